Background: an optimization exercise with open tools, aiming at small area. Do not read the settings as production practice.
Only simulation tests tie the RTL to the original design; equivalence was not proved.
Order is by start time. A run may have started before the one above it ended, and the first run may already hold edits.
Some runs may be left out. An edit can pass the tests and still lose a function that they never use.
In runs 7 and 11 to 13 the design's own scripts or RTL, not TritonCTS, make the clock network.
The clock port is modelled as an ideal driver, which makes a skipped or thinned clock tree look cheaper than it is; a real chip needs a root buffer or a tree.
No activity file was given, so power comes from the tool's default toggle rates.

==> flow/design.v <==
module servo_frame_core (
    input  wire       clk,
    input  wire       rst,
    input  wire       tick,
    input  wire       btn_n,
    input  wire       cmd_valid,
    input  wire       cmd_we,
    input  wire [3:0] cmd_addr,
    input  wire [7:0] cmd_wdata,
    output reg  [7:0] cmd_rdata,
    output reg        cmd_ok,
    output reg  [4:0] servo,
    output wire [2:0] phase,
    output wire       win_open,
    output wire [2:0] mode,
    output wire [2:0] tent,
    output wire       sel,
    output wire       cal,
    output wire [3:0] ev
);
    localparam integer FRAME_US      = 20000;
    localparam integer OVH_US        = 2500;
    localparam integer PULSE_MIN_US  = 540;
    localparam integer PULSE_STEP_US = 6;
    localparam integer POS_MAX       = 255;
    localparam integer HOLD_THRESH   = 20;
    localparam integer MODE_COUNT    = 3;
    localparam [2:0] PH_OVH    = 3'd0;
    localparam [2:0] PH_PULSE0 = 3'd1;
    localparam [2:0] PH_PULSE4 = 3'd5;
    localparam [2:0] PH_IDLE   = 3'd6;
    reg [4:0][7:0] pos;      
    reg [2:0]  ph_q;         
    reg [14:0] cnt_q;        
    reg [2:0]  mode_q;       
    reg [2:0]  tent_q;       
    reg [4:0]  hold_q;       
    reg        sel_q;        
    reg        cal_q;        
    reg        btn_q;        
    reg        rel_q;        
    reg [3:0]  ev_q;         
    function [14:0] on_time(input [7:0] p);
        on_time = PULSE_MIN_US + PULSE_STEP_US * (POS_MAX - p);
    endfunction
    assign win_open = (ph_q == PH_OVH) && !sel_q && !cal_q;
    assign phase    = ph_q;
    assign mode     = mode_q;
    assign tent     = tent_q;
    assign sel      = sel_q;
    assign cal      = cal_q;
    assign ev       = ev_q;
    always @(*) begin
        servo = 5'b00000;
        case (ph_q)
            3'd1: servo = 5'b00001;
            3'd2: servo = 5'b00010;
            3'd3: servo = 5'b00100;
            3'd4: servo = 5'b01000;
            3'd5: servo = 5'b10000;
            default: servo = 5'b00000;
        endcase
    end
    reg       wr_pos;       
    reg       cal_clear;    
    always @(*) begin
        cmd_rdata = 8'h00;
        cmd_ok    = 1'b0;
        wr_pos    = 1'b0;
        cal_clear = 1'b0;
        if (!rst && cmd_valid) begin
            if (!cmd_we) begin
                cmd_ok = 1'b1;
                case (cmd_addr)
                    4'h0: cmd_rdata = pos[0];
                    4'h1: cmd_rdata = pos[1];
                    4'h2: cmd_rdata = pos[2];
                    4'h3: cmd_rdata = pos[3];
                    4'h4: cmd_rdata = pos[4];
                    4'h5: cmd_rdata = {5'b0, mode_q};
                    4'h6: cmd_rdata = {5'b0, tent_q};
                    4'h7: cmd_rdata = {3'b0, win_open, rel_q, btn_q, cal_q, sel_q};
                    4'h8: cmd_rdata = {3'b0, hold_q};
                    4'h9: cmd_rdata = {4'b0, ev_q};
                    4'hA: cmd_rdata = {5'b0, ph_q};
                    default: cmd_ok = 1'b0;           
                endcase
            end else begin
                if (cmd_addr <= 4'h4) begin
                    cmd_ok = win_open;
                    wr_pos = win_open;
                end else if (cmd_addr == 4'hB) begin
                    cmd_ok    = 1'b1;
                    cal_clear = cmd_wdata[0];
                end
            end
        end
    end
    reg [4:0][7:0] pos1;
    reg       cal1;
    integer   k;
    always @(*) begin
        for (k = 0; k < 5; k = k + 1)
            pos1[k] = pos[k];
        if (wr_pos)
            pos1[cmd_addr[2:0]] = cmd_wdata;
        cal1 = cal_clear ? 1'b0 : cal_q;
    end
    reg [14:0] on_sum;
    reg [14:0] idle_time;
    always @(*) begin
        on_sum = on_time(pos1[0]) + on_time(pos1[1]) + on_time(pos1[2])
               + on_time(pos1[3]) + on_time(pos1[4]);
        if (on_sum >= FRAME_US - OVH_US)
            idle_time = 15'd0;
        else
            idle_time = FRAME_US - OVH_US - on_sum;
    end
    reg [4:0][7:0] pos_n;
    reg [2:0]  ph_n;
    reg [14:0] cnt_n;
    reg [2:0]  mode_n, tent_n;
    reg [4:0]  hold_n;
    reg        sel_n, cal_n, btn_n_q, rel_n;
    reg [3:0]  ev_n;
    reg        boundary;
    reg        pressed;
    reg [2:0]  tent_inc;
    always @(*) begin
        for (k = 0; k < 5; k = k + 1)
            pos_n[k] = pos1[k];
        ph_n     = ph_q;
        cnt_n    = cnt_q;
        mode_n   = mode_q;
        tent_n   = tent_q;
        hold_n   = hold_q;
        sel_n    = sel_q;
        cal_n    = cal1;
        btn_n_q  = btn_q;
        rel_n    = rel_q;
        ev_n     = ev_q;
        boundary = 1'b0;
        if (tick) begin
            if (cnt_q > 15'd1) begin
                cnt_n = cnt_q - 15'd1;
            end else begin
                case (ph_q)
                    PH_OVH: begin
                        ph_n  = PH_PULSE0;
                        cnt_n = on_time(pos1[0]);
                    end
                    3'd1, 3'd2, 3'd3, 3'd4: begin
                        ph_n  = ph_q + 3'd1;
                        cnt_n = on_time(pos1[ph_q]);    
                    end
                    PH_PULSE4: begin
                        if (idle_time != 15'd0) begin
                            ph_n  = PH_IDLE;
                            cnt_n = idle_time;
                        end else begin
                            boundary = 1'b1;
                        end
                    end
                    default: begin                       
                        boundary = 1'b1;
                    end
                endcase
            end
        end
        if (boundary) begin
            ph_n     = PH_OVH;
            cnt_n    = OVH_US;
            pressed  = !btn_n;
            tent_inc = (tent_q == MODE_COUNT - 1) ? 3'd0 : tent_q + 3'd1;
            ev_n     = 4'b0000;
            if (pressed) begin
                btn_n_q = 1'b1;
                if (!rel_q) begin
                end else if (hold_q != HOLD_THRESH - 1) begin
                    hold_n = hold_q + 5'd1;                  
                end else if (!sel_q) begin
                    sel_n  = 1'b1;
                    hold_n = 5'd0;
                    rel_n  = 1'b0;
                    ev_n   = 4'b0001;
                    for (k = 0; k < 5; k = k + 1)
                        pos_n[k] = (k == tent_q) ? 8'd255 : 8'd0;
                end else begin
                    sel_n  = 1'b0;
                    mode_n = tent_q;
                    cal_n  = (tent_q == 3'd0);
                    hold_n = 5'd0;
                    rel_n  = 1'b0;
                    ev_n   = 4'b0010;
                    for (k = 0; k < 5; k = k + 1)
                        pos_n[k] = 8'd0;
                end
            end else begin
                btn_n_q = 1'b0;
                rel_n   = 1'b1;
                hold_n  = 5'd0;
                if (sel_q) begin
                    if (hold_q != 5'd0) begin
                        tent_n = tent_inc;
                        ev_n   = 4'b0100;
                        for (k = 0; k < 5; k = k + 1)
                            pos_n[k] = (k == tent_inc) ? 8'd255 : 8'd0;
                    end
                end else begin
                    if (hold_q != 5'd0)
                        ev_n = 4'b1000;                       
                end
            end
        end else begin
            pressed  = 1'b0;
            tent_inc = 3'd0;
        end
    end
    always @(posedge clk) begin
        if (rst) begin
            for (k = 0; k < 5; k = k + 1)
                pos[k] <= 8'd0;
            ph_q   <= PH_OVH;
            cnt_q  <= OVH_US;
            mode_q <= 3'd0;
            tent_q <= 3'd0;
            hold_q <= 5'd0;
            sel_q  <= 1'b0;
            cal_q  <= 1'b0;
            btn_q  <= 1'b0;
            rel_q  <= 1'b1;
            ev_q   <= 4'b0000;
        end else begin
            for (k = 0; k < 5; k = k + 1)
                pos[k] <= pos_n[k];
            ph_q   <= ph_n;
            cnt_q  <= cnt_n;
            mode_q <= mode_n;
            tent_q <= tent_n;
            hold_q <= hold_n;
            sel_q  <= sel_n;
            cal_q  <= cal_n;
            btn_q  <= btn_n_q;
            rel_q  <= rel_n;
            ev_q   <= ev_n;
        end
    end
endmodule
==> flow/run.sh <==
#!/bin/bash
# synth_recipe.tcl (not shown) runs the flow's synth.tcl, then flattens the netlist and writes it again
# the make line also repeats each setting of config.mk as NAME=value (left out here)
make -C /OpenROAD-flow-scripts/flow DESIGN_CONFIG=/design/flow/config.mk WORK_HOME=/design/flow/orfs CLKGATE_MAP_FILE= SYNTH_SCRIPT=/design/flow/synth_recipe.tcl finish
==> flow/config.mk <==
export PLATFORM = sky130hd
export DESIGN_NAME = servo_frame_core
export DESIGN_NICKNAME = servo_frame_core
export VERILOG_FILES = /design/flow/design.v
export SDC_FILE = /design/flow/constraint.sdc
export NUM_CORES = 4
export LEC_CHECK = 0
export CAP_MARGIN = 20
export CORE_MARGIN = 2
export CORE_UTILIZATION = 40
export PLACE_DENSITY = 0.6
export SLEW_MARGIN = 20
==> flow/constraint.sdc <==
create_clock -name core_clock -period 12.0 [get_ports {clk}]
set_input_delay 2.4000 -clock core_clock [delete_from_list [all_inputs] [get_ports {clk}]]
set_output_delay 2.4000 -clock core_clock [all_outputs]
set_load 0.01 [all_outputs]
==> impl_metrics.csv, run 1 <==
group,metric,value,unit
logic_synthesis,ys.flop_type,"dfxtp_1",
clock_tree,cts_tree,"built",
clock_tree,postCtsSetupBuffers,0,
timing,finalCriticalPeriod,10470,ps
floorplan,start_util,40.5,%
timing,maxSlewHeadroom,27.1,%
clock_tree,cts_resized,0,
floorplan,io_pins,48,
clock_tree,cts_buffers,9,
routing,wirelength,29.1,mm
logic_synthesis,netlist_area,0.00910,mm2
outcome,status,"no timing/DRC/antenna violations",
global_route,grt_pass1_vias,8270,
worst_setup_path,endpoint_kind,"flop",
logic_synthesis,avgSynthCellArea,7.76,um2
pwr,peakVddDrop,0.0606,mV
timing,finalHoldViolations,0,
logic_synthesis,synth_cells,1173,
routing,dr_wl_met2,13.5,mm
cells_and_area,fill_cells,2283,
clock_tree,cts_max_path_buffers,2,
clock_tree,clock_tree.root_cell,"clkbuf_16",
routing,wl_met3,2.12,mm
pwr,p_int,0.528,mW
logic_synthesis,yosysWarnings,1,
floorplan,die-area,0.0240,mm2
floorplan,chipHeight,155,um
logic_synthesis,yosysSeqAreaShare,16.9,%
clock_tree,clkTransAtPathRegs,70,ps
logic_synthesis,synth_comb_area_leader,"compound AO/OA/AOI/OAI gates",
timing,max_freq,95.5,MHz
global_route,antenna_found_initial,0,
routing,dr.pass1.iters,5,
pwr,leakage,4.23,nW
routing,wl_met1,12.7,mm
routing,drt_iter0_drc,770,
worst_setup_path,cp_top_family,"adder cells",
cells_and_area,num_antenna_cells,0,
logic_synthesis,synth-adder-area-share,19.8,%
worst_setup_path,worstPathBufferInverterCount,4,
worst_setup_path,start_kind,"input pin",
routing,vias_per_cell,5.86,
place,place_hpwl,23.0,mm
pwr,p_sw,0.279,mW
global_route,grt_max_degree,35,
hold_path,hold_class,"reg -> reg",
logic_synthesis,ys_types,77,
routing,drc_errors,0,
timing,whs,510,ps
clock_tree,cts_max_level,3,
worst_setup_path,path_max_fanout,27,
worst_setup_path,arrival,10760,ps
clock_tree,clock_latency,360,ps
logic_synthesis,synth_compound_area_share,23.8,%
worst_setup_path,slowest_delay,910,ps
floorplan,rows,55,
timing,worst_pin_slew,1080,ps
logic_synthesis,synthArstFlopShare,0,%
pwr,clkPwrFrac,36.8,%
timing,grt_setup_unrepaired,"false",
logic_synthesis,synthXorXnorAreaFrac,6.52,%
timing,skew,14.1,ps
worst_setup_path,crit_required,12300,ps
clock_tree,holdBufCountCts,0,
worst_setup_path,crit_top_cell,"ha_1",
cells_and_area,final_area,0.0102,mm2
cells_and_area,drive_above_1_share,5.34,%
pwr,p_comb_share,30.8,%
clock_tree,clkSinkCount,77,
routing,dr.max_layer_used,"met4",
logic_synthesis,synth_mux_area_share,8.19,%
timing,fin_crit_sh,87.2,%
global_route,grt_use_total,24.5,%
place,portBuffers,47,
global_route,overflow,0,
floorplan,die_w,155,um
routing,vias,8693,
place,place.gp.congestion,0.902,
worst_setup_path,path_cells,"clkdlybuf4s50_1 > buf_4 > or4_1 > nor3_4 > mux2i_1 > ha_1 > ha_1 > a211oi_1 > o41ai_1 > xnor2_1 > xnor2_1 > ha_1 > fa_1 > inv_1 > fa_1 > inv_1 > ha_1 > o311ai_0 > nand2b_1 > or3_1 > a21oi_1 > a41oi_1 > a2bb2oi_1 > nor2_1",
cells_and_area,area.growth.synth_to_final,11.5,%
worst_setup_path,cpMaxStageDelayCell,"o41ai_1",
pwr,power_density,79.5,mW/mm2
routing,avgRoutedWirePerCell,19.6,um
logic_synthesis,synth_edf_count,0,
pwr,swShare,34.6,%
floorplan,core_area,0.0225,mm2
worst_setup_path,criticalPathCategory,"in -> reg",
cells_and_area,fin_nets,1335,
logic_synthesis,synthSimpleGateAreaFrac,18.1,%
routing,ant_nets,0,
timing,fin_tns_setup,0,ps
pwr,fin_total_pwr,0.807,mW
place,dpl_cell_area,0.00984,mm2
timing,setup_viol,0,
job,cap_viol_max_count,0,
pwr,p_seq_share,32.3,%
logic_synthesis,ys_seq_elements,77,
global_route,grt_pass1_wl,45.9,mm
timing,drv_slew,0,
[cell type report]
class                   instances  area [um2]  area share, %
clock inverters                 7        86.3          0.850
clock buffers                   9         225           2.22
well taps                     285         357           3.51
inverters                     102         383           3.77
multi-input cells             940        6960           68.6
repair buffers                 64         598           5.89
flip-flops and latches         77        1540           15.2
[cell usage in the layout, fill, tap and decap left out, drive strengths merged, types with 7 or more instances in the layout]
cell type      synthesis  final
a211oi                 9      9
a21o                  17     17
a21oi                120    120
a221oi                14     14
a22oi                 14     14
a31oi                 14     14
and2                   8      8
buf                    8     17
clkbuf                46      9
clkdlybuf4s50          0     47
dfxtp                 77     77
fa                    35     35
ha                    88     88
inv                  100    105
mux2                  10     10
mux2i                 58     58
nand2                 69     69
nand2b                 8      8
nand3                 15     15
nand4                 12     12
nor2                 128    128
nor2b                 25     25
nor3                  29     29
nor4                  13     13
o211ai                 8      8
o21a                   7      7
o21ai                 65     65
o21bai                10     10
o221ai                 8      8
o22ai                 10     10
o31ai                  9      9
xnor2                 42     42
xor2                  24     24
[state kept, by name, summed over array words and instances, names as in the netlist]
signal,count
btn_q,1
cal_q,1
cnt_q,15
ev_q,4
hold_q,5
mode_q,3
ph_q,3
pos,40
rel_q,1
sel_q,1
tent_q,3
[metrics by stage]
step           worst slack (ps)  instances  util (%)
2_1_floorplan              3020       1173         -
3_3_place_gp               1410       1468      43.7
3_5_place_dp               1330       1468      43.7
4_1_cts                    1690       1484      45.1
5_1_grt                    1020       1484      45.1
6_report                   1530       1484      45.1
[routing by layer]
metal	vias to the layer above	track usage, %
met5	-	0
met1	4089	32.4
li1	4241	-
met4	0	8.11
met2	313	39.9
met3	50	5.21
[worst register-to-register path: stages, from the launching register on]
cell and delay (ps):
dfxtp_1 550, inv_1 390, ha_1 390, or4b_4 570
nor3_4 670, mux2i_1 530, ha_1 330, ha_1 320
a211oi_1 100, o41ai_1 910, xnor2_1 220, xnor2_1 510
ha_1 350, fa_1 480, inv_1 50, fa_1 520
inv_1 50, ha_1 340, o311ai_0 620, nand2b_1 200
or3_1 380, a21oi_1 240, a41oi_1 150, a2bb2oi_1 150
nor2_1 80
[kinds of logic after synthesis]
logic type                 count (synthesis)
AOI/OAI and AO/OA                        342
and+or+nand+nor                          339
buffers and inverters                    156
adders and majority gates                123
DFF                                       77
muxes                                     70
xor gates and xnor gates                  66
[final timing paths]
path | startpoint | to | slack [ps] | cells after the start
min reg2reg | ev_q[1] | ev_q[1] | 510 | 2
max | cmd_addr[3] | cnt_q[14] | 1530 | 24
min | ev_q[1] | ev_q[1] | 510 | 2
max reg2reg | ph_q[1] | cnt_q[14] | 2850 | 24
[cells in the mapped netlist, types with 3 or more instances]
master | number | area (um2)
dfxtp_1 | 77 | 1540
o31ai_1 | 9 | 67.6
a22oi_1 | 14 | 105
nand2b_1 | 8 | 50.1
a221oi_1 | 14 | 123
nand3b_1 | 4 | 30.0
o31a_1 | 3 | 26.3
o211ai_1 | 8 | 60.1
clkbuf_1 | 46 | 173
fa_1 | 35 | 701
nand4_1 | 11 | 68.8
a21o_1 | 17 | 128
mux2i_1 | 56 | 561
a21oi_1 | 120 | 601
a32oi_1 | 4 | 35.0
a31oi_1 | 13 | 81.3
buf_1 | 4 | 15.0
ha_1 | 88 | 1100
and2_1 | 7 | 43.8
a22o_1 | 5 | 43.8
xnor2_1 | 41 | 359
a211oi_1 | 9 | 67.6
o22a_1 | 4 | 35.0
o21ai_0 | 64 | 320
o221ai_1 | 8 | 70.1
inv_1 | 99 | 372
nor3b_1 | 5 | 37.5
xor2_1 | 23 | 201
o21a_1 | 7 | 52.6
nor2b_1 | 25 | 156
and3_1 | 3 | 18.8
nand2_1 | 68 | 255
mux2_2 | 10 | 113
nor2_1 | 128 | 480
nor4_1 | 13 | 81.3
or4_1 | 5 | 37.5
or3_1 | 3 | 18.8
nand3_1 | 14 | 70.1
or2_2 | 4 | 25.0
o22ai_1 | 10 | 62.6
nor4b_1 | 3 | 26.3
o21bai_1 | 10 | 75.1
nor3_1 | 28 | 140
[power groups by stage]
stage	combinational [mW]	clock, mW	sequential (mW)
3_3_place_gp	0.246	0	0.267
2_1_floorplan	0.194	0	0.266
5_1_grt	0.283	0.312	0.261
3_5_place_dp	0.248	0	0.267
6_report	0.249	0.297	0.261
4_1_cts	0.249	0.299	0.261
==> run 2, diff against run 1 <==
==> flow/design.v (replaced) <==
module servo_frame_core (
    input  wire       clk,
    input  wire       rst,
    input  wire       tick,
    input  wire       btn_n,
    input  wire       cmd_valid,
    input  wire       cmd_we,
    input  wire [3:0] cmd_addr,
    input  wire [7:0] cmd_wdata,
    output reg  [7:0] cmd_rdata,
    output reg        cmd_ok,
    output wire [4:0] servo,
    output wire [2:0] phase,
    output wire       win_open,
    output wire [2:0] mode,
    output wire [2:0] tent,
    output wire       sel,
    output wire       cal,
    output wire [3:0] ev
);
    localparam [9:0] TERM      = 10'd600;   
    localparam [9:0] L_OVH     = 10'd184;   
    localparam [9:0] L_IDLE_C  = 10'd115;   
    reg [7:0] p0, p1, p2, p3, p4;    
    reg [3:0] q;                     
    reg [9:0] c;                     
    reg [2:0] js;                    
    reg [1:0] mode_q;                
    reg [1:0] tent_q;                
    reg [4:0] hold_q;                
    reg       sel_q, cal_q, btn_q, rel_q;
    reg [3:0] ev_q;                  
    wire idle = q[3];
    wire ovh  = (q == 4'd0);
    assign phase    = {q[2] | idle, q[1] | idle, q[0] & ~idle};
    assign win_open = ovh & ~sel_q & ~cal_q;
    assign mode     = {1'b0, mode_q};
    assign tent     = {1'b0, tent_q};
    assign sel      = sel_q;
    assign cal      = cal_q;
    assign ev       = ev_q;
    assign servo[0] = (q == 4'd1);
    assign servo[1] = (q == 4'd2);
    assign servo[2] = (q == 4'd3);
    assign servo[3] = (q == 4'd4);
    assign servo[4] = (q == 4'd5);
    wire cmd   = cmd_valid & ~rst;
    wire wr    = cmd & cmd_we;
    wire wr_ok = wr & win_open & (cmd_addr <= 4'h4);
    wire caldone = wr & (cmd_addr == 4'hB) & cmd_wdata[0];
    always @(*) begin
        cmd_rdata = 8'h00;
        cmd_ok    = 1'b0;
        if (cmd) begin
            if (!cmd_we) begin
                cmd_ok = (cmd_addr <= 4'hA);
                case (cmd_addr)
                    4'h0: cmd_rdata = p0;
                    4'h1: cmd_rdata = p1;
                    4'h2: cmd_rdata = p2;
                    4'h3: cmd_rdata = p3;
                    4'h4: cmd_rdata = p4;
                    4'h5: cmd_rdata = {6'b0, mode_q};
                    4'h6: cmd_rdata = {6'b0, tent_q};
                    4'h7: cmd_rdata = {3'b0, win_open, rel_q, btn_q, cal_q, sel_q};
                    4'h8: cmd_rdata = {3'b0, hold_q};
                    4'h9: cmd_rdata = {4'b0, ev_q};
                    4'hA: cmd_rdata = {5'b0, phase};
                    default: cmd_rdata = 8'h00;
                endcase
            end else begin
                cmd_ok = (cmd_addr <= 4'h4) ? win_open : (cmd_addr == 4'hB);
            end
        end
    end
    wire uend  = tick & js[2] & ~js[1];
    wire term  = c[9] & c[6] & c[4] & c[3];
    wire pend  = uend & term;                
    wire bnd   = pend & (q == 4'd13);        
    wire pr     = ~btn_n;
    wire h19    = hold_q[4] & hold_q[1] & hold_q[0];
    wire hnz    = |hold_q;
    wire e_inc  = pr & rel_q & ~h19;
    wire e_ent  = pr & rel_q & h19 & ~sel_q;
    wire e_com  = pr & rel_q & h19 & sel_q;
    wire e_taps = ~pr & sel_q & hnz;
    wire e_tapn = ~pr & ~sel_q & hnz;
    wire [1:0] tent_inc = (tent_q == 2'd2) ? 2'd0 : tent_q + 2'd1;
    wire [1:0] rtent = e_taps ? tent_inc : tent_q;
    wire rnd = bnd & (e_ent | e_com | e_taps);           
    wire set_any = bnd & (e_ent | e_taps);
    wire we0 = wr_ok & (cmd_addr[2:0] == 3'd0);
    wire we1 = wr_ok & (cmd_addr[2:0] == 3'd1);
    wire we2 = wr_ok & (cmd_addr[2:0] == 3'd2);
    wire we3 = wr_ok & (cmd_addr[2:0] == 3'd3);
    wire we4 = wr_ok & (cmd_addr[2:0] == 3'd4);
    wire kp  = ~rst & ~rnd;
    wire [7:0] pn0 = (p0 & {8{kp & ~we0}}) | (cmd_wdata & {8{we0}}) | {8{set_any & (rtent == 2'd0)}};
    wire [7:0] pn1 = (p1 & {8{kp & ~we1}}) | (cmd_wdata & {8{we1}}) | {8{set_any & (rtent == 2'd1)}};
    wire [7:0] pn2 = (p2 & {8{kp & ~we2}}) | (cmd_wdata & {8{we2}}) | {8{set_any & (rtent == 2'd2)}};
    wire [7:0] pn3 = (p3 & {8{kp & ~we3}}) | (cmd_wdata & {8{we3}});
    wire [7:0] pn4 = (p4 & {8{kp & ~we4}}) | (cmd_wdata & {8{we4}});
    reg [7:0] psel;
    always @(*) begin
        case (q[2:0])
            3'd0: psel = pn0;
            3'd1: psel = p1;
            3'd2: psel = p2;
            3'd3: psel = p3;
            default: psel = p4;
        endcase
    end
    reg [9:0] c_ld;
    always @(*) begin
        if (q == 4'd5)
            c_ld = L_IDLE_C;
        else if (q == 4'd13)
            c_ld = L_OVH;
        else if (idle)
            c_ld = {1'b0, q[2:0] != 3'd0, ~psel};
        else
            c_ld = {2'b01, psel};
    end
    wire [3:0] q_nx = (q == 4'd5) ? 4'd8 : (q == 4'd13) ? 4'd0 : q + 4'd1;
    always @(posedge clk) begin
        if (rst) begin
            q  <= 4'd0;
            c  <= L_OVH;
            js <= 3'b011;
        end else if (tick) begin
            if (pend) begin
                q <= q_nx;
                c <= c_ld;
            end else if (uend) begin
                c <= c + 10'd1;
            end
            if (pend && (q == 4'd5 || q == 4'd13))
                js <= 3'b011;
            else
                js <= {js[1:0], ~js[2]};
        end
    end
    always @(posedge clk) begin
        p0 <= pn0;
        p1 <= pn1;
        p2 <= pn2;
        p3 <= pn3;
        p4 <= pn4;
    end
    always @(posedge clk) begin
        if (rst) begin
            mode_q <= 2'd0;
            tent_q <= 2'd0;
            hold_q <= 5'd0;
            sel_q  <= 1'b0;
            cal_q  <= 1'b0;
            btn_q  <= 1'b0;
            rel_q  <= 1'b1;
            ev_q   <= 4'b0000;
        end else begin
            if (caldone)
                cal_q <= 1'b0;
            if (bnd) begin
                btn_q  <= pr;
                ev_q   <= {e_tapn, e_taps, e_com, e_ent};
                hold_q <= e_inc ? hold_q + 5'd1 : (pr & ~rel_q) ? hold_q : 5'd0;
                if (~pr)
                    rel_q <= 1'b1;
                else if (e_ent | e_com)
                    rel_q <= 1'b0;
                if (e_ent)
                    sel_q <= 1'b1;
                if (e_com) begin
                    sel_q  <= 1'b0;
                    mode_q <= tent_q;
                    cal_q  <= (tent_q == 2'd0);
                end
                if (e_taps)
                    tent_q <= tent_inc;
            end
        end
    end
endmodule
==> impl_metrics.csv, run 2 <==
group,metric,value,unit
logic_synthesis,synth_compound_area_share,26.6,%
timing,finalCriticalPeriod,7610,ps
routing,drt_iter0_drc,369,
global_route,antenna_found_initial,0,
timing,grt_setup_unrepaired,"false",
clock_tree,cts_resized,0,
cells_and_area,area.growth.synth_to_final,17.0,%
worst_setup_path,endpoint_kind,"output pin",
clock_tree,clock_latency,360,ps
timing,fin_tns_setup,0,ps
clock_tree,holdBufCountCts,0,
worst_setup_path,criticalPathCategory,"in -> out",
global_route,overflow,0,
worst_setup_path,cpMaxStageDelayCell,"clkdlybuf4s50_1",
global_route,grt_max_degree,32,
timing,setup_viol,0,
routing,dr.pass1.iters,7,
routing,vias,4561,
pwr,power_density,100,mW/mm2
cells_and_area,fin_nets,614,
global_route,grt_use_total,25.6,%
floorplan,die-area,0.0121,mm2
clock_tree,cts_tree,"built",
clock_tree,cts_buffers,9,
outcome,status,"no timing/DRC/antenna violations",
logic_synthesis,ys_types,74,
place,place.gp.congestion,0.892,
logic_synthesis,synth_cells,570,
global_route,grt_pass1_wl,23.5,mm
routing,drc_errors,0,
timing,fin_crit_sh,63.4,%
timing,finalHoldViolations,0,
timing,skew,12.2,ps
logic_synthesis,netlist_area,0.00450,mm2
hold_path,hold_class,"reg -> reg",
worst_setup_path,crit_top_cell,"clkdlybuf4s50_1",
worst_setup_path,arrival,5210,ps
worst_setup_path,slowest_delay,1100,ps
floorplan,rows,38,
timing,drv_slew,0,
pwr,leakage,1.81,nW
timing,setup_slack,4390,ps
place,dp_slack,4430,ps
logic_synthesis,ys.flop_type,"dfxtp_1",
timing,max_freq,131,MHz
pwr,peakVddDrop,0.0568,mV
routing,wirelength,14.8,mm
logic_synthesis,synth_top_cell_by_area,"dfxtp_1",
cells_and_area,largest_reg_flops,10,
worst_setup_path,crit_required,9600,ps
global_route,grt_pass1_vias,4172,
logic_synthesis,ys_seq_elements,74,
clock_tree,cts_max_level,3,
logic_synthesis,synth_edf_count,0,
job,cap_viol_max_count,0,
place,portBuffers,45,
cells_and_area,multi_input_area,0.00280,mm2
worst_setup_path,path_max_fanout,26,
logic_synthesis,avgSynthCellArea,7.90,um2
cells_and_area,layout_commonest_cell,"dfxtp_1",
cells_and_area,regArea,0.00148,mm2
clock_tree,cts_max_path_buffers,2,
clock_tree,clkSinkCount,74,
cells_and_area,largest-register,"c",
floorplan,core_area,0.0109,mm2
floorplan,start_util,41.3,%
cells_and_area,drive_above_1_share,9.05,%
worst_setup_path,path_cells,"clkdlybuf4s50_1 > nand2b_1 > nor2_1 > a22oi_1 > o21ai_0 > nor2b_1 > clkdlybuf4s50_1",
timing,maxSlewHeadroom,33.3,%
logic_synthesis,synthXorXnorAreaFrac,1.17,%
floorplan,io_pins,48,
logic_synthesis,synth-adder-area-share,1.11,%
logic_synthesis,synthArstFlopShare,0,%
logic_synthesis,yosysWarnings,1,
clock_tree,clkTransAtPathRegs,80,ps
timing,worst_pin_slew,998,ps
clock_tree,postCtsSetupBuffers,0,
floorplan,chipHeight,110,um
routing,avgRoutedWirePerCell,20.1,um
routing,vias_per_cell,6.19,
logic_synthesis,yosysSeqAreaShare,32.9,%
cells_and_area,num_antenna_cells,0,
logic_synthesis,netlist.area_leader.share,32.9,%
floorplan,die_w,110,um
place,place_hpwl,10.7,mm
logic_synthesis,synth_comb_area_leader,"simple AND/OR/NAND/NOR gates",
cells_and_area,fill_cells,1074,
logic_synthesis,synthSimpleGateAreaFrac,27.3,%
logic_synthesis,synth_area_leaders,"dfxtp_1, nor2_1, nand2_1",
worst_setup_path,start_kind,"input pin",
pwr,fin_total_pwr,0.528,mW
logic_synthesis,synth.most_common_cell,"dfxtp_1",
logic_synthesis,synth_common_cells,"dfxtp_1, nor2_1, nand2_1, a21oi_1, o21ai_0",
routing,ant_nets,0,
cells_and_area,final_cell_mix,"dfxtp_1, nor2_1, nand2_1",
clock_tree,clock_tree.root_cell,"clkbuf_8",
logic_synthesis,synth_mux_area_share,5.92,%
## run 2: metrics by stage
stage | utilization, % | cell area (um2) | cells | hold slack [ps]
floorplan | - | 4500 | 571 | 428
global placement | 46.1 | 5020 | 721 | 460
detailed placement | 46.1 | 5020 | 721 | 470
CTS | 48.3 | 5260 | 737 | 479
global route | 48.3 | 5260 | 737 | 501
finish | 48.3 | 5260 | 737 | 483
## run 2: cell families after synthesis
family	Yosys count
XOR/XNOR	6
flip-flops	74
adder cells (fa/ha/maj)	4
multiplexers	23
AND/OR/NAND/NOR	235
AO/OA/AOI/OAI	172
other	1
buffers and inverters	55
## run 2: power by group
group | switching [mW] | internal (mW)
Clock | 0.101 | 0.145
Sequential | 0.00159 | 0.247
Combinational | 0.0209 | 0.0124
Total | 0.124 | 0.404
## run 2: worst paths after layout
path               start      endpoint  slack [ps]  cells after the start
min reg2reg      ev_q[1]       ev_q[1]         480                      2
max          cmd_addr[1]  cmd_rdata[4]        4390                      7
max reg2reg         q[0]         p2[5]        8760                      6
min              ev_q[1]       ev_q[1]         480                      2
## run 2: area by class of cell
class | count | share of cell area [%]
Clock buffer | 12 | 2.76
Clock inverter | 4 | 1.88
Inverter | 10 | 0.713
Multi-Input combinational cell | 442 | 53.2
Sequential cell | 74 | 28.1
Tap cell | 140 | 3.33
Timing Repair Buffer | 55 | 9.98
## run 2: critical path, delay by kind of cell
family	cells	cell delay, ps
AOI/OAI and AO/OA	2	250
buffers and inverters	2	1660
and+or+nand+nor	3	910
## run 2: metal layers
layer  part of all wire (%)  GRT usage (%)  vias to the layer above  wire length (um)
met5                      0              0                        -                 0
met4                    1.3           8.59                        0               199
met3                    7.3           3.53                       20              1080
met2                     45           38.5                      197              6720
met1                     46           37.3                     2160              6770
li1                       -              -                     2184                 -
==> run 3, diff against run 2 <==
==> flow/flow/run.sh (new file) <==
#!/bin/bash
# Own layout flow: the standard ORFS flow (standard.sh) with
#  - synthesis through flow/synth.tcl (area-oriented ABC script),
#  - port buffers made from the smallest buffer cell,
#  - a clock tree without dummy loads.
# Each make run's full output goes to a log file in the work folder; ORFS
# keeps each tool's own log under orfs/logs/.
set -euo pipefail
here=$(pwd)
export OWN_FLOW_DIR=$here/flow
export FLOW_SYNTH_TCL=$here/synth_recipe.tcl
export BUFFER_PORTS_ARGS="-buffer_cell sky130_fd_sc_hd__buf_1"
export CTS_ARGS="-sink_clustering_enable -repair_clock_nets -dont_use_dummy_load"
sed "s#SYNTH_SCRIPT=[^ ]*#SYNTH_SCRIPT=$here/flow/synth.tcl#" standard.sh > standard_own.sh
grep -q "SYNTH_SCRIPT=$here/flow/synth.tcl" standard_own.sh
bash ./standard_own.sh > flow_make.log 2>&1
==> flow/flow/abc_area.script (new file) <==
strash
ifraig
scorr
dc2
dretime
strash
&get -n
&dch -f
&nf
&put
==> flow/flow/synth.tcl (new file) <==
# Synthesis for this flow: the standard synthesis script, with the
# combinational mapping done by an area-oriented ABC script and without the
# full/half-adder extraction. Registers are made exactly as in the standard
# synthesis (the changes only touch the steps after flip-flop mapping).
proc extract_fa {args} {}
proc abc {args} {
  set i [lsearch -exact $args -script]
  if {$i >= 0} {
    lset args [expr {$i + 1}] [file join $::env(OWN_FLOW_DIR) abc_area.script]
  }
  set j [lsearch -exact $args -D]
  if {$j >= 0} {
    set args [lreplace $args $j [expr {$j + 1}]]
  }
  set k [lsearch -exact $args -constr]
  if {$k >= 0} {
    set args [lreplace $args $k [expr {$k + 1}]]
  }
  yosys abc {*}$args
}
source $::env(FLOW_SYNTH_TCL)
==> flow/standard.sh (new file) <==
#!/bin/bash
# synth_recipe.tcl (not shown) runs the flow's synth.tcl, then flattens the netlist and writes it again
# the make line also repeats each setting of config.mk as NAME=value (left out here)
make -C /OpenROAD-flow-scripts/flow DESIGN_CONFIG=/design/flow/config.mk WORK_HOME=/design/flow/orfs CLKGATE_MAP_FILE= SYNTH_SCRIPT=/design/flow/synth_recipe.tcl "${@:-finish}"
--- a/flow/config.mk
+++ b/flow/config.mk
@@ -8,5 +8,6 @@
 export CAP_MARGIN = 20
 export CORE_MARGIN = 2
 export CORE_UTILIZATION = 40
+export GPL_TIMING_DRIVEN = 0
 export PLACE_DENSITY = 0.6
 export SLEW_MARGIN = 20
removed: flow/run.sh
==> impl_metrics.csv, run 3 <==
group,metric,value,unit
outcome,status,"no timing/DRC/antenna violations",
clock_tree,clock_latency,360,ps
floorplan,core_area,0.00911,mm2
timing,fin_crit_sh,57.5,%
worst_setup_path,worstSetupStartpoint,"cmd_addr[2]",
hold_path,hold_class,"reg -> reg",
clock_tree,cts_buffers,9,
clock_tree,clock_tree.root_cell,"clkbuf_8",
pwr,peakVddDrop,0.0411,mV
worst_setup_path,start_kind,"input pin",
cells_and_area,utilization,46.0,%
clock_tree,cts_tree,"built",
timing,worst_pin_slew,870,ps
timing,drv_slew,0,
worst_setup_path,arrival,4500,ps
logic_synthesis,yosysWarnings,1,
floorplan,io_pins,48,
logic_synthesis,netlist_area,0.00370,mm2
cells_and_area,num_antenna_cells,0,
worst_setup_path,path_max_fanout,12,
place,portBuffers,45,
timing,grt_setup_unrepaired,"false",
global_route,grt_pass1_vias,3620,
logic_synthesis,synthArstFlopShare,0,%
logic_synthesis,avgSynthCellArea,8.48,um2
clock_tree,cts_max_path_buffers,2,
floorplan,die_w,100,um
routing,ant_nets,0,
worst_setup_path,crit_required,9600,ps
floorplan,die-area,0.0100,mm2
timing,max_freq,145,MHz
clock_tree,clkSinkCount,74,
global_route,grt_use_total,24.2,%
job,cap_viol_max_count,0,
pwr,power_density,102,mW/mm2
logic_synthesis,synth.most_common_cell,"dfxtp_1",
clock_tree,cts_resized,0,
worst_setup_path,reg2reg_to,"c[0]",
routing,avgRoutedWirePerCell,19.9,um
place,place.gp.congestion,0.936,
cells_and_area,largest_reg_flops,10,
logic_synthesis,synth_cells,436,
logic_synthesis,ys_seq_elements,74,
floorplan,chipHeight,100,um
logic_synthesis,synth_common_cells,"dfxtp_1, nand2_1, nor2_1, a21oi_1, a221o_1",
global_route,grt_max_degree,31,
worst_setup_path,cp-endpoint,"cmd_rdata[2]",
cells_and_area,layout_commonest_cell,"dfxtp_1",
routing,vias,3863,
routing,vias_per_cell,6.39,
logic_synthesis,netlist.area_leader.share,40.1,%
cells_and_area,area.growth.synth_to_final,13.4,%
worst_setup_path,reg2reg_depth,9,
timing,maxSlewHeadroom,41.5,%
clock_tree,holdBufCountCts,0,
routing,wirelength,12.1,mm
cells_and_area,final_cell_mix,"dfxtp_1, nand2_1, buf_1",
timing,fin_tns_setup,0,ps
floorplan,rows,35,
logic_synthesis,synth_area_leaders,"dfxtp_1, a221o_1, nand2_1",
place,place_hpwl,8.72,mm
cells_and_area,fin_nets,514,
worst_setup_path,rr_startpoint,"q[2]",
pwr,leakage,1.51,nW
floorplan,start_util,40.6,%
timing,finalHoldViolations,0,
cells_and_area,largest-register,"c",
worst_setup_path,criticalPathCategory,"in -> out",
routing,drt_iter0_drc,342,
clock_tree,cts_max_level,3,
logic_synthesis,ys_types,46,
logic_synthesis,yosysSeqAreaShare,40.1,%
routing,dr.pass1.iters,8,
global_route,antenna_found_initial,0,
timing,finalCriticalPeriod,6900,ps
place,dpl.cell_count,596,
worst_setup_path,reg2reg_slack,8200,ps
cells_and_area,fill_cells,939,
global_route,overflow,0,
routing,drc_errors,0,
logic_synthesis,synth_top_cell_by_area,"dfxtp_1",
clock_tree,clkTransAtPathRegs,50,ps
clock_tree,postCtsSetupBuffers,0,
worst_setup_path,endpoint_kind,"output pin",
cells_and_area,fin_cells,605,
timing,skew,30.3,ps
cells_and_area,drive_above_1_share,4.45,%
timing,setup_viol,0,
logic_synthesis,synth_edf_count,0,
logic_synthesis,ys.flop_type,"dfxtp_1",
global_route,grt_pass1_wl,19.0,mm
## run 3: power by group
part           internal (mW)  leakage, nW  switching, mW
clock network         0.0670       0.0647         0.0829
logic                0.00740        0.851         0.0190
registers              0.248        0.597        0.00180
## run 3: cells by family after synthesis
| kind of cell | share of synthesized area, % |
|---|---|
| compound gates | 31.8 |
| xor+xnor | 1.18 |
| buf+inv | 1.02 |
| flops | 40.1 |
| mux | 2.71 |
| other cells | 0.101 |
| simple gates | 23.2 |
## run 3: how the worst min path moves through the flow
| stage | from | to | slack, ps | depth (start not counted) |
|---|---|---|---|---|
| final | ev_q[3] | ev_q[3] | 480 | 2 |
| after global routing | btn_q | btn_q | 500 | 1 |
| after CTS | ev_q[3] | ev_q[3] | 480 | 2 |
| after detailed placement | btn_q | btn_q | 470 | 1 |
| after global placement | js[0] | js[0] | 460 | 2 |
| after floorplan | btn_q | btn_q | 440 | 1 |
## run 3: per-layer routing
metal	routed length [um]	share of wire [%]	up-vias	track usage (%)
met1	5230	43	1832	32.8
met5	0	0	-	0
met3	1010	8.4	40	4.81
met2	5340	44	176	37.0
li1	-	-	1815	-
met4	483	4.0	0	11.6
## run 3: through the flow
step | cell area [um2] | power, mW | worst slack [ps] | hold slack (ps)
after global placement | 4010 | 0.279 | 4700 | 463
after floorplan | 3700 | 0.267 | 5770 | 442
after detailed placement | 4060 | 0.280 | 5020 | 472
after CTS | 4180 | 0.428 | 5020 | 483
after global routing | 4190 | 0.442 | 5010 | 497
final | 4190 | 0.426 | 5100 | 481
## run 3: worst max-delay path, stage by stage
cell and delay [ps]:
buf_1 440, nand2b_1 170, nor3_2 650, a22oi_1 210, nand2_1 100, a221oi_1 70, a31oi_1 270, buf_1 180
## run 3: final cells by class
class	count	area, um2	area share (%)
multi-input combinational	355	2220	53.0
sequential	74	1480	35.3
timing repair buffer	48	190	4.54
tap	111	139	3.31
clock buffer	9	124	2.95
inverter	6	22.5	0.537
buffer	2	15.0	0.358
==> run 4, diff against run 3 <==
--- a/flow/design.v
+++ b/flow/design.v
@@ -28,8 +28,9 @@
     reg [1:0] mode_q;                
     reg [1:0] tent_q;                
     reg [4:0] hold_q;                
-    reg       sel_q, cal_q, btn_q, rel_q;
-    reg [3:0] ev_q;                  
+    reg       sel_q, cal_q;          
+    reg       lat_q;                 
+    reg       evf_q;                 
     wire idle = q[3];
     wire ovh  = (q == 4'd0);
     assign phase    = {q[2] | idle, q[1] | idle, q[0] & ~idle};
@@ -38,6 +39,10 @@
     assign tent     = {1'b0, tent_q};
     assign sel      = sel_q;
     assign cal      = cal_q;
+    wire hnz   = |hold_q;
+    wire rel_q = ~lat_q;
+    wire btn_q = lat_q | hnz;
+    wire [3:0] ev_q = {4{evf_q}} & {~lat_q & ~sel_q, ~lat_q & sel_q, lat_q & ~sel_q, lat_q & sel_q};
     assign ev       = ev_q;
     assign servo[0] = (q == 4'd1);
     assign servo[1] = (q == 4'd2);
@@ -79,7 +84,6 @@
     wire bnd   = pend & (q == 4'd13);        
     wire pr     = ~btn_n;
     wire h19    = hold_q[4] & hold_q[1] & hold_q[0];
-    wire hnz    = |hold_q;
     wire e_inc  = pr & rel_q & ~h19;
     wire e_ent  = pr & rel_q & h19 & ~sel_q;
     wire e_com  = pr & rel_q & h19 & sel_q;
@@ -154,20 +158,18 @@
             hold_q <= 5'd0;
             sel_q  <= 1'b0;
             cal_q  <= 1'b0;
-            btn_q  <= 1'b0;
-            rel_q  <= 1'b1;
-            ev_q   <= 4'b0000;
+            lat_q  <= 1'b0;
+            evf_q  <= 1'b0;
         end else begin
             if (caldone)
                 cal_q <= 1'b0;
             if (bnd) begin
-                btn_q  <= pr;
-                ev_q   <= {e_tapn, e_taps, e_com, e_ent};
-                hold_q <= e_inc ? hold_q + 5'd1 : (pr & ~rel_q) ? hold_q : 5'd0;
+                evf_q  <= e_ent | e_com | e_taps | e_tapn;
+                hold_q <= e_inc ? hold_q + 5'd1 : 5'd0;
                 if (~pr)
-                    rel_q <= 1'b1;
+                    lat_q <= 1'b0;
                 else if (e_ent | e_com)
-                    rel_q <= 1'b0;
+                    lat_q <= 1'b1;
                 if (e_ent)
                     sel_q <= 1'b1;
                 if (e_com) begin
--- a/flow/config.mk
+++ b/flow/config.mk
@@ -7,7 +7,7 @@
 export LEC_CHECK = 0
 export CAP_MARGIN = 20
 export CORE_MARGIN = 2
-export CORE_UTILIZATION = 40
+export CORE_UTILIZATION = 75
 export GPL_TIMING_DRIVEN = 0
-export PLACE_DENSITY = 0.6
+export PLACE_DENSITY = 0.88
 export SLEW_MARGIN = 20
==> impl_metrics.csv, run 4 <==
group,metric,value,unit
outcome,status,"no timing/DRC/antenna violations",
routing,wl_met3,1.58,mm
worst_setup_path,slowest_delay,710,ps
worst_setup_path,arrival,4780,ps
routing,wirelength,11.4,mm
pwr,power_density,100,mW/mm2
hold_path,hold_class,"reg -> reg",
cells_and_area,regArea,0.00140,mm2
logic_synthesis,synth_compound_area_share,27.1,%
logic_synthesis,synthSimpleGateAreaFrac,29.8,%
place,place.gp.congestion,1.03,
clock_tree,cts_max_level,3,
logic_synthesis,avgSynthCellArea,7.93,um2
routing,drc_errors,0,
cells_and_area,drive_above_1_share,3.12,%
routing,vias_per_cell,7.41,
timing,fin_tns_setup,0,ps
cells_and_area,largest-register,"c",
pwr,leakage,1.53,nW
pwr,p_int,0.307,mW
cells_and_area,final_cell_mix,"nand2_1, dfxtp_1, buf_1",
clock_tree,clkTransAtPathRegs,60,ps
routing,drt_iter0_drc,763,
worst_setup_path,path_max_fanout,11,
clock_tree,cts_buffers,9,
floorplan,core_area,0.00469,mm2
logic_synthesis,synth.most_common_cell,"nand2_1",
pwr,fin_total_pwr,0.402,mW
worst_setup_path,crit_required,9600,ps
timing,max_freq,139,MHz
logic_synthesis,synthXorXnorAreaFrac,1.21,%
cells_and_area,largest_reg_flops,10,
routing,avgRoutedWirePerCell,20.1,um
logic_synthesis,synth-adder-area-share,0,%
logic_synthesis,ys_types,46,
logic_synthesis,synth_area_leaders,"dfxtp_1, nand2_1, a22oi_1",
floorplan,io_pins,48,
worst_setup_path,cp_top_family,"simple AND/OR/NAND/NOR gates",
floorplan,die-area,0.00540,mm2
cells_and_area,fin_nets,533,
clock_tree,cts_resized,0,
timing,fin_crit_sh,59.9,%
logic_synthesis,yosysSeqAreaShare,38.7,%
worst_setup_path,worstPathBufferInverterCount,2,
routing,dr_wl_met2,5.08,mm
worst_setup_path,endpoint_kind,"output pin",
timing,grt_setup_unrepaired,"false",
global_route,grt_use_total,42.8,%
logic_synthesis,synth_cells,457,
pwr,clkPwrFrac,35.6,%
logic_synthesis,synth_common_cells,"nand2_1, dfxtp_1, nor2_1, a21oi_1, nand3_1",
routing,dr.pass1.iters,7,
timing,maxSlewHeadroom,32.9,%
logic_synthesis,netlist_area,0.00362,mm2
pwr,p_seq_share,58.7,%
pwr,peakVddDrop,0.104,mV
logic_synthesis,netlist.area_leader.share,38.7,%
logic_synthesis,synth_top_cell_by_area,"dfxtp_1",
timing,worst_pin_slew,1000,ps
global_route,antenna_found_initial,0,
global_route,grt_pass1_wl,17.7,mm
worst_setup_path,start_kind,"input pin",
timing,finalCriticalPeriod,7180,ps
logic_synthesis,synth_edf_count,0,
floorplan,chipHeight,73.5,um
global_route,grt_pass1_vias,3580,
logic_synthesis,synth_mux_area_share,2.04,%
routing,ant_nets,0,
place,place_hpwl,8.01,mm
place,portBuffers,45,
cells_and_area,fill_cells,296,
cells_and_area,layout_commonest_cell,"nand2_1",
floorplan,die_w,73.5,um
worst_setup_path,criticalPathCategory,"in -> out",
floorplan,rows,25,
cells_and_area,multi_input_area,0.00220,mm2
timing,drv_slew,0,
pwr,swShare,23.5,%
routing,dr.max_layer_used,"met4",
timing,skew,13.5,ps
logic_synthesis,ys.flop_type,"dfxtp_1",
pwr,p_comb_share,5.7,%
logic_synthesis,synth_comb_area_leader,"simple AND/OR/NAND/NOR gates",
job,cap_viol_max_count,0,
routing,wl_met1,4.18,mm
logic_synthesis,ys_seq_elements,70,
clock_tree,holdBufCountCts,0,
clock_tree,cts_tree,"built",
global_route,overflow,0,
routing,vias,4199,
logic_synthesis,synthArstFlopShare,0,%
timing,finalHoldViolations,0,
pwr,p_sw,0.0946,mW
worst_setup_path,cpMaxStageDelayCell,"nor3b_2",
worst_setup_path,path_cells,"buf_1 > nor2b_1 > nor3b_2 > a22oi_1 > nand4_1 > a211oi_1 > a31oi_1 > buf_1",
clock_tree,clkSinkCount,70,
worst_setup_path,crit_top_cell,"buf_1",
clock_tree,clock_tree.root_cell,"clkbuf_8",
cells_and_area,area.growth.synth_to_final,10.7,%
cells_and_area,num_antenna_cells,0,
logic_synthesis,yosysWarnings,1,
timing,setup_viol,0,
clock_tree,postCtsSetupBuffers,0,
floorplan,start_util,77.2,%
global_route,grt_max_degree,33,
clock_tree,cts_max_path_buffers,2,
clock_tree,clock_latency,350,ps
==> run 4: changes by cell type after synthesis, sizes merged, moves of 5 or more <==
cell   delta
nand2    +33
o21a      -5
nand3    +15
nor2      -5
a22oi     +6
a21oi     -6
o21ai     -9
nand4     +8
mux2i     -6
and3      +7
a221o    -21
==> run 4: kinds of logic (layout without fill, tap and decap cells) <==
family,count (synthesis),after routing
simple gates,227,227
compound gates,139,139
flops,70,70
buf+inv,8,63
mux,7,7
xor+xnor,5,5
other cells,1,2
==> run 4: path summary, 6_finish.rpt <==
path	start	end	depth (start not counted)	slack [ps]
hold / removal	js[0]	js[0]	2	480
hold reg to reg	js[0]	js[0]	2	480
setup reg to reg	q[2]	c[7]	9	8430
setup / recovery	cmd_addr[2]	cmd_rdata[0]	8	4820
==> run 4: cell type report <==
| class | count | area share [%] |
|---|---|---|
| tap | 54 | 1.69 |
| clock buffer | 9 | 3.09 |
| multi-input combinational | 380 | 55.0 |
| sequential | 70 | 35.0 |
| timing repair buffer | 46 | 4.37 |
| inverter | 6 | 0.562 |
| buffer | 2 | 0.375 |
==> run 4: worst reg2reg max path, cell delays in order (launching register included) <==
cell,delay [ps]
dfxtp_1,520
or2_0,430
nor4_1,830
nand3_1,480
nand4_1,270
a31oi_1,120
o22ai_1,200
mux2_1,340
a21oi_1,140
o21ai_0,80
==> run 4: power groups by stage <==
stage                     clock network (mW)  logic (mW)  registers [mW]
after floorplan                            0      0.0112           0.241
after global placement                     0      0.0207           0.241
after detailed placement                   0      0.0218           0.241
after CTS                              0.141      0.0220           0.236
after global routing                   0.150      0.0248           0.236
final                                  0.143      0.0230           0.236
==> run 4: through the flow <==
step           setup slack [ps]  instances  utilization [%]  hold slack (ps)  cell area (um2)
2_1_floorplan              5560        458                -              448             3630
3_3_place_gp               4530        557             82.3              465             3860
3_5_place_dp               4940        558             82.7              466             3880
4_1_cts                    4930        567             85.3              481             4000
5_1_grt                    4680        567             85.4              517             4010
6_report                   4820        567             85.4              479             4010
==> run 4: per-layer routing <==
metal	vias to the layer above	global-route usage (%)
li1	1857	-
met1	1874	56.4
met2	400	65.0
met3	68	10.6
met4	0	22.2
met5	-	0
==> run 5, diff against run 4 <==
--- a/flow/config.mk
+++ b/flow/config.mk
@@ -7,7 +7,7 @@
 export LEC_CHECK = 0
 export CAP_MARGIN = 20
 export CORE_MARGIN = 2
-export CORE_UTILIZATION = 75
+export CORE_UTILIZATION = 60
 export GPL_TIMING_DRIVEN = 0
-export PLACE_DENSITY = 0.88
+export PLACE_DENSITY = 0.75
 export SLEW_MARGIN = 20
==> impl_metrics.csv, run 5 <==
group,metric,value,unit
global_route,grt_use_total,34.1,%
timing,setup_viol,0,
worst_setup_path,rr_startpoint,"q[2]",
floorplan,chipHeight,81.7,um
clock_tree,clock_latency,360,ps
worst_setup_path,reg2reg_slack,8230,ps
floorplan,io_pins,48,
cells_and_area,fin_nets,533,
clock_tree,postCtsSetupBuffers,0,
worst_setup_path,reg2reg_to,"c[7]",
cells_and_area,final_cell_mix,"nand2_1, dfxtp_1, buf_1",
pwr,peakVddDrop,0.0763,mV
clock_tree,cts_resized,0,
hold_path,min_to,"js[1]",
pwr,leakage,1.53,nW
logic_synthesis,netlist.area_leader.share,38.7,%
logic_synthesis,ys_types,46,
place,place_hpwl,7.96,mm
floorplan,die-area,0.00667,mm2
routing,dr.pass1.iters,7,
logic_synthesis,ys_seq_elements,70,
cells_and_area,fin_cells,588,
logic_synthesis,yosysSeqAreaShare,38.7,%
floorplan,start_util,61.5,%
worst_setup_path,reg2reg_depth,9,
cells_and_area,largest-register,"c",
timing,drv_slew,0,
worst_setup_path,arrival,4770,ps
routing,drt_iter0_drc,592,
logic_synthesis,synth_top_cell_by_area,"dfxtp_1",
timing,maxSlewHeadroom,24.8,%
routing,wirelength,11.1,mm
routing,drc_errors,0,
worst_setup_path,start_kind,"input pin",
global_route,grt_pass1_wl,17.3,mm
outcome,status,"no timing/DRC/antenna violations",
worst_setup_path,path_max_fanout,11,
clock_tree,cts_max_path_buffers,2,
logic_synthesis,synth_area_leaders,"dfxtp_1, nand2_1, a22oi_1",
logic_synthesis,yosysWarnings,1,
timing,fin_crit_sh,59.7,%
cells_and_area,drive_above_1_share,2.92,%
routing,vias_per_cell,6.78,
global_route,overflow,0,
timing,finalCriticalPeriod,7170,ps
timing,max_freq,139,MHz
worst_setup_path,crit_required,9600,ps
logic_synthesis,ys.flop_type,"dfxtp_1",
place,portBuffers,45,
clock_tree,clkSinkCount,70,
logic_synthesis,avgSynthCellArea,7.93,um2
hold_path,min_from,"js[0]",
hold_path,min_path_cells,2,
cells_and_area,layout_commonest_cell,"nand2_1",
logic_synthesis,synth.most_common_cell,"nand2_1",
global_route,grt_pass1_vias,3512,
global_route,grt_max_degree,33,
cells_and_area,area.growth.synth_to_final,11.3,%
routing,vias,3984,
clock_tree,cts_max_level,3,
timing,finalHoldViolations,0,
worst_setup_path,endpoint_kind,"output pin",
cells_and_area,largest_reg_flops,10,
logic_synthesis,netlist_area,0.00362,mm2
logic_synthesis,synth_common_cells,"nand2_1, dfxtp_1, nor2_1, a21oi_1, nand3_1",
clock_tree,cts_tree,"built",
hold_path,hold_class,"reg -> reg",
global_route,antenna_found_initial,0,
cells_and_area,num_antenna_cells,0,
place,place.gp.congestion,0.955,
routing,ant_nets,0,
worst_setup_path,criticalPathCategory,"in -> out",
logic_synthesis,synth_edf_count,0,
timing,worst_pin_slew,1120,ps
clock_tree,holdBufCountCts,0,
timing,grt_setup_unrepaired,"false",
logic_synthesis,synth_cells,457,
timing,skew,22.5,ps
timing,fin_tns_setup,0,ps
floorplan,rows,28,
pwr,power_density,101,mW/mm2
clock_tree,clock_tree.root_cell,"clkbuf_8",
logic_synthesis,synthArstFlopShare,0,%
routing,avgRoutedWirePerCell,18.8,um
floorplan,core_area,0.00589,mm2
floorplan,die_w,81.7,um
clock_tree,clkTransAtPathRegs,70,ps
place,dpl.cell_count,579,
job,cap_viol_max_count,0,
clock_tree,cts_buffers,9,
==> run 5: area by class of cell <==
type | count | area [um2]
tap | 75 | 93.8
fill | 532 | 1850
timing repair buffer | 46 | 178
clock buffer | 9 | 124
buffer | 2 | 15.0
multi-input combinational | 380 | 2200
inverter | 6 | 22.5
sequential | 70 | 1400
==> run 5: per-stage QoR <==
step | utilization (%) | cell area (um2) | setup slack [ps] | power, mW | hold WS, ps
finish | 68.5 | 4030 | 4830 | 0.406 | 471
global route | 68.5 | 4030 | 4700 | 0.416 | 489
CTS | 68.5 | 4030 | 4940 | 0.405 | 472
detailed placement | 66.4 | 3910 | 4970 | 0.263 | 479
global placement | 66.1 | 3890 | 4460 | 0.262 | 464
floorplan | - | 3630 | 5560 | 0.252 | 448
==> run 5: how the worst max path moves through the flow <==
stage	startpoint	endpoint	slack [ps]	cells after the start
global placement	cmd_addr[2]	cmd_rdata[1]	4460	8
detailed placement	cmd_addr[2]	cmd_rdata[1]	4970	8
global route	cmd_addr[2]	cmd_rdata[1]	4700	8
CTS	cmd_addr[2]	cmd_rdata[1]	4940	8
floorplan	cmd_addr[2]	cmd_rdata[1]	5560	6
finish	cmd_addr[2]	cmd_rdata[1]	4830	8
==> run 5: routing by layer <==
metal,share of wire (%),up-vias,global-route usage [%]
li1,-,1869,-
met1,44,1841,47.1
met2,44,229,52.5
met3,8.4,45,4.95
met4,3.5,0,15.8
met5,0,-,0
==> run 5: critical path, cell delays in order <==
cell	delay [ps]
buf_1	330
nor2b_1	370
nor3b_2	760
a22oi_1	200
nand4_1	150
a221oi_1	70
a41oi_1	310
buf_1	180
==> run 5: power by group <==
| part | switching (mW) | internal (mW) | leakage, nW |
|---|---|---|---|
| sequential | 0.00161 | 0.234 | 0.565 |
| combinational | 0.0167 | 0.00637 | 0.897 |
| clock | 0.0799 | 0.0669 | 0.0647 |
| total | 0.0982 | 0.307 | 1.53 |
==> run 5: cells by family (layout without fill, tap and decap cells) <==
| group | after synthesis | after routing | synth area share, % |
|---|---|---|---|
| simple gates | 227 | 227 | 29.8 |
| compound gates | 139 | 139 | 27.1 |
| flops | 70 | 70 | 38.7 |
| buf+inv | 8 | 63 | 1.04 |
| mux | 7 | 7 | 2.04 |
| xor+xnor | 5 | 5 | 1.21 |
| other cells | 1 | 2 | 0.104 |
==> run 6, diff against run 5 <==
==> flow/flow/abc_area.script (replaced) <==
strash
&get -n
&st
&dc2
&dch -f
&nf
&st
&dc2
&dch -f
&nf
&put
--- a/flow/config.mk
+++ b/flow/config.mk
@@ -7,7 +7,7 @@
 export LEC_CHECK = 0
 export CAP_MARGIN = 20
 export CORE_MARGIN = 2
-export CORE_UTILIZATION = 60
+export CORE_UTILIZATION = 75
 export GPL_TIMING_DRIVEN = 0
-export PLACE_DENSITY = 0.75
+export PLACE_DENSITY = 0.88
 export SLEW_MARGIN = 20
==> impl_metrics.csv, run 6 <==
group,metric,value,unit
global_route,grt_pass1_vias,3645,
timing,setup_slack,4950,ps
clock_tree,cts_tree,"built",
routing,avgRoutedWirePerCell,21.6,um
floorplan,core_area,0.00444,mm2
pwr,swShare,23.8,%
clock_tree,cts_max_path_buffers,2,
logic_synthesis,synth_cells,404,
cells_and_area,multi_input_area,0.00213,mm2
global_route,grt_pass1_wl,17.5,mm
floorplan,io_pins,48,
logic_synthesis,yosysWarnings,1,
routing,ant_nets,0,
timing,fin_tns_setup,0,ps
routing,wirelength,11.0,mm
logic_synthesis,netlist.area_leader.share,39.7,%
routing,dr_wl_met2,5.18,mm
worst_setup_path,reg2reg_depth,9,
timing,finalHoldViolations,0,
hold_path,hold_class,"reg -> reg",
timing,fin_crit_sh,58.8,%
logic_synthesis,avgSynthCellArea,8.74,um2
timing,grt_setup_unrepaired,"false",
job,cap_viol_max_count,0,
pwr,p_sw,0.0961,mW
floorplan,rows,24,
cells_and_area,final_area,0.00394,mm2
timing,max_freq,142,MHz
logic_synthesis,synth_common_cells,"dfxtp_1, nand2_1, a21oi_1, nor2_1, a221o_1",
outcome,status,"no timing/DRC/antenna violations",
routing,drt_iter0_drc,731,
logic_synthesis,synth_top_cell_by_area,"dfxtp_1",
cells_and_area,drive_above_1_share,4.35,%
logic_synthesis,yosysSeqAreaShare,39.7,%
logic_synthesis,synth.most_common_cell,"dfxtp_1",
clock_tree,clkTransAtPathRegs,60,ps
floorplan,die_w,72.6,um
routing,vias_per_cell,7.72,
cells_and_area,regArea,0.00140,mm2
routing,dr.pass1.iters,7,
floorplan,start_util,79.4,%
logic_synthesis,ys_types,48,
pwr,peakVddDrop,0.0901,mV
logic_synthesis,ys.flop_type,"dfxtp_1",
place,place_hpwl,7.53,mm
timing,maxSlewHeadroom,17.2,%
routing,wl_met1,3.93,mm
logic_synthesis,synth_edf_count,0,
logic_synthesis,netlist_area,0.00353,mm2
cells_and_area,largest_reg_flops,10,
routing,drc_errors,0,
pwr,clkPwrFrac,35.8,%
worst_setup_path,reg2reg_slack,7700,ps
clock_tree,cts_buffers,9,
place,dpl_cell_area,0.00379,mm2
place,portBuffers,45,
worst_setup_path,crit_required,9600,ps
logic_synthesis,synthArstFlopShare,0,%
floorplan,chipHeight,72.6,um
global_route,overflow,0,
clock_tree,postCtsSetupBuffers,0,
timing,skew,17.2,ps
place,place.gp.congestion,1.05,
routing,dr.max_layer_used,"met4",
routing,wl_met3,1.42,mm
global_route,grt_use_total,43.4,%
pwr,power_density,102,mW/mm2
timing,finalCriticalPeriod,7050,ps
clock_tree,clock_latency,360,ps
worst_setup_path,criticalPathCategory,"in -> out",
cells_and_area,fin_nets,480,
worst_setup_path,path_max_fanout,10,
place,dp_slack,5190,ps
pwr,p_int,0.308,mW
global_route,antenna_found_initial,0,
pwr,p_seq_share,58.5,%
cells_and_area,area.growth.synth_to_final,11.6,%
floorplan,die-area,0.00527,mm2
hold_path,min_path_cells,2,
clock_tree,cts_max_level,3,
clock_tree,cts_resized,0,
timing,setup_viol,0,
logic_synthesis,synth_area_leaders,"dfxtp_1, a221o_1, a21oi_1",
clock_tree,clock_tree.root_cell,"clkbuf_8",
cells_and_area,final_cell_mix,"dfxtp_1, buf_1, nand2_1",
timing,drv_slew,0,
cells_and_area,fill_cells,236,
worst_setup_path,arrival,4650,ps
timing,worst_pin_slew,1240,ps
pwr,p_comb_share,5.8,%
worst_setup_path,start_kind,"input pin",
cells_and_area,layout_commonest_cell,"dfxtp_1",
clock_tree,clkSinkCount,70,
routing,vias,3951,
clock_tree,holdBufCountCts,0,
worst_setup_path,endpoint_kind,"output pin",
cells_and_area,largest-register,"c",
logic_synthesis,ys_seq_elements,70,
global_route,grt_max_degree,33,
cells_and_area,num_antenna_cells,0,
pwr,leakage,1.40,nW
==> run 6: changes by cell type after synthesis, sizes merged, moves of 11 or more <==
| cell | previous run | this run |
|---|---|---|
| nand4 | 12 | 1 |
| a22oi | 23 | 8 |
| nand3 | 28 | 8 |
| a221o | 0 | 24 |
| nand2 | 84 | 39 |
==> run 6: worst max-delay path: stages <==
cell and delay [ps]:
buf_1 330, nor2b_1 430, nor3b_2 650, o21ai_0 370, nand2_1 160, or2_0 150
buf_1 160
==> run 6: worst paths after layout <==
check	endpoint	start
worst max-delay path	cmd_ok	cmd_addr[2]
worst min-delay path	mode_q[0]	mode_q[0]
worst max register to register	c[6]	q[2]
worst min register to register	mode_q[0]	mode_q[0]
==> run 6: cell families (layout without fill, tap and decap cells) <==
logic type      Yosys count  after routing  share of synthesized area, %
compound gates          158            158                          33.4
buf+inv                   9             64                          1.17
other cells               1              2                         0.106
mux                       6              6                          1.74
xor+xnor                  4              4                         0.992
flops                    70             70                          39.7
simple gates            156            156                          22.9
==> run 6: area by class of cell <==
| cell class | instances | share of cell area, % |
|---|---|---|
| tap | 52 | 1.65 |
| sequential | 70 | 35.6 |
| buffer | 2 | 0.381 |
| clock buffer | 9 | 3.14 |
| multi-input combinational | 326 | 54.1 |
| inverter | 7 | 0.667 |
| timing repair buffer | 46 | 4.51 |
==> run 6: per-layer routing <==
metal  track usage [%]  up-vias
met4              25.5        0
li1                  -     1730
met2              68.6      359
met1              51.1     1771
met3              14.8       91
met5                 0        -
==> run 6: stage by stage <==
| step | hold WS (ps) | utilization (%) | instances | total power [mW] |
|---|---|---|---|---|
| 2_1_floorplan | 447 | - | 405 | 0.252 |
| 3_3_place_gp | 458 | 84.8 | 502 | 0.261 |
| 3_5_place_dp | 466 | 85.4 | 503 | 0.262 |
| 4_1_cts | 474 | 88.2 | 512 | 0.401 |
| 5_1_grt | 498 | 88.7 | 512 | 0.414 |
| 6_report | 472 | 88.7 | 512 | 0.404 |
==> run 6: power by group through the flow <==
stage / Combinational, mW / Sequential, mW / Clock, mW
2_1_floorplan: 0.0111 / 0.240 / 0
3_3_place_gp: 0.0207 / 0.241 / 0
3_5_place_dp: 0.0216 / 0.241 / 0
4_1_cts: 0.0221 / 0.236 / 0.143
5_1_grt: 0.0251 / 0.236 / 0.153
6_report: 0.0234 / 0.236 / 0.144
==> run 7, diff against run 6 <==
==> flow/flow/run.sh (replaced) <==
#!/bin/bash
# Own layout flow: the standard ORFS flow (standard.sh) with
#  - synthesis through flow/synth.tcl (area-oriented ABC script),
#  - port buffers made from the smallest buffer cell,
#  - a small clock tree of its own in place of TritonCTS (flow/pre_cts.tcl).
# Each make run's full output goes to a log file in the work folder; ORFS
# keeps each tool's own log under orfs/logs/.
set -euo pipefail
here=$(pwd)
export OWN_FLOW_DIR=$here/flow
export FLOW_SYNTH_TCL=$here/synth_recipe.tcl
export BUFFER_PORTS_ARGS="-buffer_cell sky130_fd_sc_hd__buf_1"
export PRE_CTS_TCL=$here/flow/pre_cts.tcl
export OWN_CTS_GROUPS=6
export OWN_CTS_BUF=sky130_fd_sc_hd__clkbuf_8
export OWN_CTS_ROOT=sky130_fd_sc_hd__clkbuf_2
sed "s#SYNTH_SCRIPT=[^ ]*#SYNTH_SCRIPT=$here/flow/synth.tcl#" standard.sh > standard_own.sh
grep -q "SYNTH_SCRIPT=$here/flow/synth.tcl" standard_own.sh
bash ./standard_own.sh > flow_make.log 2>&1
==> flow/flow/clock_buffers.tcl (new file) <==
# A small clock tree for this small design, used in place of TritonCTS's
# H-tree: the registers are split into OWN_CTS_GROUPS groups of nearby
# registers (recursive bisection along the longer side), each group's clock
# pins are driven by one OWN_CTS_BUF buffer placed at the group's centre, and
# the group buffers are driven by one OWN_CTS_ROOT buffer placed at their
# centre, which the clock port drives.

proc own_cts_split {sinks k} {
  if {$k <= 1} { return [list $sinks] }
  set xs {}; set ys {}
  foreach s $sinks { lappend xs [lindex $s 1]; lappend ys [lindex $s 2] }
  set xs [lsort -integer $xs]; set ys [lsort -integer $ys]
  set dx [expr {[lindex $xs end] - [lindex $xs 0]}]
  set dy [expr {[lindex $ys end] - [lindex $ys 0]}]
  set idx [expr {$dx >= $dy ? 1 : 2}]
  set sorted [lsort -integer -index $idx $sinks]
  set k1 [expr {$k / 2}]
  set n1 [expr {[llength $sorted] * $k1 / $k}]
  return [concat [own_cts_split [lrange $sorted 0 [expr {$n1 - 1}]] $k1] \
                 [own_cts_split [lrange $sorted $n1 end] [expr {$k - $k1}]]]
}

proc own_cts_centre {points} {
  set sx 0; set sy 0
  foreach p $points { set sx [expr {$sx + [lindex $p 1]}]; set sy [expr {$sy + [lindex $p 2]}] }
  return [list [expr {$sx / [llength $points]}] [expr {$sy / [llength $points]}]]
}

proc own_clock_tree {} {
  set k $::env(OWN_CTS_GROUPS)
  set db [ord::get_db]
  set block [ord::get_db_block]
  set leaf [$db findMaster $::env(OWN_CTS_BUF)]
  set root [$db findMaster $::env(OWN_CTS_ROOT)]
  set clk [$block findNet clk]
  set sinks {}
  foreach it [$clk getITerms] {
    set bb [[$it getInst] getBBox]
    lappend sinks [list $it [expr {([$bb xMin] + [$bb xMax]) / 2}] [expr {([$bb yMin] + [$bb yMax]) / 2}]]
  }
  set trunk [odb::dbNet_create $block "clknet_own_root"]
  $trunk setSigType CLOCK
  set centres {}
  set g 0
  foreach grp [own_cts_split $sinks $k] {
    lassign [own_cts_centre $grp] cx cy
    lappend centres [list {} $cx $cy]
    set buf [odb::dbInst_create $block $leaf "clkbuf_own_$g"]
    set net [odb::dbNet_create $block "clknet_own_$g"]
    $net setSigType CLOCK
    foreach s $grp {
      set it [lindex $s 0]
      $it disconnect
      $it connect $net
    }
    [$buf findITerm A] connect $trunk
    [$buf findITerm X] connect $net
    $buf setLocation $cx $cy
    $buf setPlacementStatus PLACED
    incr g
  }
  lassign [own_cts_centre $centres] cx cy
  set rbuf [odb::dbInst_create $block $root "clkbuf_own_root"]
  [$rbuf findITerm A] connect $clk
  [$rbuf findITerm X] connect $trunk
  $rbuf setLocation $cx $cy
  $rbuf setPlacementStatus PLACED
  $clk setSigType CLOCK
}
==> flow/flow/pre_cts.tcl (new file) <==
# Run before cts.tcl's clock_tree_synthesis call: replace that call with the
# small clock tree of clock_buffers.tcl.
source [file join $::env(OWN_FLOW_DIR) clock_buffers.tcl]
rename clock_tree_synthesis triton_clock_tree_synthesis
proc clock_tree_synthesis {args} {
  own_clock_tree
  set_propagated_clock [all_clocks]
}
==> impl_metrics.csv, run 7 <==
group,metric,value,unit
clock_tree,holdBufCountCts,0,
worst_setup_path,criticalPathCategory,"in -> out",
logic_synthesis,synth_top_cell_by_area,"dfxtp_1",
clock_tree,clock_latency,530,ps
worst_setup_path,start_kind,"input pin",
timing,max_freq,145,MHz
global_route,grt_use_total,39.1,%
timing,drv_slew,0,
cells_and_area,largest_reg_flops,10,
logic_synthesis,netlist_area,0.00353,mm2
global_route,overflow,0,
worst_setup_path,worstPathBufferInverterCount,2,
logic_synthesis,netlist.area_leader.share,39.7,%
global_route,grt_use_met2,63.0,%
worst_setup_path,path_cells,"buf_1 > nor2b_1 > nor3b_2 > o21ai_0 > nand2_1 > or2_0 > buf_1",
job,cap_viol_max_count,0,
worst_setup_path,crit_required,9600,ps
global_route,grt_busiest_layer,"met2",
logic_synthesis,yosysWarnings,1,
hold_path,hold_class,"reg -> reg",
routing,drt_iter0_drc,652,
logic_synthesis,synth_cells,404,
routing,vias,3856,
timing,finalHoldViolations,0,
cells_and_area,final_area,0.00390,mm2
logic_synthesis,ys_seq_elements,70,
global_route,grt_max_degree,33,
routing,avgRoutedWirePerCell,20.5,um
logic_synthesis,synth_edf_count,0,
global_route,grt.met1_usage,49.4,%
logic_synthesis,ys.flop_type,"dfxtp_1",
timing,whs,483,ps
clock_tree,postCtsSetupBuffers,0,
logic_synthesis,ys_types,48,
floorplan,die-area,0.00527,mm2
timing,setup_slack,5080,ps
outcome,status,"no timing/DRC/antenna violations",
pwr,p_comb_share,6.1,%
logic_synthesis,synth.most_common_cell,"dfxtp_1",
pwr,swShare,23.9,%
floorplan,start_util,79.4,%
pwr,p_int,0.287,mW
floorplan,rows,24,
pwr,p_seq_share,62.6,%
global_route,grtUsageMet3,8.84,%
cells_and_area,final_cell_mix,"dfxtp_1, buf_1, nand2_1",
pwr,fin_total_pwr,0.377,mW
pwr,leakage,1.38,nW
logic_synthesis,avgSynthCellArea,8.74,um2
timing,fin_tns_setup,0,ps
logic_synthesis,synth_common_cells,"dfxtp_1, nand2_1, a21oi_1, nor2_1, a221o_1",
cells_and_area,num_antenna_cells,0,
floorplan,core_area,0.00444,mm2
logic_synthesis,synthArstFlopShare,0,%
timing,finalCriticalPeriod,6920,ps
pwr,peakVddDrop,0.0913,mV
pwr,p_sw,0.0901,mW
place,place.gp.congestion,1.05,
floorplan,io_pins,48,
global_route,grt_pass1_vias,3544,
logic_synthesis,synth_area_leaders,"dfxtp_1, a221o_1, a21oi_1",
cells_and_area,drive_above_1_share,3.92,%
routing,ant_nets,0,
floorplan,chipHeight,72.6,um
cells_and_area,area.growth.synth_to_final,10.6,%
timing,fin_crit_sh,57.6,%
global_route,antenna_found_initial,0,
timing,setup_viol,0,
place,dpl_cell_area,0.00379,mm2
pwr,power_density,96.5,mW/mm2
worst_setup_path,crit_top_cell,"buf_1",
timing,skew,13.2,ps
routing,drc_errors,0,
worst_setup_path,slowest_delay,640,ps
routing,vias_per_cell,7.55,
worst_setup_path,cpMaxStageDelayCell,"nor3b_2",
worst_setup_path,cp_top_family,"simple AND/OR/NAND/NOR gates",
clock_tree,clkTransAtPathRegs,90,ps
clock_tree,cts_resized,0,
worst_setup_path,endpoint_kind,"output pin",
timing,worst_pin_slew,1190,ps
logic_synthesis,yosysSeqAreaShare,39.7,%
pwr,clkPwrFrac,31.3,%
cells_and_area,largest-register,"c",
timing,grt_setup_unrepaired,"false",
cells_and_area,fin_nets,479,
place,portBuffers,45,
worst_setup_path,arrival,4520,ps
place,place_hpwl,7.53,mm
timing,maxSlewHeadroom,20.4,%
global_route,grt_pass1_wl,16.6,mm
place,dp_slack,5190,ps
routing,dr.pass1.iters,7,
routing,wirelength,10.5,mm
worst_setup_path,path_max_fanout,10,
floorplan,die_w,72.6,um
cells_and_area,layout_commonest_cell,"dfxtp_1",
run 7: cell counts after synthesis:
No cell type changed its count.
run 7: worst reg2reg max path: cells and delay by family (launching register included):
family           cells  cell delay [ps]
AND/OR/NAND/NOR      4             2220
AO/OA/AOI/OAI        5             1210
flip-flops           1              830
run 7: per-layer routing:
metal / vias to the layer above / routed length, um
met5: - / 0
met4: 0 / 391
met3: 59 / 1270
met2: 304 / 4930
met1: 1758 / 3900
li1: 1735 / -
run 7: path summary, 6_finish.rpt:
path	startpoint	end	slack (ps)	cells after the start
worst max-delay path	cmd_addr[2]	cmd_ok	5080	7
worst min-delay path	mode_q[0]	mode_q[0]	480	2
worst min register to register	mode_q[0]	mode_q[0]	480	2
worst max register to register	q[2]	c[6]	7650	9
run 7: layout make-up:
type                       instances  area (um2)
timing repair buffer              47         183
buffer                             9         103
fill                             240         541
inverter                           7        26.3
tap                               52        65.1
sequential                        70        1400
multi-input combinational        326        2130
run 7: power groups by stage:
stage / clock network, mW / logic, mW / registers [mW]
floorplan: 0 / 0.0111 / 0.240
global placement: 0 / 0.0207 / 0.241
detailed placement: 0 / 0.0216 / 0.241
CTS: 0.118 / 0.0219 / 0.236
global route: 0.127 / 0.0249 / 0.236
finish: 0.118 / 0.0230 / 0.236
run 7: kinds of logic after synthesis:
| group | after synthesis | share of synthesized area [%] |
|---|---|---|
| and+or+nand+nor | 156 | 22.9 |
| xor gates and xnor gates | 4 | 0.992 |
| AOI/OAI and AO/OA | 158 | 33.4 |
| DFF | 70 | 39.7 |
| muxes | 6 | 1.74 |
| other | 1 | 0.106 |
| buffers and inverters | 9 | 1.17 |
run 7: metrics by stage:
stage / cells / util (%)
6_report: 511 / 87.8
5_1_grt: 511 / 87.8
4_1_cts: 510 / 87.4
3_5_place_dp: 503 / 85.4
3_3_place_gp: 502 / 84.8
2_1_floorplan: 405 / -
==> run 8, diff against run 7 <==
--- a/flow/design.v
+++ b/flow/design.v
@@ -81,7 +81,8 @@
     wire uend  = tick & js[2] & ~js[1];
     wire term  = c[9] & c[6] & c[4] & c[3];
     wire pend  = uend & term;                
-    wire bnd   = pend & (q == 4'd13);        
+    wire last  = q[2] & q[0];                
+    wire bnd   = pend & idle & last;         
     wire pr     = ~btn_n;
     wire h19    = hold_q[4] & hold_q[1] & hold_q[0];
     wire e_inc  = pr & rel_q & ~h19;
@@ -116,29 +117,32 @@
     end
     reg [9:0] c_ld;
     always @(*) begin
-        if (q == 4'd5)
-            c_ld = L_IDLE_C;
-        else if (q == 4'd13)
-            c_ld = L_OVH;
+        if (last)
+            c_ld = idle ? L_OVH : L_IDLE_C;
         else if (idle)
             c_ld = {1'b0, q[2:0] != 3'd0, ~psel};
         else
             c_ld = {2'b01, psel};
     end
-    wire [3:0] q_nx = (q == 4'd5) ? 4'd8 : (q == 4'd13) ? 4'd0 : q + 4'd1;
+    wire [3:0] q_nx = last ? {~idle, 3'd0} : q + 4'd1;
+    wire [9:0] tgl;
+    assign tgl[0] = uend;
+    genvar gi;
+    generate
+        for (gi = 1; gi < 10; gi = gi + 1) begin : g_tgl
+            assign tgl[gi] = tgl[gi-1] & c[gi-1];
+        end
+    endgenerate
     always @(posedge clk) begin
         if (rst) begin
             q  <= 4'd0;
             c  <= L_OVH;
             js <= 3'b011;
         end else if (tick) begin
-            if (pend) begin
+            if (pend)
                 q <= q_nx;
-                c <= c_ld;
-            end else if (uend) begin
-                c <= c + 10'd1;
-            end
-            if (pend && (q == 4'd5 || q == 4'd13))
+            c <= c ^ (pend ? (c_ld ^ TERM) : tgl);
+            if (pend && last)
                 js <= 3'b011;
             else
                 js <= {js[1:0], ~js[2]};
==> flow/flow/abc_area.script (replaced) <==
strash
&get -n
&st
&dc2
&dch -f
&nf -R 200
&st
&dc2
&dch -f
&nf -R 200
&put
==> flow/config.mk (replaced) <==
export PLATFORM = sky130hd
export DESIGN_NAME = servo_frame_core
export DESIGN_NICKNAME = servo_frame_core
export VERILOG_FILES = /design/flow/design.v
export SDC_FILE = /design/flow/constraint.sdc
export NUM_CORES = 4
export LEC_CHECK = 0
export CAP_MARGIN = 0
export CORE_MARGIN = 2
export CORE_UTILIZATION = 85
export GPL_TIMING_DRIVEN = 0
export PLACE_DENSITY = 0.95
export SLEW_MARGIN = 0
==> impl_metrics.csv, run 8 <==
group,metric,value,unit
logic_synthesis,synth_cells,415,
outcome,error,"[ERROR GPL-0301] Utilization 102.262 % exceeds 100%.",
logic_synthesis,synthArstFlopShare,0,%
logic_synthesis,synth_edf_count,0,
logic_synthesis,synth.most_common_cell,"dfxtp_1",
floorplan,die_w,67.4,um
logic_synthesis,netlist_area,0.00342,mm2
logic_synthesis,synth_top_cell_by_area,"dfxtp_1",
floorplan,rows,23,
logic_synthesis,yosysSeqAreaShare,41.0,%
logic_synthesis,ys.flop_type,"dfxtp_1",
logic_synthesis,synth_area_leaders,"dfxtp_1, a221o_1, nor2_1",
floorplan,start_util,86.7,%
floorplan,chipHeight,67.4,um
outcome,status,"aborted with a tool error",
logic_synthesis,ys_seq_elements,70,
logic_synthesis,avgSynthCellArea,8.24,um2
logic_synthesis,ys_types,42,
outcome,lastStage,"global placement without I/O",
logic_synthesis,yosysWarnings,1,
logic_synthesis,netlist.area_leader.share,41.0,%
logic_synthesis,synth_common_cells,"dfxtp_1, nor2_1, nand2_1, a21oi_1, o21ai_0",
-- run 8: cell families after synthesis --
group	count (synthesis)	synth area share [%]
AO/OA/AOI/OAI	152	32.7
other	1	0.110
AND/OR/NAND/NOR	178	24.1
XOR/XNOR	2	0.512
flip-flops	70	41.0
buffers and inverters	12	1.54
==> run 9, diff against run 8 <==
==> flow/flow/abc_area.script (replaced) <==
strash
&get -n
&st
&dc2
&dch -f
&nf -R 200 -E 20
&st
&dc2
&dch -f
&nf -R 200 -E 20
&put
--- a/flow/config.mk
+++ b/flow/config.mk
@@ -6,8 +6,10 @@
 export NUM_CORES = 4
 export LEC_CHECK = 0
 export CAP_MARGIN = 0
+export CELL_PAD_IN_SITES_DETAIL_PLACEMENT = 0
+export CELL_PAD_IN_SITES_GLOBAL_PLACEMENT = 0
 export CORE_MARGIN = 2
-export CORE_UTILIZATION = 85
+export CORE_UTILIZATION = 82
 export GPL_TIMING_DRIVEN = 0
-export PLACE_DENSITY = 0.95
+export PLACE_DENSITY = 0.92
 export SLEW_MARGIN = 0
==> impl_metrics.csv, run 9 <==
group,metric,value,unit
outcome,status,"aborted with a tool error",
outcome,lastStage,"global placement",
outcome,error,"[ERROR GPL-0301] Utilization 104.020 % exceeds 100%.",
floorplan,die_w,68.4,um
logic_synthesis,synth_top_cell_by_area,"dfxtp_1",
logic_synthesis,synth_common_cells,"dfxtp_1, nor2_1, nand2_1, a21oi_1, a221o_1",
logic_synthesis,netlist_area,0.00340,mm2
logic_synthesis,avgSynthCellArea,8.60,um2
place,portBuffers,45,
floorplan,io_pins,48,
floorplan,start_util,84.9,%
logic_synthesis,yosysSeqAreaShare,41.3,%
logic_synthesis,ys.flop_type,"dfxtp_1",
logic_synthesis,ys_types,46,
logic_synthesis,synth.most_common_cell,"dfxtp_1",
logic_synthesis,synth_cells,395,
logic_synthesis,synth_edf_count,0,
floorplan,rows,23,
logic_synthesis,synthArstFlopShare,0,%
logic_synthesis,netlist.area_leader.share,41.3,%
logic_synthesis,synth_area_leaders,"dfxtp_1, a221o_1, nor2_1",
logic_synthesis,ys_seq_elements,70,
logic_synthesis,yosysWarnings,1,
floorplan,chipHeight,68.4,um
-- run 9: cells by family after synthesis --
group,share of synthesized area [%]
AOI/OAI and AO/OA,34.5
and+or+nand+nor,21.1
DFF,41.3
buffers and inverters,1.66
xor gates and xnor gates,0.774
muxes,0.626
other,0.110
==> run 10, diff against run 9 <==
==> flow/config.mk (replaced) <==
export PLATFORM = sky130hd
export DESIGN_NAME = servo_frame_core
export DESIGN_NICKNAME = servo_frame_core
export VERILOG_FILES = /design/flow/design.v
export SDC_FILE = /design/flow/constraint.sdc
export NUM_CORES = 4
export LEC_CHECK = 0
export CAP_MARGIN = 10
export CORE_MARGIN = 2
export CORE_UTILIZATION = 78
export GPL_TIMING_DRIVEN = 0
export PLACE_DENSITY = 0.9
export SLEW_MARGIN = 10
==> impl_metrics.csv, run 10 <==
group,metric,value,unit
floorplan,die_w,70.0,um
logic_synthesis,ys_seq_elements,70,
outcome,lastStage,"global placement",
outcome,status,"aborted with a tool error",
logic_synthesis,ys_types,46,
logic_synthesis,ys.flop_type,"dfxtp_1",
logic_synthesis,netlist.area_leader.share,41.3,%
logic_synthesis,synth_top_cell_by_area,"dfxtp_1",
logic_synthesis,synth_cells,395,
place,portBuffers,45,
logic_synthesis,avgSynthCellArea,8.60,um2
floorplan,io_pins,48,
logic_synthesis,synth.most_common_cell,"dfxtp_1",
logic_synthesis,yosysSeqAreaShare,41.3,%
logic_synthesis,synthArstFlopShare,0,%
floorplan,start_util,83.1,%
logic_synthesis,synth_area_leaders,"dfxtp_1, a221o_1, nor2_1",
floorplan,chipHeight,70.0,um
outcome,error,"[ERROR GPL-0301] Utilization 101.788 % exceeds 100%.",
logic_synthesis,synth_common_cells,"dfxtp_1, nor2_1, nand2_1, a21oi_1, a221o_1",
floorplan,rows,23,
logic_synthesis,yosysWarnings,1,
logic_synthesis,synth_edf_count,0,
logic_synthesis,netlist_area,0.00340,mm2
## run 10: cell counts after synthesis
No cell type changed its count.
## run 10: logic make-up after synthesis
| group | count (synthesis) | synth area share [%] |
|---|---|---|
| flops | 70 | 41.3 |
| xor+xnor | 3 | 0.774 |
| mux | 2 | 0.626 |
| simple gates | 153 | 21.1 |
| other cells | 1 | 0.110 |
| compound gates | 153 | 34.5 |
| buf+inv | 13 | 1.66 |
==> run 11, diff against run 10 <==
--- a/flow/flow/run.sh
+++ b/flow/flow/run.sh
@@ -11,7 +11,7 @@
 export FLOW_SYNTH_TCL=$here/synth_recipe.tcl
 export BUFFER_PORTS_ARGS="-buffer_cell sky130_fd_sc_hd__buf_1"
 export PRE_CTS_TCL=$here/flow/pre_cts.tcl
-export OWN_CTS_GROUPS=6
+export OWN_CTS_GROUPS=5
 export OWN_CTS_BUF=sky130_fd_sc_hd__clkbuf_8
 export OWN_CTS_ROOT=sky130_fd_sc_hd__clkbuf_2
 sed "s#SYNTH_SCRIPT=[^ ]*#SYNTH_SCRIPT=$here/flow/synth.tcl#" standard.sh > standard_own.sh
==> flow/flow/abc_area.script (replaced) <==
strash
&get -n
&st
&dc2
&dc2
&dch -f
&nf -R 200 -E 20
&st
&dc2
&dc2
&dch -f
&nf -R 200 -E 20
&put
--- a/flow/config.mk
+++ b/flow/config.mk
@@ -7,7 +7,7 @@
 export LEC_CHECK = 0
 export CAP_MARGIN = 10
 export CORE_MARGIN = 2
-export CORE_UTILIZATION = 78
+export CORE_UTILIZATION = 72
 export GPL_TIMING_DRIVEN = 0
-export PLACE_DENSITY = 0.9
+export PLACE_DENSITY = 0.85
 export SLEW_MARGIN = 10
==> impl_metrics.csv, run 11 <==
group,metric,value,unit
place,place_hpwl,7.66,mm
cells_and_area,fin_cells,496,
timing,grt_setup_unrepaired,"false",
timing,maxSlewHeadroom,9.67,%
worst_setup_path,start_kind,"input pin",
worst_setup_path,slowest_delay,1040,ps
pwr,peakVddDrop,0.0729,mV
global_route,grt_pass1_vias,3564,
cells_and_area,largest-register,"c",
floorplan,io_pins,48,
place,dpl_cell_area,0.00363,mm2
logic_synthesis,synth_compound_area_share,34.6,%
logic_synthesis,netlist_area,0.00338,mm2
routing,avgRoutedWirePerCell,21.6,um
logic_synthesis,ys.flop_type,"dfxtp_1",
floorplan,die-area,0.00526,mm2
global_route,grt_use_total,40.0,%
place,dpl.cell_count,490,
cells_and_area,layout_commonest_cell,"dfxtp_1",
routing,dr.pass1.iters,12,
clock_tree,cts_resized,0,
job,cap_viol_max_count,0,
cells_and_area,drive_above_1_share,2.48,%
hold_path,hold_class,"reg -> reg",
place,place.gp.congestion,0.990,
timing,finalCriticalPeriod,7180,ps
worst_setup_path,crit_top_cell,"buf_1",
worst_setup_path,path_max_fanout,11,
global_route,grt_max_degree,23,
global_route,overflow,0,
logic_synthesis,synthXorXnorAreaFrac,0.518,%
logic_synthesis,synth.most_common_cell,"dfxtp_1",
worst_setup_path,arrival,4780,ps
cells_and_area,utilization,83.4,%
floorplan,chipHeight,72.5,um
logic_synthesis,synth_top_cell_by_area,"dfxtp_1",
timing,setup_viol,0,
cells_and_area,final_cell_mix,"dfxtp_1, nor2_1, buf_1",
global_route,grt_pass1_wl,16.9,mm
timing,fin_crit_sh,59.9,%
pwr,power_density,101,mW/mm2
pwr,fin_total_pwr,0.373,mW
place,portBuffers,45,
logic_synthesis,yosysSeqAreaShare,41.5,%
global_route,antenna_found_initial,0,
routing,wirelength,10.7,mm
worst_setup_path,crit_required,9600,ps
clock_tree,postCtsSetupBuffers,0,
logic_synthesis,netlist.area_leader.share,41.5,%
logic_synthesis,synth_common_cells,"dfxtp_1, nor2_1, nand2_1, a221o_1, a21oi_1",
logic_synthesis,synth_comb_area_leader,"compound AO/OA/AOI/OAI gates",
clock_tree,clkTransAtPathRegs,100,ps
logic_synthesis,ys_types,43,
floorplan,start_util,76.0,%
logic_synthesis,avgSynthCellArea,8.64,um2
logic_synthesis,synth-adder-area-share,0,%
worst_setup_path,endpoint_kind,"output pin",
clock_tree,clock_latency,510,ps
timing,finalHoldViolations,0,
logic_synthesis,synth_cells,391,
logic_synthesis,synth_edf_count,0,
timing,max_freq,139,MHz
logic_synthesis,synthArstFlopShare,0,%
logic_synthesis,synthSimpleGateAreaFrac,21.4,%
worst_setup_path,worstPathBufferInverterCount,2,
clock_tree,holdBufCountCts,0,
timing,skew,18.5,ps
routing,drc_errors,0,
routing,vias_per_cell,7.79,
routing,ant_nets,0,
logic_synthesis,synth_area_leaders,"dfxtp_1, a221o_1, nor2_1",
routing,drt_iter0_drc,622,
cells_and_area,area.growth.synth_to_final,9.74,%
floorplan,core_area,0.00444,mm2
worst_setup_path,criticalPathCategory,"in -> out",
routing,vias,3863,
cells_and_area,largest_reg_flops,10,
worst_setup_path,path_cells,"buf_1 > nand2_1 > nor3_1 > a222oi_1 > nand4_1 > a21oi_1 > nor2_1 > buf_1",
logic_synthesis,synth_mux_area_share,0.592,%
cells_and_area,num_antenna_cells,0,
timing,worst_pin_slew,1340,ps
floorplan,rows,24,
cells_and_area,fin_nets,464,
timing,drv_slew,0,
logic_synthesis,yosysWarnings,1,
timing,fin_tns_setup,0,ps
floorplan,die_w,72.5,um
worst_setup_path,cpMaxStageDelayCell,"nor3_1",
outcome,status,"no timing/DRC/antenna violations",
pwr,leakage,1.34,nW
cells_and_area,fill_cells,288,
logic_synthesis,ys_seq_elements,70,
worst_setup_path,cp_top_family,"simple AND/OR/NAND/NOR gates",
cells_and_area,final_area,0.00371,mm2
[run 11: cell types whose count changed after synthesis, sizes merged, moves of 3 or more]
| cell | delta |
|---|---|
| nor2b | -4 |
| nor2 | -6 |
| a32oi | -3 |
| clkinv | -3 |
| and3 | +4 |
| o22ai | +3 |
| a221o | +4 |
[run 11: logic make-up after synthesis]
logic type                count (synthesis)
buffers and inverters                    10
and+or+nand+nor                         153
AOI/OAI and AO/OA                       153
muxes                                     2
DFF                                      70
other                                     1
xor gates and xnor gates                  2
[run 11: path summary, 6_finish.rpt]
| kind | start | end | slack [ps] | cells past startpoint |
|---|---|---|---|---|
| min reg2reg | c[2] | c[2] | 460 | 1 |
| max reg2reg | q[2] | c[5] | 6960 | 13 |
| min | c[2] | c[2] | 460 | 1 |
| max | cmd_addr[2] | cmd_rdata[2] | 4820 | 8 |
[run 11: routing by layer]
layer	track usage, %	up-vias	part of all wire (%)
met5	0	-	0
met4	14.2	0	4.5
met3	7.36	74	14
met2	65.5	359	44
met1	52.9	1766	37
li1	-	1664	-
[run 11: power by group]
part           internal [mW]  leakage [nW]  switching (mW)  total [mW]
Clock                 0.0390        0.0401          0.0747       0.114
Combinational        0.00653         0.736          0.0169      0.0235
Sequential             0.234         0.565         0.00207       0.236
[run 11: final cells by class]
type,count,area [um2],area share [%]
Multi-Input combinational cell,312,1950,52.6
Sequential cell,70,1400,37.8
Timing Repair Buffer,46,174,4.69
Buffer,8,88.8,2.40
Tap cell,52,65.1,1.75
Inverter,8,30.0,0.810
[run 11: metrics by stage]
| stage | setup WS (ps) | hold slack [ps] |
|---|---|---|
| 5_1_grt | 4690 | 497 |
| 2_1_floorplan | 5820 | 415 |
| 4_1_cts | 5030 | 462 |
| 6_report | 4820 | 461 |
| 3_5_place_dp | 5060 | 449 |
| 3_3_place_gp | 4840 | 432 |
==> run 12, diff against run 11 <==
--- a/flow/flow/synth.tcl
+++ b/flow/flow/synth.tcl
@@ -1,8 +1,10 @@
 # Synthesis for this flow: the standard synthesis script, with the
-# combinational mapping done by an area-oriented ABC script and without the
-# full/half-adder extraction. Registers are made exactly as in the standard
+# combinational mapping done by an area-oriented ABC script, without the
+# full/half-adder extraction, and with the smallest buffer for the buffers
+# that synthesis puts on constant outputs. Registers are made exactly as in the standard
 # synthesis (the changes only touch the steps after flip-flop mapping).
 proc extract_fa {args} {}
+proc insbuf {args} { yosys insbuf -buf sky130_fd_sc_hd__buf_1 A X }
 proc abc {args} {
   set i [lsearch -exact $args -script]
   if {$i >= 0} {
--- a/flow/config.mk
+++ b/flow/config.mk
@@ -7,7 +7,7 @@
 export LEC_CHECK = 0
 export CAP_MARGIN = 10
 export CORE_MARGIN = 2
-export CORE_UTILIZATION = 72
+export CORE_UTILIZATION = 55
 export GPL_TIMING_DRIVEN = 0
-export PLACE_DENSITY = 0.85
+export PLACE_DENSITY = 0.7
 export SLEW_MARGIN = 10
==> impl_metrics.csv, run 12 <==
group,metric,value,unit
outcome,status,"no timing/DRC/antenna violations",
cells_and_area,layout_commonest_cell,"dfxtp_1",
logic_synthesis,netlist.area_leader.share,41.6,%
global_route,grt_pass1_wl,16.2,mm
timing,max_freq,141,MHz
place,place.gp.congestion,0.926,
timing,setup_viol,0,
logic_synthesis,yosysSeqAreaShare,41.6,%
worst_setup_path,reg2reg_slack,7470,ps
routing,dr.pass1.iters,6,
logic_synthesis,synth_cells,391,
global_route,antenna_found_initial,0,
cells_and_area,largest_reg_flops,10,
clock_tree,cts_resized,0,
floorplan,die-area,0.00677,mm2
cells_and_area,fill_cells,557,
routing,drt_iter0_drc,454,
pwr,clkPwrFrac,30.7,%
worst_setup_path,worstSetupStartpoint,"cmd_addr[2]",
logic_synthesis,avgSynthCellArea,8.62,um2
cells_and_area,multi_input_area,0.00195,mm2
worst_setup_path,cpMaxStageDelayCell,"nor3_1",
worst_setup_path,slowest_delay,980,ps
logic_synthesis,ys_seq_elements,70,
pwr,leakage,1.34,nW
routing,wirelength,10.7,mm
cells_and_area,num_antenna_cells,0,
cells_and_area,largest-register,"c",
clock_tree,postCtsSetupBuffers,0,
worst_setup_path,path_max_fanout,11,
timing,grt_setup_unrepaired,"false",
worst_setup_path,criticalPathCategory,"in -> out",
worst_setup_path,crit_top_cell,"buf_1",
cells_and_area,drive_above_1_share,2.25,%
pwr,p_int,0.280,mW
floorplan,io_pins,48,
timing,maxSlewHeadroom,14.7,%
routing,ant_nets,0,
timing,worst_pin_slew,1270,ps
worst_setup_path,worstPathBufferInverterCount,2,
timing,skew,13.6,ps
timing,drv_slew,0,
logic_synthesis,synth_edf_count,0,
place,dpl.cell_count,513,
clock_tree,clock_latency,510,ps
pwr,p_comb_share,6.1,%
routing,vias_per_cell,6.77,
cells_and_area,fin_nets,465,
timing,fin_tns_setup,0,ps
pwr,p_sw,0.0943,mW
global_route,grt_pass1_vias,3131,
place,portBuffers,45,
logic_synthesis,ys_types,43,
logic_synthesis,synth_area_leaders,"dfxtp_1, a221o_1, nor2_1",
cells_and_area,area.growth.synth_to_final,10.8,%
global_route,grt_use_total,31.0,%
pwr,p_seq_share,63.2,%
worst_setup_path,rr_startpoint,"q[2]",
cells_and_area,final_cell_mix,"dfxtp_1, nor2_1, buf_1",
logic_synthesis,synthArstFlopShare,0,%
worst_setup_path,arrival,4710,ps
worst_setup_path,crit_required,9600,ps
floorplan,rows,28,
logic_synthesis,ys.flop_type,"dfxtp_1",
clock_tree,clkTransAtPathRegs,90,ps
hold_path,min_from,"c[2]",
routing,vias,3521,
place,place_hpwl,7.67,mm
timing,fin_crit_sh,59.2,%
routing,avgRoutedWirePerCell,20.6,um
worst_setup_path,endpoint_kind,"output pin",
pwr,peakVddDrop,0.0932,mV
logic_synthesis,netlist_area,0.00337,mm2
worst_setup_path,cp_top_family,"simple AND/OR/NAND/NOR gates",
hold_path,hold_class,"reg -> reg",
floorplan,start_util,57.0,%
worst_setup_path,start_kind,"input pin",
logic_synthesis,yosysWarnings,1,
clock_tree,holdBufCountCts,0,
floorplan,core_area,0.00592,mm2
global_route,grt_max_degree,23,
floorplan,die_w,82.3,um
timing,finalHoldViolations,0,
floorplan,chipHeight,82.3,um
timing,finalCriticalPeriod,7110,ps
logic_synthesis,synth_top_cell_by_area,"dfxtp_1",
logic_synthesis,synth_common_cells,"dfxtp_1, nor2_1, nand2_1, a221o_1, a21oi_1",
pwr,power_density,100,mW/mm2
routing,drc_errors,0,
worst_setup_path,path_cells,"buf_1 > nand2_1 > nor3_1 > a222oi_1 > nand4_1 > a21oi_1 > nor2_1 > buf_1",
job,cap_viol_max_count,0,
cells_and_area,fin_cells,520,
logic_synthesis,synth.most_common_cell,"dfxtp_1",
global_route,overflow,0,
cells_and_area,regArea,0.00140,mm2
pwr,swShare,25.2,%
==> run 12: cell types whose count changed after synthesis <==
cell / previous run / this run
buf_1: 0 / 2
buf_4: 2 / 0
==> run 12: worst paths after layout <==
| check | cells after the start | endpoint |
|---|---|---|
| worst max-delay path | 8 | cmd_rdata[2] |
| worst min-delay path | 1 | c[2] |
| worst max register to register | 14 | c[5] |
| worst min register to register | 1 | c[2] |
==> run 12: cells by family (layout without fill, tap and decap cells) <==
group / after synthesis / count (layout) / share of synthesized area (%)
buffers and inverters: 10 / 63 / 1.11
AOI/OAI and AO/OA: 153 / 153 / 34.7
and+or+nand+nor: 153 / 153 / 21.4
DFF: 70 / 70 / 41.6
muxes: 2 / 2 / 0.594
xor gates and xnor gates: 2 / 2 / 0.520
other: 1 / 2 / 0.111
==> run 12: metal layers <==
layer / up-vias / wire length [um] / share of wire, % / track usage [%]
met5: - / 0 / 0 / 0
li1: 1664 / - / - / -
met1: 1647 / 4710 / 44 / 44.8
met4: 0 / 278 / 2.6 / 6.17
met2: 184 / 4810 / 45 / 49.9
met3: 26 / 901 / 8.4 / 3.37
==> run 12: power by group through the flow <==
stage | clock network [mW] | logic (mW) | registers, mW
2_1_floorplan | 0 | 0.0113 | 0.241
3_3_place_gp | 0 | 0.0216 | 0.242
3_5_place_dp | 0 | 0.0221 | 0.242
4_1_cts | 0.115 | 0.0222 | 0.236
5_1_grt | 0.122 | 0.0248 | 0.237
6_report | 0.115 | 0.0229 | 0.236
==> run 12: final cells by class <==
| class | instances | share of cell area, % |
|---|---|---|
| Inverter | 8 | 0.803 |
| Buffer | 8 | 2.18 |
| Multi-Input combinational cell | 312 | 52.2 |
| Sequential cell | 70 | 37.5 |
| Tap cell | 75 | 2.51 |
| Timing Repair Buffer | 47 | 4.85 |
==> run 12: through the flow <==
stage                     hold WS, ps  total power [mW]  area, um2  util (%)  worst slack (ps)
final                             456             0.374       3740      63.1              4890
after global routing              481             0.383       3740      63.1              4880
after CTS                         460             0.373       3730      63.0              5020
after detailed placement          444             0.264       3660      61.8              5030
after global placement            435             0.263       3640      61.5              4820
after floorplan                   415             0.252       3380         -              5820
==> run 13, diff against run 12 <==
==> flow/flow/abc_area.script (replaced) <==
strash
&get -n
&deepsyn -J 100 -T 150 -S 1
&st
&dc2
&dc2
&dch -f
&nf -R 200 -E 20
&put
==> impl_metrics.csv, run 13 <==
group,metric,value,unit
pwr,leakage,1.27,nW
floorplan,start_util,56.5,%
timing,fin_crit_sh,57.8,%
place,portBuffers,45,
pwr,fin_total_pwr,0.369,mW
clock_tree,postCtsSetupBuffers,0,
routing,drt_iter0_drc,405,
outcome,status,"no timing/DRC/antenna violations",
global_route,antenna_found_initial,0,
routing,vias,3491,
place,dp_slack,5110,ps
worst_setup_path,reg2reg_to,"c[5]",
clock_tree,cts_resized,0,
timing,fin_tns_setup,0,ps
timing,maxSlewHeadroom,8.08,%
cells_and_area,num_antenna_cells,0,
logic_synthesis,avgSynthCellArea,8.72,um2
worst_setup_path,path_max_fanout,22,
floorplan,die-area,0.00665,mm2
timing,finalHoldViolations,0,
worst_setup_path,criticalPathCategory,"in -> out",
cells_and_area,regArea,0.00140,mm2
hold_path,hold_class,"reg -> reg",
pwr,power_density,101,mW/mm2
logic_synthesis,synthArstFlopShare,0,%
worst_setup_path,reg2reg_slack,6500,ps
cells_and_area,largest_reg_flops,10,
pwr,peakVddDrop,0.0888,mV
global_route,grt_max_degree,23,
clock_tree,clkTransAtPathRegs,90,ps
worst_setup_path,worstSetupStartpoint,"rst",
job,cap_viol_max_count,0,
timing,finalCriticalPeriod,6930,ps
floorplan,io_pins,48,
worst_setup_path,cp-endpoint,"cmd_rdata[3]",
timing,whs,489,ps
routing,dr.pass1.iters,7,
cells_and_area,utilization,62.5,%
routing,avgRoutedWirePerCell,21.1,um
timing,setup_viol,0,
cells_and_area,fin_nets,451,
routing,vias_per_cell,6.90,
place,dpl_cell_area,0.00357,mm2
cells_and_area,multi_input_area,0.00187,mm2
logic_synthesis,ys.flop_type,"dfxtp_1",
logic_synthesis,yosysSeqAreaShare,42.4,%
worst_setup_path,start_kind,"input pin",
global_route,grt_use_total,32.0,%
logic_synthesis,ys_seq_elements,70,
routing,wirelength,10.7,mm
global_route,overflow,0,
timing,worst_pin_slew,1360,ps
timing,drv_slew,0,
worst_setup_path,reg2reg_depth,10,
floorplan,core_area,0.00585,mm2
place,place_hpwl,7.52,mm
timing,setup_slack,5070,ps
timing,skew,9.49,ps
clock_tree,clock_latency,490,ps
logic_synthesis,netlist_area,0.00331,mm2
routing,drc_errors,0,
cells_and_area,layout_commonest_cell,"dfxtp_1",
timing,max_freq,144,MHz
logic_synthesis,yosysWarnings,1,
cells_and_area,area.growth.synth_to_final,10.6,%
clock_tree,holdBufCountCts,0,
logic_synthesis,synth.most_common_cell,"dfxtp_1",
floorplan,chipHeight,81.5,um
worst_setup_path,arrival,4530,ps
logic_synthesis,synth_cells,379,
place,dpl.cell_count,500,
cells_and_area,final_area,0.00366,mm2
floorplan,rows,28,
timing,grt_setup_unrepaired,"false",
routing,ant_nets,0,
cells_and_area,largest-register,"c",
logic_synthesis,netlist.area_leader.share,42.4,%
logic_synthesis,synth_area_leaders,"dfxtp_1, a221o_1, nor2_1",
global_route,grt_pass1_wl,16.3,mm
logic_synthesis,ys_types,43,
cells_and_area,final_cell_mix,"dfxtp_1, nor2_1, buf_1",
cells_and_area,fin_cells,506,
logic_synthesis,synth_edf_count,0,
global_route,grt_pass1_vias,3142,
cells_and_area,fill_cells,540,
logic_synthesis,synth_top_cell_by_area,"dfxtp_1",
worst_setup_path,endpoint_kind,"output pin",
logic_synthesis,synth_common_cells,"dfxtp_1, nor2_1, a21oi_1, nand2_1, a221o_1",
place,place.gp.congestion,0.893,
floorplan,die_w,81.5,um
worst_setup_path,rr_startpoint,"q[0]",
cells_and_area,drive_above_1_share,1.86,%
worst_setup_path,crit_required,9600,ps
run 13: logic make-up (layout without fill, tap and decap cells):
group	count (synthesis)	after routing	synth area share (%)
other	1	2	0.113
flip-flops	70	70	42.4
multiplexers	2	2	0.606
AND/OR/NAND/NOR	141	141	20.0
buffers and inverters	14	65	1.59
XOR/XNOR	2	2	0.530
AO/OA/AOI/OAI	149	149	34.8
run 13: worst min path at each step:
| stage | start | to | slack (ps) | cells past startpoint |
|---|---|---|---|---|
| global route | js[0] | js[1] | 520 | 2 |
| finish | js[0] | js[1] | 490 | 2 |
| global placement | js[0] | js[1] | 450 | 2 |
| detailed placement | js[0] | js[0] | 470 | 2 |
| CTS | js[0] | js[1] | 490 | 2 |
| floorplan | js[0] | js[1] | 440 | 2 |
run 13: area by class of cell:
class,instances,share of cell area (%)
plain buffers,8,2.22
inverters,12,1.23
multi-input cells,296,51.0
flip-flops and latches,70,38.3
well taps,75,2.57
repair buffers,45,4.62
run 13: worst max-delay path, cell delays in order:
cell and delay (ps):
buf_1 750, clkinv_1 550, nand3_1 530, nor2_1 140
buf_1 160
run 13: routing by layer:
metal / up-vias / share of wire [%] / GRT usage [%]
met5: - / 0 / 0
met4: 0 / 3.2 / 9.83
met3: 39 / 12 / 7.69
met2: 238 / 43 / 51.4
met1: 1607 / 41 / 42.5
li1: 1607 / - / -
run 13: report_power, final:
group	leakage (nW)	switching (mW)	internal, mW
Combinational	0.669	0.0173	0.00624
Sequential	0.565	0.00117	0.234
Clock	0.0401	0.0718	0.0390

port drivers added, routing unchanged:
The results above use ideal ports. As a check the final layouts listed here were re-extracted and re-timed, cells and wires unchanged. Step 1 assumes that a clkbuf_16 drives the clock port and a buf_2 every other input. Step 2, shift: input delay + t, output delay - t, t = (earliest + latest rising clock arrival at the registers) / 2. This alone moves slack from input paths to output paths. Three values: no drivers, after step 1, after step 2; two values: the first two.
run | t (ns) | slack for setup (ns) | worst setup path after step 2
run 1 | 0.402 | 1.533 / 1.557 / 1.155 | input to register
run 2 | 0.394 | 4.391 / 4.362 / 4.362 | input to output
run 3 | 0.377 | 5.099 / 5.071 / 5.071 | input to output
run 4 | 0.374 | 4.818 / 4.795 / 4.795 | input to output
run 5 | 0.378 | 4.830 / 4.806 / 4.806 | input to output
run 6 | 0.384 | 4.950 / 4.927 / 4.927 | input to output
run 7 | 0.552 | 5.083 / 5.060 / 5.060 | input to output
run 11 | 0.534 | 4.816 / 4.792 / 4.792 | input to output
run 12 | 0.527 | 4.890 / 4.869 / 4.869 | input to output
run 13 | 0.508 | 5.067 / 5.038 / 5.038 | input to output
After both steps setup and hold are still met in every run listed. For run 1, which loses most, drivers alone change the setup slack by +0.024 ns; drivers and shift together by -0.378 ns.
